This design comes from an exercise in tuning for small area on the open sky130 flow, not from production work. RTL that was checked went through simulation tests only; none was proved equivalent to the original. Order is by start time. A run may have started before the one above it ended, and the first run may already hold edits. Some runs may be left out. An edit can pass the tests and still lose a function that they never use. Function not checked in runs 2 to 4: the RTL went through the layout flow alone.

==> flow/design.v <==
module bjt_cpu (
    input  wire        clk,
    input  wire        rst,         
    output wire [15:0] rom_addr,
    input  wire [7:0]  rom_rdata,
    output wire [15:0] ram_addr,
    output wire [7:0]  ram_wdata,
    output reg         ram_we,
    input  wire [7:0]  ram_rdata,
    output wire        halted,
    input  wire [4:0]  dbg_sel,
    output wire [7:0]  dbg_data
);
    reg [15:0] pc;           
    reg [7:0]  ir;           
    reg [7:0]  t;            
    reg [4:0]  st;
    reg [7:0]  ra, rb, rc, rsp, rbp, rbnk, radr;
    reg        fz, fc, fo, fn;
    localparam [4:0]
        S_F0  = 5'd0,
        S_E1  = 5'd1,
        S_E2  = 5'd2,
        S_E3  = 5'd3,
        S_E4  = 5'd4,
        S_J2  = 5'd5,
        S_L1  = 5'd8,    
        S_L2  = 5'd9,
        S_L3  = 5'd10,
        S_L4  = 5'd11,
        S_L5  = 5'd12,
        S_L6  = 5'd13,
        S_L7  = 5'd14,
        S_P8  = 5'd15,   
        S_R2  = 5'd16,   
        S_R3  = 5'd17,
        S_R4  = 5'd18,
        S_R5  = 5'd19,
        S_R6  = 5'd20,
        S_HLT = 5'd31;
    reg        pcall;        
    assign halted = (st == S_HLT);
    wire [3:0] fam = ir[7:4];
    wire [3:0] sub = ir[3:0];
    reg  [3:0] xidx;         
    reg        use_t, bx, br, inv, cin;
    reg        t_we, res_nand, res_din, din_ram;
    reg        w_en;
    reg  [3:0] widx;
    reg        ir_we, pc_inc, pc_load;
    reg        stk, romsel;
    reg  [1:0] osel;         
    reg        flag_we, additive;
    reg  [4:0] nst;
    reg        set_pcall;
    wire cond = (sub == 4'h0) | (sub == 4'h2 & fz) | (sub == 4'h3 & fn) |
                (sub == 4'h4 & fc) | (sub == 4'h5 & fo);
    always @(*) begin
        xidx = ir[3:0];
        use_t = 1'b0; bx = 1'b1; br = 1'b0; inv = 1'b0; cin = 1'b0;
        t_we = 1'b0; res_nand = 1'b0; res_din = 1'b0; din_ram = 1'b0;
        w_en = 1'b0; widx = ir[3:0];
        ir_we = 1'b0; pc_inc = 1'b0; pc_load = 1'b0;
        ram_we = 1'b0; stk = 1'b0; romsel = 1'b0; osel = 2'd0;
        flag_we = 1'b0; additive = 1'b1;
        nst = S_F0; set_pcall = 1'b0;
        case (st)
        S_F0: begin
            res_din = 1'b1; ir_we = 1'b1;
            pc_inc = !(rom_rdata == 8'h00 || rom_rdata == 8'h02);
            nst = S_E1;
        end
        S_E1: begin
            case (fam)
            4'h0: begin
                if (sub == 4'h0) nst = S_HLT;
                else if (sub == 4'h1) begin           
                    xidx = 4'hB; t_we = 1'b1; nst = S_R2;
                end else if (sub == 4'h2) begin       
                    xidx = 4'hA; t_we = 1'b1; nst = S_L2; set_pcall = 1'b1;
                end
            end
            4'h1: begin
                if (sub == 4'h0) begin                
                    xidx = 4'hA; t_we = 1'b1; nst = S_E2;
                end else if (sub == 4'h1) begin       
                    xidx = 4'hF; t_we = 1'b1; nst = S_E2;
                end else if (sub == 4'h2) begin       
                    xidx = rom_rdata[7:4]; t_we = 1'b1; nst = S_E2;
                end else
                    pc_inc = 1'b1;
            end
            4'h2: begin                               
                xidx = 4'hA; t_we = 1'b1; nst = S_E2;
            end
            4'h3: begin                               
                romsel = 1'b1; res_din = 1'b1; w_en = 1'b1;
            end
            4'hA: begin                               
                res_din = 1'b1; w_en = 1'b1; pc_inc = 1'b1;
            end
            4'hC, 4'hD: begin                         
                xidx = rom_rdata[7:4]; t_we = 1'b1; pc_inc = 1'b1; nst = S_E2;
            end
            4'hE: begin
                if (sub == 4'h1) begin                
                    res_din = 1'b1; ir_we = 1'b1; pc_inc = 1'b1; nst = S_L1;
                end else if (cond) begin              
                    res_din = 1'b1; ir_we = 1'b1; pc_inc = 1'b1; nst = S_J2;
                end else begin
                    pc_inc = 1'b1; nst = S_E2;
                end
            end
            4'hF: begin                               
                xidx = 4'hF; t_we = 1'b1; nst = S_E2;
            end
            default: begin                            
                xidx = rom_rdata[7:4]; t_we = 1'b1; nst = S_E2;
            end
            endcase
        end
        S_E2: begin
            case (fam)
            4'h1: begin
                xidx = rom_rdata[7:4];
                if (sub == 4'h0) begin                
                    ram_we = 1'b1; stk = 1'b1;
                    use_t = 1'b1; bx = 1'b0; cin = 1'b1; t_we = 1'b1;
                    nst = S_E3;
                end else if (sub == 4'h1) begin       
                    ram_we = 1'b1; pc_inc = 1'b1;
                end else begin                        
                    xidx = rom_rdata[3:0];
                    use_t = 1'b1; inv = 1'b1; cin = 1'b1; t_we = 1'b1;
                    nst = S_E3;
                end
            end
            4'h2: begin                               
                use_t = 1'b1; bx = 1'b0; inv = 1'b1; t_we = 1'b1; nst = S_E3;
            end
            4'h4, 4'h5, 4'h7, 4'h8: begin
                xidx = rom_rdata[3:0];
                use_t = 1'b1; t_we = 1'b1;
                inv = (fam == 4'h7) | (fam == 4'h8);    
                cin = (fam == 4'h4) ? 1'b0 :
                      (fam == 4'h5) ? fc :
                      (fam == 4'h7) ? 1'b1 : !fc;
                nst = S_E3;
            end
            4'h6, 4'h9: begin                         
                xidx = rom_rdata[3:0];
                use_t = 1'b1; t_we = 1'b1; nst = S_E3;
            end
            4'hB: begin                               
                xidx = rom_rdata[3:0];
                res_nand = 1'b1; w_en = 1'b1; pc_inc = 1'b1;
            end
            4'hC, 4'hD: begin                         
                use_t = 1'b1; bx = 1'b0; br = 1'b1; t_we = 1'b1;
                inv = fam[0]; cin = fam[0];
                nst = S_E3;
            end
            4'hE: begin                               
                pc_inc = 1'b1;
            end
            default: begin                            
                res_din = 1'b1; din_ram = 1'b1; w_en = 1'b1;
            end
            endcase
        end
        S_E3: begin
            case (fam)
            4'h1: begin
                if (sub == 4'h0) begin                
                    use_t = 1'b1; bx = 1'b0; w_en = 1'b1; widx = 4'hA;
                    pc_inc = 1'b1;
                end else begin                        
                    xidx = rom_rdata[7:4];
                    use_t = 1'b1; inv = 1'b1; cin = 1'b1;
                    flag_we = 1'b1; additive = 1'b0; pc_inc = 1'b1;
                end
            end
            4'h2: begin                               
                use_t = 1'b1; bx = 1'b0; w_en = 1'b1; widx = 4'hA;
                nst = S_E4;
            end
            4'h6: begin                               
                ram_we = 1'b1; pc_inc = 1'b1;
            end
            4'h9: begin                               
                res_din = 1'b1; din_ram = 1'b1; w_en = 1'b1; pc_inc = 1'b1;
            end
            default: begin                            
                use_t = 1'b1; inv = 1'b1; cin = 1'b1;
                flag_we = 1'b1; nst = S_E4;
            end
            endcase
        end
        S_E4: begin
            if (fam == 4'h2) begin                    
                stk = 1'b1; res_din = 1'b1; din_ram = 1'b1; w_en = 1'b1;
            end else begin                            
                use_t = 1'b1; bx = 1'b0; w_en = 1'b1; pc_inc = 1'b1;
            end
        end
        S_J2: begin
            res_din = 1'b1; pc_load = 1'b1;
        end
        S_L1: begin                                   
            xidx = 4'hA; t_we = 1'b1; nst = S_L2;
        end
        S_L2: begin
            xidx = 4'hB; ram_we = 1'b1; stk = 1'b1;
            use_t = 1'b1; bx = 1'b0; cin = 1'b1; t_we = 1'b1; nst = S_L3;
        end
        S_L3: begin
            osel = 2'd1; ram_we = 1'b1; stk = 1'b1;
            use_t = 1'b1; bx = 1'b0; cin = 1'b1; t_we = 1'b1; nst = S_L4;
        end
        S_L4: begin
            osel = 2'd2; ram_we = 1'b1; stk = 1'b1;
            use_t = 1'b1; bx = 1'b0; cin = 1'b1; t_we = 1'b1; nst = S_L5;
        end
        S_L5: begin
            use_t = 1'b1; bx = 1'b0; w_en = 1'b1; widx = 4'hA; nst = S_L6;
        end
        S_L6: begin
            use_t = 1'b1; bx = 1'b0; w_en = 1'b1; widx = 4'hB; nst = S_L7;
        end
        S_L7: begin
            if (pcall) begin                          
                xidx = 4'hE; ir_we = 1'b1; nst = S_P8;
            end else begin                            
                res_din = 1'b1; pc_load = 1'b1;
            end
        end
        S_P8: begin                                   
            xidx = 4'hF; pc_load = 1'b1;
        end
        S_R2: begin                                   
            use_t = 1'b1; bx = 1'b0; inv = 1'b1; t_we = 1'b1; nst = S_R3;
        end
        S_R3: begin
            stk = 1'b1; res_din = 1'b1; din_ram = 1'b1; ir_we = 1'b1;
            use_t = 1'b1; bx = 1'b0; inv = 1'b1; t_we = 1'b1; nst = S_R4;
        end
        S_R4: begin
            stk = 1'b1; res_din = 1'b1; din_ram = 1'b1; pc_load = 1'b1;
            use_t = 1'b1; bx = 1'b0; inv = 1'b1; t_we = 1'b1; nst = S_R5;
        end
        S_R5: begin
            stk = 1'b1; res_din = 1'b1; din_ram = 1'b1;
            w_en = 1'b1; widx = 4'hB; nst = S_R6;
        end
        S_R6: begin
            use_t = 1'b1; bx = 1'b0; w_en = 1'b1; widx = 4'hA;
        end
        default: begin                                
            xidx = dbg_sel[3:0];
            nst = S_HLT;
        end
        endcase
    end
    reg [7:0] xv;
    always @(*) begin
        case (xidx)
            4'h0:    xv = ra;
            4'h1:    xv = rb;
            4'h2:    xv = rc;
            4'hA:    xv = rsp;
            4'hB:    xv = rbp;
            4'hE:    xv = rbnk;
            4'hF:    xv = radr;
            default: xv = 8'h00;
        endcase
    end
    wire [7:0] opa  = t & {8{use_t}};
    wire [7:0] opb  = ((xv & {8{bx}}) | (rom_rdata & {8{br}})) ^ {8{inv}};
    wire [8:0] sum  = {1'b0, opa} + {1'b0, opb} + {8'd0, cin};
    wire [7:0] din  = din_ram ? ram_rdata : rom_rdata;
    wire [7:0] res  = res_din ? din : res_nand ? ~(t & xv) : sum[7:0];
    wire [15:0] pc_nx = pc + 16'd1;
    assign rom_addr = romsel ? {rbnk, radr} : pc;
    assign ram_addr = {rbnk | {8{stk}}, t};
    reg [7:0] obus;
    always @(*) begin
        if (halted) begin
            if (!dbg_sel[4])
                obus = xv;
            else case (dbg_sel[3:0])
                4'h0:    obus = {4'h0, fn, fo, fc, fz};
                4'h1:    obus = pc_nx[15:8];
                4'h2:    obus = pc_nx[7:0];
                default: obus = 8'h00;
            endcase
        end else begin
            case (osel)
                2'd1:    obus = pc_nx[7:0];
                2'd2:    obus = pc_nx[15:8];
                default: obus = xv;
            endcase
        end
    end
    assign ram_wdata = obus;
    assign dbg_data  = obus;
    wire       wr   = w_en | rst;
    wire [7:0] wval = rst ? 8'h00 : res;
    always @(posedge clk) begin
        if (wr && (rst || widx == 4'h0)) ra   <= wval;
        if (wr && (rst || widx == 4'h1)) rb   <= wval;
        if (wr && (rst || widx == 4'h2)) rc   <= wval;
        if (wr && (rst || widx == 4'hA)) rsp  <= wval;
        if (wr && (rst || widx == 4'hB)) rbp  <= wval;
        if (wr && (rst || widx == 4'hE)) rbnk <= wval;
        if (wr && (rst || widx == 4'hF)) radr <= wval;
    end
    always @(posedge clk) begin
        if (t_we) t <= sum[7:0];
        if (ir_we) ir <= res;
    end
    always @(posedge clk) begin
        if (rst) begin
            st    <= S_F0;
            pc    <= 16'h0000;
            pcall <= 1'b0;
            fz <= 1'b0; fc <= 1'b0; fo <= 1'b0; fn <= 1'b0;
        end else begin
            st <= nst;
            if (pc_load)
                pc <= {ir, res};
            else if (pc_inc)
                pc <= pc_nx;
            if (set_pcall)
                pcall <= 1'b1;
            else if (st == S_F0)
                pcall <= 1'b0;
            if (flag_we) begin
                fz <= (t == 8'h00);
                fn <= t[7];
                fo <= t[7] & ~xv[7];
                fc <= additive & ~sum[8];
            end
        end
    end
endmodule
==> flow/run.sh <==
#!/bin/bash
# synth_recipe.tcl (not shown) runs the flow's synth.tcl, then flattens the netlist and writes it again
# the make line also repeats each setting of config.mk as NAME=value (left out here)
make -C /OpenROAD-flow-scripts/flow DESIGN_CONFIG=/design/flow/config.mk WORK_HOME=/design/flow/orfs CLKGATE_MAP_FILE= SYNTH_SCRIPT=/design/flow/synth_recipe.tcl finish
==> flow/config.mk <==
export PLATFORM = sky130hd
export DESIGN_NAME = bjt_cpu
export DESIGN_NICKNAME = bjt_cpu
export VERILOG_FILES = /design/flow/design.v
export SDC_FILE = /design/flow/constraint.sdc
export NUM_CORES = 4
export LEC_CHECK = 0
export CAP_MARGIN = 20
export CORE_MARGIN = 2
export CORE_UTILIZATION = 40
export SLEW_MARGIN = 20
==> flow/constraint.sdc <==
create_clock -name core_clock -period 7.0 [get_ports {clk}]
set_input_delay 1.4000 -clock core_clock [delete_from_list [all_inputs] [get_ports {clk}]]
set_output_delay 1.4000 -clock core_clock [all_outputs]
set_load 0.01 [all_outputs]
==> results.sh, run 1 <==
export IMPL_run_status="timing/DRC/antenna clean"
export IMPL_regToRegStartpoint="ir[5]"
export IMPL_layout_min_cycle_time_ns=6.58
export IMPL_worst_margin_pin_slew_ns=1.18
export IMPL_grt_overflow=0
export IMPL_cts_clk_slew_worst_paths_ns=0.08
export IMPL_timing_final_setup_violations=0
export IMPL_worst_min_delay_path_class="reg2reg"
export IMPL_fin_tns_setup_ns=0
export IMPL_post_synth_instance_area_um2=7790
export IMPL_startpoint_type="primary input"
export IMPL_top_cell_types_by_occurrence_after_synthesis="sky130_fd_sc_hd__nor2_1 (112), sky130_fd_sc_hd__nand2_1 (88), sky130_fd_sc_hd__edfxtp_1 (72)"
export IMPL_mean_syn_cell_area_um2=8.45
export IMPL_layoutNonFillerInstCount=1266
export IMPL_first_global_vias=7076
export IMPL_yosys_cell_types_count=86
export IMPL_max_stage_delay_ns=0.64
export IMPL_path_buf_inv=3
export IMPL_pin_count_of_the_biggest_net_entering_global_routing=42
export IMPL_hpwl_mm=22.2
export IMPL_grt_antenna_before_repair=0
export IMPL_cts_setup_buffers=0
export IMPL_design_die_area_um2=20600
export IMPL_final_layout_size_suffix_gt1_share_pct=11.9
export IMPL_fp_coreArea_um2=19300
export IMPL_nFillCells=1911
export IMPL_grt_pass1_wl_mm=44.0
export IMPL_ctsResizeCount=0
export IMPL_cts_root_buf="sky130_fd_sc_hd__clkbuf_16"
export IMPL_synthCells=922
export IMPL_clock_skew_ns=0.0195
export IMPL_postSynth_topFlopCell="sky130_fd_sc_hd__edfxtp_1"
export IMPL_worst_r2r_cell_count=23
export IMPL_io_buffers=72
export IMPL_ys_warnings_count=1
export IMPL_drt_pass_1_iters=6
export IMPL_drc_errors=0
export IMPL_number_of_buffers_on_the_longest_clock_path=2
export IMPL_drv_cap=0
export IMPL_cts_hold_buffers=0
export IMPL_rsz_0062_raised_after_global_routing="false"
export IMPL_min_path_cells=2
export IMPL_routedWlPerCell_um=23.2
export IMPL_cts_tree="done"
export IMPL_clock_fmax_ghz=0.152
export IMPL_place_gp_congestion=0.992
export IMPL_numClockSinks=98
export IMPL_boundaryPins=73
export IMPL_mappedNetlistNets=958
export IMPL_crit_type="in2reg"
export IMPL_route_vias_total=7695
export IMPL_number_of_storage_elements_in_the_synthesis_netlist=98
export IMPL_initial_utilization_pct=40.4
export IMPL_dieHeight_um=144
export IMPL_largest_cells_by_area_after_synthesis="sky130_fd_sc_hd__edfxtp_1 (28%), sky130_fd_sc_hd__dfxtp_1 (6.7%), sky130_fd_sc_hd__nor2_1 (5.4%)"
export IMPL_final_antenna_net_count=0
export IMPL_cp_depth=23
export IMPL_layout_overhead_on_the_synthesized_area_pct=18.8
export IMPL_global_route_usage_total_pct=28.6
export IMPL_finalMaxSlewViolations=0
export IMPL_synthMostInstantiatedCell="sky130_fd_sc_hd__nor2_1"
export IMPL_crit_path_cell_trace="clkdlybuf4s50_1 > inv_1 > a211o_1 > o2111a_1 > a41oi_2 > buf_4 > nand3_1 > o22ai_1 > a211oi_1 > o21ai_0 > xnor2_1 > fa_1 > fa_1 > nor2b_1 > o21ai_0 > a21boi_0 > o21ai_0 > nand2b_1 > and2_1 > nor2_1 > or2_2 > a31oi_1 > nor2_1"
export IMPL_crit_path_max_fanout=12
export IMPL_hold_violations=0
export IMPL_yosysTopAreaCell="sky130_fd_sc_hd__edfxtp_1"
export IMPL_share_of_synthesized_registers_carrying_an_async_set_or_reset_pct=0
export IMPL_required_time_of_the_worst_setup_path_ns=7.06
export IMPL_hp_start="fz"
export IMPL_timing_critical_path_arrival_ns=6.64
export IMPL_insertion_delay_ns=0.37
export IMPL_num_antenna_cells=0
export IMPL_timing_critical_path_from="rom_rdata[4]"
export IMPL_drt_iter0_markers=976
export IMPL_crit_top_cell="sky130_fd_sc_hd__o21ai_0"
export IMPL_post_synth_edffs=72
export IMPL_crit_path_end_kind="flop"
export IMPL_fin_crit_sh_pct=94.1
export IMPL_cts_made_buffers=9
export IMPL_avgViaCountPerCell=6.08
export IMPL_cp_slowest_cell="sky130_fd_sc_hd__clkdlybuf4s50_1"
export IMPL_placementRows=51
export IMPL_cts_htree_levels=3
export IMPL_dieWidth_um=144
export IMPL_critPathTopFamily="compound AO/OA/AOI/OAI gates"
export IMPL_finalNetCount=1032
export IMPL_yosys_area_top_type_share_pct=27.8
export IMPL_synth_seq_area_share_pct=34.4
export IMPL_slew_headroom_pct=20.9
export IMPL_route_final_wire_length_mm=29.4
export IMPL_placed_cells_incl_taps=1249
[cell families (layout without fill, tap and decap cells)]
kind of cell             count (synthesis)  after routing  share of synthesized area [%]
adder cells (fa/ha/maj)                 13             13                           2.28
AO/OA/AOI/OAI                          261            261                           23.4
flip-flops                              98             98                           34.4
buffers and inverters                   96            175                           5.75
multiplexers                            45             45                           6.04
AND/OR/NAND/NOR                        363            363                           23.0
XOR/XNOR                                46             46                           5.17
[tightest hold or removal path: cells and delay by family (launching register included)]
kind,cells,cell delay [ns]
compound gates,1,0.06
flops,1,0.34
simple gates,1,0.07
[worst paths after layout]
check	slack, ns	to
max	0.42	radr[6]
min	0.52	fz
max reg2reg	0.57	radr[6]
min reg2reg	0.52	fz
[layout by cell type (no fill, tap or decap), drive strengths merged, types with 18 or more instances in the layout]
cell           netlist  layout
nand2b              18      18
xor2                25      25
nor3                26      26
o21ai               56      56
clkdlybuf4s50        0      72
nand3               32      32
nor2               114     114
inv                 28      31
a211oi              25      25
nand2               88      88
nor2b               18      18
mux2i               29      29
xnor2               21      21
dfxtp               26      26
edfxtp              72      72
buf                 39      57
a21oi               55      55
[stage by stage]
stage | setup slack, ns | hold WS, ns | util [%] | instance area (um2)
2_1_floorplan | 1.29 | 0.455 | - | 7790
3_3_place_gp | 0.330 | 0.495 | 46.4 | 8940
3_5_place_dp | 0.175 | 0.504 | 46.4 | 8940
4_1_cts | 0.519 | 0.516 | 48.0 | 9240
5_1_grt | 0.190 | 0.554 | 48.0 | 9250
6_report | 0.416 | 0.521 | 48.0 | 9250
[per-layer routing]
metal	GRT usage [%]	up-vias	share of wire (%)	wire, um
met5	0	-	0	0
met2	42.1	444	43	12800
li1	-	3539	-	-
met3	5.60	69	9.4	2760
met4	10.8	0	3.3	982
met1	41.4	3643	44	12900
[registers in the layout, summed over array words and instances (netlist names)]
name,cells
pc,16
ir,8
ra,8
radr,8
rb,8
rbnk,8
rbp,8
rc,8
rsp,8
t,8
st,5
fc,1
fn,1
fo,1
fz,1
pcall,1
[cell type report]
type	instances	area (um2)	area share (%)
inverter	30	113	1.22
sequential	98	2680	29.0
clock buffer	9	225	2.43
clock inverter	7	81.3	0.879
multi-input combinational	728	4670	50.4
timing repair buffer	129	1150	12.5
tap	265	332	3.58
Power of run 1 is not shown: the default activity estimate is doubtful for this run.
==> run 2: changes to the inputs <==
==> flow/design.v (replaced) <==
module bjt_cpu (
    input  wire        clk,
    input  wire        rst,         
    output wire [15:0] rom_addr,
    input  wire [7:0]  rom_rdata,
    output wire [15:0] ram_addr,
    output wire [7:0]  ram_wdata,
    output reg         ram_we,
    input  wire [7:0]  ram_rdata,
    output wire        halted,
    input  wire [4:0]  dbg_sel,
    output wire [7:0]  dbg_data
);
    reg [15:0] pc;           
    reg [7:0]  ir;           
    reg [7:0]  t;            
    reg [5:0]  st;
    reg        pcall;        
    reg [7:0]  ra, rb, rc, rsp, rbp, rbnk, radr;
    reg        fz, fc, fo, fn;
    localparam [5:0]
        S_F0  = 6'd0,
        S_N1  = 6'd1,    
        S_I1  = 6'd2,    
        S_D1  = 6'd3,    
        S_S1  = 6'd4,    
        S_S2  = 6'd5,
        S_U1  = 6'd6,    
        S_U2  = 6'd7,
        S_U3  = 6'd8,
        S_O1  = 6'd9,    
        S_O2  = 6'd10,
        S_O3  = 6'd11,
        S_O4  = 6'd12,
        S_A1  = 6'd13,   
        S_A2  = 6'd14,   
        S_A3  = 6'd15,   
        S_A4  = 6'd16,   
        S_K1  = 6'd17,   
        S_K2  = 6'd18,   
        S_X3  = 6'd19,   
        S_Y3  = 6'd20,   
        S_J1  = 6'd21,   
        S_J2  = 6'd22,
        S_C1  = 6'd23,   
        S_P0  = 6'd24,   
        S_L1  = 6'd25,
        S_L2  = 6'd26,
        S_L3  = 6'd27,
        S_L4  = 6'd28,
        S_L5  = 6'd29,
        S_L6  = 6'd30,
        S_L7  = 6'd31,
        S_R1  = 6'd32,   
        S_R2  = 6'd33,
        S_R3  = 6'd34,
        S_R4  = 6'd35,
        S_R5  = 6'd36,
        S_R6  = 6'd37,
        S_R3B = 6'd38,
        S_R4B = 6'd39,
        S_HLT = 6'd63;
    localparam [4:0]
        X_RSP  = 5'h0A,
        X_RBP  = 5'h0B,
        X_RBNK = 5'h0E,
        X_RADR = 5'h0F,
        X_FLG  = 5'h10,
        X_RETH = 5'h11,
        X_RETL = 5'h12,
        X_ROM  = 5'h13,
        X_RAM  = 5'h14;
    assign halted = (st == S_HLT);
    wire [3:0] fam = ir[7:4];
    localparam [1:0] XS_K = 2'd0, XS_A = 2'd1, XS_B = 2'd2, XS_D = 2'd3;
    reg  [1:0] xs;           
    reg  [4:0] xk;           
    reg        use_t, bx, inv;
    reg  [1:0] cs;           
    reg        t_we, res_nand;
    reg        w_en;
    reg  [1:0] ws;           
    reg        ir_we, pc_inc, pc_load;
    reg        stk, romsel;
    reg        flag_we, additive;
    reg  [5:0] nst;
    wire cond = (ir[3:0] == 4'h0) | (ir[3:0] == 4'h2 & fz) |
                (ir[3:0] == 4'h3 & fn) | (ir[3:0] == 4'h4 & fc) |
                (ir[3:0] == 4'h5 & fo);
    always @(*) begin
        xs = XS_K; xk = X_RSP;
        use_t = 1'b0; bx = 1'b1; inv = 1'b0; cs = 2'd0;
        t_we = 1'b0; res_nand = 1'b0;
        w_en = 1'b0; ws = 2'd0;
        ir_we = 1'b0; pc_inc = 1'b0; pc_load = 1'b0;
        ram_we = 1'b0; stk = 1'b0; romsel = 1'b0;
        flag_we = 1'b0; additive = 1'b1;
        nst = S_F0;
        case (st)
        S_F0: begin
            xk = X_ROM; ir_we = 1'b1;
            pc_inc = !(rom_rdata == 8'h00 || rom_rdata == 8'h02);
            case (rom_rdata[7:4])
            4'h0: nst = (rom_rdata[3:0] == 4'h0) ? S_HLT :
                        (rom_rdata[3:0] == 4'h1) ? S_R1 :
                        (rom_rdata[3:0] == 4'h2) ? S_P0 : S_F0;
            4'h1: nst = (rom_rdata[3:0] == 4'h0) ? S_U1 :
                        (rom_rdata[3:0] == 4'h1) ? S_S1 :
                        (rom_rdata[3:0] == 4'h2) ? S_A1 : S_N1;
            4'h2: nst = S_O1;
            4'h3: nst = S_D1;
            4'hA: nst = S_I1;
            4'hC, 4'hD: nst = S_K1;
            4'hE: nst = (rom_rdata[3:0] == 4'h1) ? S_C1 : S_J1;
            4'hF: nst = S_S1;
            default: nst = S_A1;
            endcase
        end
        S_N1: pc_inc = 1'b1;
        S_I1: begin
            xk = X_ROM; w_en = 1'b1; pc_inc = 1'b1;
        end
        S_D1: begin
            romsel = 1'b1; xk = X_ROM; w_en = 1'b1;
        end
        S_S1: begin
            xk = X_RADR; t_we = 1'b1; nst = S_S2;
        end
        S_S2: begin
            if (fam == 4'h1) begin                    
                xs = XS_A; ram_we = 1'b1; pc_inc = 1'b1;
            end else begin                            
                xk = X_RAM; w_en = 1'b1;
            end
        end
        S_U1: begin
            t_we = 1'b1; nst = S_U2;
        end
        S_U2: begin
            xs = XS_A; ram_we = 1'b1; stk = 1'b1;
            use_t = 1'b1; bx = 1'b0; cs = 2'd1; t_we = 1'b1; nst = S_U3;
        end
        S_U3: begin
            use_t = 1'b1; bx = 1'b0; w_en = 1'b1; ws = 2'd1; pc_inc = 1'b1;
        end
        S_O1: begin
            t_we = 1'b1; nst = S_O2;
        end
        S_O2: begin
            use_t = 1'b1; bx = 1'b0; inv = 1'b1; t_we = 1'b1; nst = S_O3;
        end
        S_O3: begin
            use_t = 1'b1; bx = 1'b0; w_en = 1'b1; ws = 2'd1; nst = S_O4;
        end
        S_O4: begin
            stk = 1'b1; xk = X_RAM; w_en = 1'b1;
        end
        S_A1: begin
            xs = XS_A; t_we = 1'b1; nst = S_A2;
        end
        S_A2: begin
            xs = XS_B; use_t = 1'b1;
            case (fam)
            4'h1: begin                               
                inv = 1'b1; cs = 2'd1; t_we = 1'b1; nst = S_A3;
            end
            4'h4: begin t_we = 1'b1; nst = S_A3; end
            4'h5: begin cs = 2'd2; t_we = 1'b1; nst = S_A3; end
            4'h7: begin inv = 1'b1; cs = 2'd1; t_we = 1'b1; nst = S_A3; end
            4'h8: begin inv = 1'b1; cs = 2'd3; t_we = 1'b1; nst = S_A3; end
            4'h6: begin t_we = 1'b1; nst = S_X3; end
            4'h9: begin t_we = 1'b1; nst = S_Y3; end
            default: begin                            
                res_nand = 1'b1; w_en = 1'b1; pc_inc = 1'b1;
            end
            endcase
        end
        S_K1: begin
            xs = XS_A; t_we = 1'b1; pc_inc = 1'b1; nst = S_K2;
        end
        S_K2: begin
            xk = X_ROM; use_t = 1'b1; t_we = 1'b1;
            inv = fam[0]; cs = {1'b0, fam[0]};
            nst = S_A3;
        end
        S_A3: begin
            use_t = 1'b1; inv = 1'b1; cs = 2'd1; flag_we = 1'b1;
            if (fam == 4'h1) begin                    
                xs = XS_A; additive = 1'b0; pc_inc = 1'b1;
            end else begin
                xs = XS_D; nst = S_A4;
            end
        end
        S_A4: begin
            use_t = 1'b1; bx = 1'b0; w_en = 1'b1; pc_inc = 1'b1;
        end
        S_X3: begin
            xs = XS_D; ram_we = 1'b1; pc_inc = 1'b1;
        end
        S_Y3: begin
            xk = X_RAM; w_en = 1'b1; pc_inc = 1'b1;
        end
        S_J1: begin
            pc_inc = 1'b1;
            if (cond) begin
                xk = X_ROM; ir_we = 1'b1; nst = S_J2;
            end else
                nst = S_N1;
        end
        S_J2: begin
            xk = X_ROM; pc_load = 1'b1;
        end
        S_C1: begin
            xk = X_ROM; ir_we = 1'b1; pc_inc = 1'b1; nst = S_L1;
        end
        S_P0: begin                                   
            xk = X_RBNK; ir_we = 1'b1; nst = S_L1;
        end
        S_L1: begin
            t_we = 1'b1; nst = S_L2;
        end
        S_L2: begin
            xk = X_RBP; ram_we = 1'b1; stk = 1'b1;
            use_t = 1'b1; bx = 1'b0; cs = 2'd1; t_we = 1'b1; nst = S_L3;
        end
        S_L3: begin
            xk = X_RETL; ram_we = 1'b1; stk = 1'b1;
            use_t = 1'b1; bx = 1'b0; cs = 2'd1; t_we = 1'b1; nst = S_L4;
        end
        S_L4: begin
            xk = X_RETH; ram_we = 1'b1; stk = 1'b1;
            use_t = 1'b1; bx = 1'b0; cs = 2'd1; t_we = 1'b1; nst = S_L5;
        end
        S_L5: begin
            use_t = 1'b1; bx = 1'b0; w_en = 1'b1; ws = 2'd1; nst = S_L6;
        end
        S_L6: begin
            use_t = 1'b1; bx = 1'b0; w_en = 1'b1; ws = 2'd2; nst = S_L7;
        end
        S_L7: begin                                   
            xk = pcall ? X_RADR : X_ROM; pc_load = 1'b1;
        end
        S_R1: begin
            xk = X_RBP; t_we = 1'b1; nst = S_R2;
        end
        S_R2: begin
            use_t = 1'b1; bx = 1'b0; inv = 1'b1; t_we = 1'b1; nst = S_R3;
        end
        S_R3: begin                                   
            stk = 1'b1; xk = X_RAM; ir_we = 1'b1; nst = S_R3B;
        end
        S_R3B: begin
            use_t = 1'b1; bx = 1'b0; inv = 1'b1; t_we = 1'b1; nst = S_R4;
        end
        S_R4: begin                                   
            stk = 1'b1; xk = X_RAM; pc_load = 1'b1; nst = S_R4B;
        end
        S_R4B: begin
            use_t = 1'b1; bx = 1'b0; inv = 1'b1; t_we = 1'b1; nst = S_R5;
        end
        S_R5: begin
            stk = 1'b1; xk = X_RAM;
            w_en = 1'b1; ws = 2'd2; nst = S_R6;
        end
        S_R6: begin
            use_t = 1'b1; bx = 1'b0; w_en = 1'b1; ws = 2'd1;
        end
        default: nst = S_HLT;                         
        endcase
    end
    wire [15:0] pc_nx = pc + 16'd1;
    reg [4:0] xidx;
    always @(*) begin
        if (halted)
            xidx = dbg_sel;
        else case (xs)
            XS_A:    xidx = {1'b0, rom_rdata[7:4]};
            XS_B:    xidx = {1'b0, rom_rdata[3:0]};
            XS_D:    xidx = {1'b0, ir[3:0]};
            default: xidx = xk;
        endcase
    end
    reg [7:0] xv;
    always @(*) begin
        case (xidx)
            5'h00:   xv = ra;
            5'h01:   xv = rb;
            5'h02:   xv = rc;
            5'h0A:   xv = rsp;
            5'h0B:   xv = rbp;
            5'h0E:   xv = rbnk;
            5'h0F:   xv = radr;
            5'h10:   xv = {4'h0, fn, fo, fc, fz};
            5'h11:   xv = pc_nx[15:8];
            5'h12:   xv = pc_nx[7:0];
            5'h13:   xv = halted ? 8'h00 : rom_rdata;
            5'h14:   xv = halted ? 8'h00 : ram_rdata;
            default: xv = 8'h00;
        endcase
    end
    wire       cin  = cs[1] ? (fc ^ cs[0]) : cs[0];
    wire [7:0] opa  = t & {8{use_t}};
    wire [7:0] opb  = (xv & {8{bx}}) ^ {8{inv}};
    wire [8:0] sum  = {1'b0, opa} + {1'b0, opb} + {8'd0, cin};
    wire [7:0] res  = res_nand ? ~(t & xv) : sum[7:0];
    assign rom_addr  = romsel ? {rbnk, radr} : pc;
    assign ram_addr  = {rbnk | {8{stk}}, t};
    assign ram_wdata = xv;
    assign dbg_data  = xv;
    reg [3:0] widx;
    always @(*) begin
        case (ws)
            2'd1:    widx = 4'hA;
            2'd2:    widx = 4'hB;
            default: widx = ir[3:0];
        endcase
    end
    wire       wr   = w_en | rst;
    wire [7:0] wval = rst ? 8'h00 : res;
    always @(posedge clk) begin
        if (wr && (rst || widx == 4'h0)) ra   <= wval;
        if (wr && (rst || widx == 4'h1)) rb   <= wval;
        if (wr && (rst || widx == 4'h2)) rc   <= wval;
        if (wr && (rst || widx == 4'hA)) rsp  <= wval;
        if (wr && (rst || widx == 4'hB)) rbp  <= wval;
        if (wr && (rst || widx == 4'hE)) rbnk <= wval;
        if (wr && (rst || widx == 4'hF)) radr <= wval;
    end
    always @(posedge clk) begin
        if (t_we) t <= sum[7:0];
        if (ir_we) ir <= res;
    end
    always @(posedge clk) begin
        if (rst) begin
            st    <= S_F0;
            pc    <= 16'h0000;
            pcall <= 1'b0;
            fz <= 1'b0; fc <= 1'b0; fo <= 1'b0; fn <= 1'b0;
        end else begin
            st <= nst;
            if (pc_load)
                pc <= {ir, res};
            else if (pc_inc)
                pc <= pc_nx;
            if (st == S_F0)
                pcall <= (rom_rdata == 8'h02);
            if (flag_we) begin
                fz <= (t == 8'h00);
                fn <= t[7];
                fo <= t[7] & ~xv[7];
                fc <= additive & ~sum[8];
            end
        end
    end
endmodule
==> run 2 against run 1 <==
Net effect: still clean on timing, DRC and antenna; synthesized area down 1.8%; global-route usage fell by 1.3 points; final cell count fell by 5.7%; die area down 1.8%; via count shrank 2.1%; setup slack better by 0.42 ns; wire length down 5.1%; non-clock buffer count fell by 12; clock skew is 0.0061 ns lower; core utilization increased by 0.087 points; critical path type is now reg2reg; critical endpoint is now rsp[7].
==> results.sh, run 2 <==
export IMPL_run_status="timing/DRC/antenna clean"
export IMPL_synth_seq_area_share_pct=35.3
export IMPL_post_synth_edffs=72
export IMPL_initial_utilization_pct=40.9
export IMPL_worst_margin_pin_slew_ns=1.17
export IMPL_cts_hold_buffers=0
export IMPL_rsz_0062_raised_after_global_routing="false"
export IMPL_crit_top_cell="sky130_fd_sc_hd__a21oi_1"
export IMPL_max_stage_delay_ns=0.64
export IMPL_cts_setup_buffers=0
export IMPL_mappedNetlistNets=932
export IMPL_dieWidth_um=142
export IMPL_finalNetCount=989
export IMPL_crit_path_end_kind="flop"
export IMPL_ys_warnings_count=1
export IMPL_nFillCells=1797
export IMPL_top_register="pc"
export IMPL_avgViaCountPerCell=6.31
export IMPL_numClockSinks=99
export IMPL_fin_tns_setup_ns=0
export IMPL_place_gp_congestion=0.983
export IMPL_met3_length_mm=1.73
export IMPL_drt_iter0_markers=791
export IMPL_slew_headroom_pct=22.3
export IMPL_cp_slowest_cell="sky130_fd_sc_hd__o32ai_1"
export IMPL_grt_antenna_before_repair=0
export IMPL_crit_path_max_fanout=13
export IMPL_route_final_wire_length_mm=27.9
export IMPL_pin_count_of_the_biggest_net_entering_global_routing=44
export IMPL_largest_reg_flops=16
export IMPL_yosysTopAreaCell="sky130_fd_sc_hd__edfxtp_1"
export IMPL_cts_made_buffers=9
export IMPL_yosys_area_top_type_share_pct=28.3
export IMPL_yosys_cell_types_count=89
export IMPL_dieHeight_um=142
export IMPL_largest_cells_by_area_after_synthesis="sky130_fd_sc_hd__edfxtp_1 (28%), sky130_fd_sc_hd__dfxtp_1 (7.1%), sky130_fd_sc_hd__a21oi_1 (4.8%)"
export IMPL_final_antenna_net_count=0
export IMPL_startpoint_type="flop"
export IMPL_timing_final_setup_violations=0
export IMPL_seqCellArea_um2=2700
export IMPL_placementRows=50
export IMPL_top_cell_types_by_occurrence_after_synthesis="sky130_fd_sc_hd__nor2_1 (96), sky130_fd_sc_hd__nand2_1 (93), sky130_fd_sc_hd__a21oi_1 (74)"
export IMPL_mean_syn_cell_area_um2=8.52
export IMPL_number_of_buffers_on_the_longest_clock_path=2
export IMPL_critPathTopFamily="compound AO/OA/AOI/OAI gates"
export IMPL_insertion_delay_ns=0.36
export IMPL_layout_min_cycle_time_ns=6.17
export IMPL_topRoutingLayerUsed="met4"
export IMPL_share_of_synthesized_registers_carrying_an_async_set_or_reset_pct=0
export IMPL_cts_htree_levels=3
export IMPL_most_used_cells_in_the_layout_excluding_fill_and_tap_cells="sky130_fd_sc_hd__nor2_1 (96), sky130_fd_sc_hd__nand2_1 (93), sky130_fd_sc_hd__a21oi_1 (74)"
export IMPL_hpwl_mm=20.9
export IMPL_num_antenna_cells=0
export IMPL_layoutNonFillerInstCount=1194
export IMPL_drv_cap=0
export IMPL_most_frequent_standard_cell_in_the_layout_excluding_fill_and_tap_cells="sky130_fd_sc_hd__nor2_1"
export IMPL_design_die_area_um2=20200
export IMPL_synthMostInstantiatedCell="sky130_fd_sc_hd__nor2_1"
export IMPL_met2WireLength_mm=12.9
export IMPL_postSynth_topFlopCell="sky130_fd_sc_hd__edfxtp_1"
export IMPL_drt_pass_1_iters=7
export IMPL_post_synth_instance_area_um2=7650
export IMPL_number_of_storage_elements_in_the_synthesis_netlist=99
export IMPL_io_buffers=72
export IMPL_hold_violations=0
export IMPL_multi_input_area_um2=4540
export IMPL_grt_pass1_wl_mm=41.5
export IMPL_placed_cells_incl_taps=1178
export IMPL_path_buf_inv=1
export IMPL_global_route_usage_total_pct=27.3
export IMPL_routedWlPerCell_um=23.4
export IMPL_cts_clk_slew_worst_paths_ns=0.08
export IMPL_ctsResizeCount=0
export IMPL_ff2ff_setup_slack_ns=0.83
export IMPL_required_time_of_the_worst_setup_path_ns=7.21
export IMPL_clock_fmax_ghz=0.162
export IMPL_timing_critical_path_arrival_ns=6.37
export IMPL_finalMaxSlewViolations=0
export IMPL_worst_min_delay_path_class="reg2reg"
export IMPL_layout_overhead_on_the_synthesized_area_pct=17.7
export IMPL_boundaryPins=73
export IMPL_clock_skew_ns=0.0134
export IMPL_drc_errors=0
export IMPL_fp_coreArea_um2=18700
export IMPL_crit_type="reg2reg"
export IMPL_first_global_vias=6772
export IMPL_cts_root_buf="sky130_fd_sc_hd__clkbuf_16"
export IMPL_wirelength_met1_mm=12.3
export IMPL_crit_path_cell_trace="or4b_4 > a32oi_2 > o21ai_2 > o32ai_1 > nand3_1 > nor2_1 > and2_1 > o21ai_0 > a21oi_1 > xnor2_1 > fa_1 > a21o_1 > a21oi_1 > o21bai_1 > a21oi_1 > o21bai_1 > a21oi_1 > xnor2_1 > nor2_1 > a31oi_2 > nor2b_1 > buf_4"
export IMPL_whs_ns=0.495
export IMPL_fin_crit_sh_pct=88.1
export IMPL_route_vias_total=7532
export IMPL_cts_tree="done"
export IMPL_final_layout_size_suffix_gt1_share_pct=13.1
export IMPL_synthCells=898
export IMPL_grt_overflow=0
run 2: cell count changes after synthesis, moves of 7 or more:
cell and delta:
sky130_fd_sc_hd__and2_1 -7, sky130_fd_sc_hd__nor2_1 -16, sky130_fd_sc_hd__nand3_1 -14, sky130_fd_sc_hd__clkbuf_1 +11, sky130_fd_sc_hd__nor3_1 -7, sky130_fd_sc_hd__a211oi_1 -15
sky130_fd_sc_hd__xor2_1 -13, sky130_fd_sc_hd__a21oi_1 +20
run 2: cells by family after synthesis:
logic type      share of synthesized area, %
mux                                     6.05
compound gates                          25.1
buf+inv                                 5.63
simple gates                            22.0
xor+xnor                                3.89
fa+ha+maj                               2.00
flops                                   35.3
run 2: path summary, 6_finish.rpt:
path / from / endpoint / cells past startpoint
hold / removal: fn / fn / 2
setup / recovery: ir[4] / rsp[7] / 22
setup reg to reg: ir[4] / rsp[7] / 22
hold reg to reg: fn / fn / 2
run 2: stage by stage:
| step | util [%] | setup slack (ns) | instance area, um2 |
|---|---|---|---|
| 2_1_floorplan | - | 1.65 | 7650 |
| 3_3_place_gp | 46.5 | 0.803 | 8690 |
| 3_5_place_dp | 46.5 | 0.743 | 8690 |
| 4_1_cts | 48.1 | 0.920 | 8990 |
| 5_1_grt | 48.1 | 0.309 | 9000 |
| 6_report | 48.1 | 0.835 | 9000 |
run 2: layer usage:
| layer | up-vias | GRT usage, % |
|---|---|---|
| met2 | 365 | 44.1 |
| met1 | 3642 | 37.9 |
| met4 | 0 | 9.95 |
| met3 | 57 | 3.03 |
| li1 | 3468 | - |
| met5 | - | 0 |
run 2: worst min-delay path: cells and delay by family (launching register included):
kind / cells / cell delay [ns]
AOI/OAI and AO/OA: 1 / 0.06
and+or+nand+nor: 1 / 0.06
DFF: 1 / 0.33
run 2: area by class of cell:
class | count | area share [%]
Timing Repair Buffer | 117 | 11.8
Clock buffer | 9 | 2.50
Sequential cell | 99 | 30.0
Clock inverter | 7 | 0.890
Multi-Input combinational cell | 701 | 50.4
Tap cell | 234 | 3.25
Inverter | 27 | 1.13
Power of run 2 is not shown: the default activity estimate is doubtful for this run.
==> run 3: changes to the inputs <==
==> flow/flow/run.sh (new file) <==
#!/bin/bash
# Standard layout, with smaller port buffers and no CTS dummy loads.
set -euo pipefail
export BUFFER_PORTS_ARGS="-buffer_cell sky130_fd_sc_hd__buf_1"
export CTS_ARGS="-sink_clustering_enable -repair_clock_nets -dont_use_dummy_load"
bash standard.sh > standard.log 2>&1
==> flow/standard.sh (new file) <==
#!/bin/bash
# synth_recipe.tcl (not shown) runs the flow's synth.tcl, then flattens the netlist and writes it again
# the make line also repeats each setting of config.mk as NAME=value (left out here)
make -C /OpenROAD-flow-scripts/flow DESIGN_CONFIG=/design/flow/config.mk WORK_HOME=/design/flow/orfs CLKGATE_MAP_FILE= SYNTH_SCRIPT=/design/flow/synth_recipe.tcl "${@:-finish}"
removed: flow/run.sh
==> run 3 against run 2 <==
Net effect: via count is 2.7% lower; final cell count is 1.2% lower; critical path depth stayed put; core utilization is 3.1 points lower; wire length is 1.1% lower; first-iteration DRC count is 3.9% lower; flip-flop and latch count stayed put.
==> results.sh, run 3 <==
export IMPL_route_vias_total=7330
export IMPL_drv_cap=0
export IMPL_hold_violations=0
export IMPL_largest_reg_flops=16
export IMPL_drt_pass_1_iters=6
export IMPL_cts_htree_levels=3
export IMPL_startpoint_type="flop"
export IMPL_insertion_delay_ns=0.36
export IMPL_timing_final_setup_violations=0
export IMPL_avgViaCountPerCell=6.21
export IMPL_finalNetCount=982
export IMPL_crit_top_cell="sky130_fd_sc_hd__a21oi_1"
export IMPL_synthMostInstantiatedCell="sky130_fd_sc_hd__nor2_1"
export IMPL_critPathTopFamily="compound AO/OA/AOI/OAI gates"
export IMPL_top_cell_types_by_occurrence_after_synthesis="sky130_fd_sc_hd__nor2_1 (96), sky130_fd_sc_hd__nand2_1 (93), sky130_fd_sc_hd__a21oi_1 (74)"
export IMPL_crit_path_end_kind="flop"
export IMPL_path_buf_inv=1
export IMPL_placed_cell_area_um2=8190
export IMPL_clock_skew_ns=0.0247
export IMPL_number_of_buffers_on_the_longest_clock_path=2
export IMPL_max_stage_delay_ns=0.89
export IMPL_crit_type="reg2reg"
export IMPL_fp_coreArea_um2=18700
export IMPL_top_register="pc"
export IMPL_num_antenna_cells=0
export IMPL_cp_slowest_cell="sky130_fd_sc_hd__dfxtp_1"
export IMPL_cts_hold_buffers=0
export IMPL_post_synth_edffs=72
export IMPL_layout_overhead_on_the_synthesized_area_pct=10.1
export IMPL_grt_overflow=0
export IMPL_most_used_cells_in_the_layout_excluding_fill_and_tap_cells="sky130_fd_sc_hd__nor2_1 (95), sky130_fd_sc_hd__nand2_1 (93), sky130_fd_sc_hd__a21oi_1 (74)"
export IMPL_number_of_storage_elements_in_the_synthesis_netlist=99
export IMPL_synthCells=898
export IMPL_run_status="timing/DRC/antenna clean"
export IMPL_ys_warnings_count=1
export IMPL_drt_iter0_markers=760
export IMPL_yosysTopAreaCell="sky130_fd_sc_hd__edfxtp_1"
export IMPL_first_global_vias=6707
export IMPL_boundaryPins=73
export IMPL_hpwl_mm=20.8
export IMPL_final_antenna_net_count=0
export IMPL_ff2ff_setup_slack_ns=0.48
export IMPL_cts_tree="done"
export IMPL_routedWlPerCell_um=23.4
export IMPL_synth_seq_area_share_pct=35.3
export IMPL_required_time_of_the_worst_setup_path_ns=7.20
export IMPL_dieHeight_um=142
export IMPL_cts_root_buf="sky130_fd_sc_hd__clkbuf_16"
export IMPL_global_route_usage_total_pct=27.2
export IMPL_worst_margin_pin_slew_ns=1.09
export IMPL_cts_clk_slew_worst_paths_ns=0.06
export IMPL_crit_path_max_fanout=23
export IMPL_largest_cells_by_area_after_synthesis="sky130_fd_sc_hd__edfxtp_1 (28%), sky130_fd_sc_hd__dfxtp_1 (7.1%), sky130_fd_sc_hd__a21oi_1 (4.8%)"
export IMPL_numClockSinks=99
export IMPL_pin_count_of_the_biggest_net_entering_global_routing=45
export IMPL_timing_critical_path_arrival_ns=6.72
export IMPL_fin_crit_sh_pct=93.1
export IMPL_cts_setup_buffers=0
export IMPL_place_gp_congestion=0.969
export IMPL_place_worst_setup_slack_ns=0.728
export IMPL_timing_critical_path_from="st[1]"
export IMPL_route_final_wire_length_mm=27.6
export IMPL_placementRows=50
export IMPL_grt_pass1_wl_mm=41.6
export IMPL_rsz_0062_raised_after_global_routing="false"
export IMPL_final_setup_worst_slack_ns=0.482
export IMPL_most_frequent_standard_cell_in_the_layout_excluding_fill_and_tap_cells="sky130_fd_sc_hd__nor2_1"
export IMPL_post_synth_instance_area_um2=7650
export IMPL_regToRegStartpoint="st[1]"
export IMPL_stdcell_area_um2=8420
export IMPL_hp_start="fn"
export IMPL_crit_path_cell_trace="nor4bb_1 > a32oi_2 > o21ai_2 > o32ai_1 > nand3_1 > nor2_1 > and2_1 > o21ai_0 > a21oi_1 > xnor2_1 > fa_1 > a21o_1 > a21oi_1 > o21bai_1 > a21oi_1 > o21bai_1 > a21oi_1 > xnor2_1 > nor2_1 > a31oi_2 > nor2b_1 > buf_4"
export IMPL_grt_antenna_before_repair=0
export IMPL_ctsResizeCount=0
export IMPL_io_buffers=72
export IMPL_mappedNetlistNets=932
export IMPL_final_layout_size_suffix_gt1_share_pct=12.1
export IMPL_worst_min_delay_path_class="reg2reg"
export IMPL_yosys_area_top_type_share_pct=28.3
export IMPL_finalMaxSlewViolations=0
export IMPL_dieWidth_um=142
export IMPL_postSynth_topFlopCell="sky130_fd_sc_hd__edfxtp_1"
export IMPL_drc_errors=0
export IMPL_mean_syn_cell_area_um2=8.52
export IMPL_final_util_pct=45.0
export IMPL_yosys_cell_types_count=89
export IMPL_initial_utilization_pct=40.9
export IMPL_cts_made_buffers=9
export IMPL_share_of_synthesized_registers_carrying_an_async_set_or_reset_pct=0
export IMPL_nFillCells=1880
export IMPL_layout_min_cycle_time_ns=6.52
export IMPL_fin_tns_setup_ns=0
export IMPL_slew_headroom_pct=26.3
export IMPL_design_die_area_um2=20200
export IMPL_clock_fmax_ghz=0.153
==> run 3: cell types whose count changed in the layout (fill, tap and decap cells not counted) <==
cell,change
sky130_fd_sc_hd__clkdlybuf4s50_1,-72
sky130_fd_sc_hd__nor2_1,-1
sky130_fd_sc_hd__o21ai_0,+1
sky130_fd_sc_hd__inv_6,-1
sky130_fd_sc_hd__nor2_2,+1
sky130_fd_sc_hd__clkinv_4,-1
sky130_fd_sc_hd__clkinv_8,-2
sky130_fd_sc_hd__inv_8,-2
sky130_fd_sc_hd__o21ai_1,-1
sky130_fd_sc_hd__clkinvlp_4,-1
sky130_fd_sc_hd__buf_4,-7
sky130_fd_sc_hd__clkbuf_2,+1
sky130_fd_sc_hd__buf_1,+71
==> run 3: cell families after synthesis <==
logic type / count (synthesis) / share of synthesized area (%)
and+or+nand+nor: 337 / 22.0
AOI/OAI and AO/OA: 275 / 25.1
DFF: 99 / 35.3
buffers and inverters: 98 / 5.63
muxes: 44 / 6.05
xor gates and xnor gates: 34 / 3.89
adders and majority gates: 11 / 2.00
==> run 3: worst reg2reg max path, delay by kind of cell, from the launching register on <==
| family | cells | cell delay [ns] |
|---|---|---|
| buffers and inverters | 1 | 0.17 |
| DFF | 1 | 0.89 |
| AOI/OAI and AO/OA | 12 | 2.89 |
| xor gates and xnor gates | 2 | 0.32 |
| adders and majority gates | 1 | 0.45 |
| and+or+nand+nor | 6 | 1.64 |
==> run 3: per-stage QoR <==
stage                     instances  hold slack [ns]
after floorplan                 898            0.449
after global placement         1171            0.488
after detailed placement       1171            0.493
after CTS                      1180            0.501
after global routing           1180            0.531
final                          1180            0.500
==> run 3: final cells by class <==
cell class | instances | area, um2 | area share (%)
Multi-Input combinational cell | 701 | 4540 | 53.9
Sequential cell | 99 | 2700 | 32.1
Timing Repair Buffer | 110 | 557 | 6.61
Tap cell | 234 | 293 | 3.48
Clock buffer | 9 | 225 | 2.67
Inverter | 27 | 101 | 1.20
==> run 3: layer usage <==
metal,up-vias,routed length [um],track usage [%]
met4,0,829,7.74
li1,3427,-,-
met5,-,0,0
met1,3497,12000,37.5
met2,357,13000,44.9
met3,49,1760,3.50
==> run 3: path summary, 6_finish.rpt <==
kind	end	depth (start not counted)
max reg2reg	radr[7]	22
min reg2reg	fn	2
max	radr[7]	22
min	fn	2
Power of run 3 is not shown: the default activity estimate is doubtful for this run.
==> run 4: changes to the inputs <==
--- a/flow/design.v
+++ b/flow/design.v
@@ -269,5 +269,11 @@
         endcase
     end
-    wire [15:0] pc_nx = pc + 16'd1;
+    wire [15:0] pc_cy;
+    assign pc_cy[0] = 1'b1;
+    genvar gi;
+    generate for (gi = 1; gi < 16; gi = gi + 1) begin : g_inc
+        assign pc_cy[gi] = pc_cy[gi-1] & pc[gi-1];
+    end endgenerate
+    wire [15:0] pc_nx = pc ^ pc_cy;
     reg [4:0] xidx;
     always @(*) begin
--- a/flow/config.mk
+++ b/flow/config.mk
@@ -9,3 +9,4 @@
 export CORE_MARGIN = 2
 export CORE_UTILIZATION = 40
+export GPL_TIMING_DRIVEN = 0
 export SLEW_MARGIN = 20
==> run 4 against run 3 <==
Net effect: still clean; wire length up 3.7%; first-iteration DRC count up 26%; hold slack worse by 0.014 ns; non-clock buffer count up 27; core utilization up 0.76 points; cell area down 1.4%; synthesized cell count down 4.9%; highest routed layer is now met5.
==> results.sh, run 4 <==
export IMPL_worst_margin_pin_slew_ns=1.07
export IMPL_postSynth_topFlopCell="sky130_fd_sc_hd__edfxtp_1"
export IMPL_critPathTopFamily="simple AND/OR/NAND/NOR gates"
export IMPL_grt_antenna_before_repair=1
export IMPL_initial_utilization_pct=41.2
export IMPL_run_status="timing/DRC/antenna clean"
export IMPL_largest_reg_flops=16
export IMPL_hpwl_mm=22.2
export IMPL_cts_root_buf="sky130_fd_sc_hd__clkbuf_16"
export IMPL_cts_clk_slew_worst_paths_ns=0.06
export IMPL_io_buffers=70
export IMPL_fp_coreArea_um2=18100
export IMPL_synthMostInstantiatedCell="sky130_fd_sc_hd__nor2_1"
export IMPL_top_cell_types_by_occurrence_after_synthesis="sky130_fd_sc_hd__nor2_1 (86), sky130_fd_sc_hd__nand2_1 (73), sky130_fd_sc_hd__edfxtp_1 (72)"
export IMPL_worst_min_delay_path_class="reg2reg"
export IMPL_top_register="pc"
export IMPL_hold_violations=0
export IMPL_boundaryPins=73
export IMPL_crit_top_cell="sky130_fd_sc_hd__nor2_1"
export IMPL_insertion_delay_ns=0.36
export IMPL_post_synth_instance_area_um2=7470
export IMPL_path_buf_inv=2
export IMPL_crit_type="in2reg"
export IMPL_finalNetCount=984
export IMPL_met2WireLength_mm=13.0
export IMPL_slew_headroom_pct=27.9
export IMPL_cts_tree="done"
export IMPL_num_antenna_cells=0
export IMPL_synth_seq_area_share_pct=36.2
export IMPL_nFillCells=1831
export IMPL_drv_cap=0
export IMPL_numClockSinks=99
export IMPL_place_gp_congestion=0.950
export IMPL_multi_input_area_um2=4440
export IMPL_drt_pass_1_iters=7
export IMPL_drt_iter0_markers=958
export IMPL_post_synth_edffs=72
export IMPL_first_global_vias=6982
export IMPL_global_route_usage_total_pct=28.7
export IMPL_crit_path_cell_trace="clkbuf_1 > inv_1 > or3_1 > mux2i_4 > nor2_8 > mux2i_1 > o22ai_1 > or4b_4 > nand2_1 > xor2_1 > fa_1 > fa_1 > a21oi_1 > nor2_1 > nor2_1 > o21bai_1 > a21oi_1 > xnor2_1 > nor2_1 > a311oi_4"
export IMPL_required_time_of_the_worst_setup_path_ns=7.09
export IMPL_cts_htree_levels=3
export IMPL_stdcell_area_um2=8310
export IMPL_mappedNetlistNets=901
export IMPL_dieHeight_um=141
export IMPL_drc_errors=0
export IMPL_fin_crit_sh_pct=94.2
export IMPL_final_layout_size_suffix_gt1_share_pct=9.95
export IMPL_crit_path_end_kind="flop"
export IMPL_seqCellArea_um2=2700
export IMPL_finalMaxSlewViolations=0
export IMPL_most_used_cells_in_the_layout_excluding_fill_and_tap_cells="sky130_fd_sc_hd__nor2_1 (84), sky130_fd_sc_hd__buf_1 (75), sky130_fd_sc_hd__nand2_1 (73)"
export IMPL_grt_overflow=0
export IMPL_met3_length_mm=2.38
export IMPL_clock_skew_ns=0.0240
export IMPL_pin_count_of_the_biggest_net_entering_global_routing=19
export IMPL_route_final_wire_length_mm=28.6
export IMPL_startpoint_type="primary input"
export IMPL_max_stage_delay_ns=0.57
export IMPL_final_antenna_net_count=0
export IMPL_topRoutingLayerUsed="met5"
export IMPL_yosysTopAreaCell="sky130_fd_sc_hd__edfxtp_1"
export IMPL_layout_min_cycle_time_ns=6.59
export IMPL_share_of_synthesized_registers_carrying_an_async_set_or_reset_pct=0
export IMPL_layout_overhead_on_the_synthesized_area_pct=11.1
export IMPL_timing_critical_path_arrival_ns=6.68
export IMPL_avgViaCountPerCell=6.43
export IMPL_design_die_area_um2=19800
export IMPL_mean_syn_cell_area_um2=8.75
export IMPL_number_of_storage_elements_in_the_synthesis_netlist=99
export IMPL_clock_fmax_ghz=0.152
export IMPL_placementRows=49
export IMPL_wirelength_met1_mm=12.1
export IMPL_dieWidth_um=141
export IMPL_grt_pass1_wl_mm=43.1
export IMPL_largest_cells_by_area_after_synthesis="sky130_fd_sc_hd__edfxtp_1 (29%), sky130_fd_sc_hd__dfxtp_1 (7.2%), sky130_fd_sc_hd__a21oi_1 (4.8%)"
export IMPL_routedWlPerCell_um=24.6
export IMPL_crit_path_max_fanout=9
export IMPL_rsz_0062_raised_after_global_routing="false"
export IMPL_yosys_cell_types_count=97
export IMPL_timing_final_setup_violations=0
export IMPL_placed_cell_area_um2=8020
export IMPL_synthCells=854
export IMPL_most_frequent_standard_cell_in_the_layout_excluding_fill_and_tap_cells="sky130_fd_sc_hd__nor2_1"
export IMPL_route_vias_total=7482
export IMPL_cp_slowest_cell="sky130_fd_sc_hd__or4b_4"
export IMPL_number_of_buffers_on_the_longest_clock_path=2
export IMPL_cts_made_buffers=9
export IMPL_yosys_area_top_type_share_pct=28.9
export IMPL_ys_warnings_count=1
==> run 4: path summary, 6_finish.rpt <==
path | startpoint | end | slack [ns] | cells after the start
hold / removal | pc[7] | pc[7] | 0.49 | 2
setup / recovery | rom_rdata[6] | rbp[6] | 0.41 | 20
setup reg to reg | st[3] | rsp[7] | 0.53 | 24
hold reg to reg | pc[7] | pc[7] | 0.49 | 2
==> run 4: metal layers <==
metal | track usage, % | vias to the layer above
met5 | 0 | -
met4 | 9.95 | 2
met3 | 5.43 | 83
met2 | 46.7 | 405
met1 | 38.4 | 3616
li1 | - | 3376
==> run 4: area by class of cell <==
type | count | share of cell area, %
well taps | 229 | 3.45
clock buffers | 9 | 2.71
multi-input cells | 675 | 53.4
inverters | 15 | 0.678
repair buffers | 72 | 3.34
flip-flops and latches | 99 | 32.5
plain buffers | 65 | 3.84
==> run 4: logic make-up after synthesis <==
group           count (synthesis)  synth area share, %
buf+inv                        80                 5.02
compound gates                249                 22.1
flops                          99                 36.2
xor+xnor                       21                 2.46
simple gates                  346                 24.8
mux                            34                 5.07
fa+ha+maj                      25                 4.35
==> run 4: stage by stage <==
step	setup TNS, ns	hold WS (ns)	util (%)	setup slack [ns]	std cells
5_1_grt	0	0.514	45.8	0.131	1164
4_1_cts	0	0.484	45.5	0.180	1162
2_1_floorplan	0	0.441	-	0.939	854
6_report	0	0.486	45.8	0.408	1164
3_3_place_gp	-2.20	0.475	44.2	-0.315	1153
3_5_place_dp	-2.91	0.476	44.2	-0.415	1153
==> run 4: repair_timing <==
action / CTS / global route
pin swaps: 0 / 1
hold buffers: 0 / 0
setup buffers: 0 / 2
resized for setup: 1 / 5
setup endpoints to repair: 7 / 16
gates cloned: 0 / 0
==> run 4: worst register-to-register path, delay by kind of cell (launching register included) <==
family / cells / cell delay [ns]
AO/OA/AOI/OAI: 11 / 2.54
AND/OR/NAND/NOR: 6 / 1.43
buffers and inverters: 3 / 0.95
XOR/XNOR: 3 / 0.72
flip-flops: 1 / 0.33
adder cells (fa/ha/maj): 1 / 0.28
Power of run 4 is not shown: the default activity estimate is doubtful for this run.
==> run 5: changes to the inputs <==
--- a/flow/design.v
+++ b/flow/design.v
@@ -58,6 +58,4 @@
         S_R5  = 6'd36,
         S_R6  = 6'd37,
-        S_R3B = 6'd38,
-        S_R4B = 6'd39,
         S_HLT = 6'd63;
     localparam [4:0]
@@ -78,5 +76,5 @@
     reg        use_t, bx, inv;
     reg  [1:0] cs;           
-    reg        t_we, res_nand;
+    reg        res_nand;
     reg        w_en;
     reg  [1:0] ws;           
@@ -90,6 +88,6 @@
     always @(*) begin
         xs = XS_K; xk = X_RSP;
-        use_t = 1'b0; bx = 1'b1; inv = 1'b0; cs = 2'd0;
-        t_we = 1'b0; res_nand = 1'b0;
+        use_t = 1'b1; bx = 1'b0; inv = 1'b0; cs = 2'd0;    
+        res_nand = 1'b0;
         w_en = 1'b0; ws = 2'd0;
         ir_we = 1'b0; pc_inc = 1'b0; pc_load = 1'b0;
@@ -118,12 +116,12 @@
         end
         S_N1: pc_inc = 1'b1;
-        S_I1: begin
-            xk = X_ROM; w_en = 1'b1; pc_inc = 1'b1;
+        S_I1: begin                                   
+            xk = X_ROM; use_t = 1'b0; bx = 1'b1; w_en = 1'b1; pc_inc = 1'b1;
         end
-        S_D1: begin
-            romsel = 1'b1; xk = X_ROM; w_en = 1'b1;
+        S_D1: begin                                   
+            romsel = 1'b1; xk = X_ROM; use_t = 1'b0; bx = 1'b1; w_en = 1'b1;
         end
-        S_S1: begin
-            xk = X_RADR; t_we = 1'b1; nst = S_S2;
+        S_S1: begin                                   
+            xk = X_RADR; use_t = 1'b0; bx = 1'b1; nst = S_S2;
         end
         S_S2: begin
@@ -131,44 +129,41 @@
                 xs = XS_A; ram_we = 1'b1; pc_inc = 1'b1;
             end else begin                            
-                xk = X_RAM; w_en = 1'b1;
+                xk = X_RAM; use_t = 1'b0; bx = 1'b1; w_en = 1'b1;
             end
         end
-        S_U1: begin
-            t_we = 1'b1; nst = S_U2;
+        S_U1: begin                                   
+            use_t = 1'b0; bx = 1'b1; nst = S_U2;
         end
-        S_U2: begin
-            xs = XS_A; ram_we = 1'b1; stk = 1'b1;
-            use_t = 1'b1; bx = 1'b0; cs = 2'd1; t_we = 1'b1; nst = S_U3;
+        S_U2: begin                                   
+            xs = XS_A; ram_we = 1'b1; stk = 1'b1; cs = 2'd1; nst = S_U3;
         end
-        S_U3: begin
-            use_t = 1'b1; bx = 1'b0; w_en = 1'b1; ws = 2'd1; pc_inc = 1'b1;
+        S_U3: begin                                   
+            w_en = 1'b1; ws = 2'd1; pc_inc = 1'b1;
         end
-        S_O1: begin
-            t_we = 1'b1; nst = S_O2;
+        S_O1: begin                                   
+            use_t = 1'b0; bx = 1'b1; nst = S_O2;
         end
-        S_O2: begin
-            use_t = 1'b1; bx = 1'b0; inv = 1'b1; t_we = 1'b1; nst = S_O3;
+        S_O2: begin                                   
+            inv = 1'b1; nst = S_O3;
         end
-        S_O3: begin
-            use_t = 1'b1; bx = 1'b0; w_en = 1'b1; ws = 2'd1; nst = S_O4;
+        S_O3: begin                                   
+            w_en = 1'b1; ws = 2'd1; nst = S_O4;
         end
-        S_O4: begin
-            stk = 1'b1; xk = X_RAM; w_en = 1'b1;
+        S_O4: begin                                   
+            stk = 1'b1; xk = X_RAM; use_t = 1'b0; bx = 1'b1; w_en = 1'b1;
         end
-        S_A1: begin
-            xs = XS_A; t_we = 1'b1; nst = S_A2;
+        S_A1: begin                                   
+            xs = XS_A; use_t = 1'b0; bx = 1'b1; nst = S_A2;
         end
         S_A2: begin
-            xs = XS_B; use_t = 1'b1;
+            xs = XS_B; bx = 1'b1;
             case (fam)
-            4'h1: begin                               
-                inv = 1'b1; cs = 2'd1; t_we = 1'b1; nst = S_A3;
-            end
-            4'h4: begin t_we = 1'b1; nst = S_A3; end
-            4'h5: begin cs = 2'd2; t_we = 1'b1; nst = S_A3; end
-            4'h7: begin inv = 1'b1; cs = 2'd1; t_we = 1'b1; nst = S_A3; end
-            4'h8: begin inv = 1'b1; cs = 2'd3; t_we = 1'b1; nst = S_A3; end
-            4'h6: begin t_we = 1'b1; nst = S_X3; end
-            4'h9: begin t_we = 1'b1; nst = S_Y3; end
+            4'h1: begin inv = 1'b1; cs = 2'd1; nst = S_A3; end    
+            4'h4: nst = S_A3;
+            4'h5: begin cs = 2'd2; nst = S_A3; end
+            4'h7: begin inv = 1'b1; cs = 2'd1; nst = S_A3; end
+            4'h8: begin inv = 1'b1; cs = 2'd3; nst = S_A3; end
+            4'h6: nst = S_X3;
+            4'h9: nst = S_Y3;
             default: begin                            
                 res_nand = 1'b1; w_en = 1'b1; pc_inc = 1'b1;
@@ -176,14 +171,14 @@
             endcase
         end
-        S_K1: begin
-            xs = XS_A; t_we = 1'b1; pc_inc = 1'b1; nst = S_K2;
+        S_K1: begin                                   
+            xs = XS_A; use_t = 1'b0; bx = 1'b1; pc_inc = 1'b1; nst = S_K2;
         end
-        S_K2: begin
-            xk = X_ROM; use_t = 1'b1; t_we = 1'b1;
+        S_K2: begin                                   
+            xk = X_ROM; bx = 1'b1;
             inv = fam[0]; cs = {1'b0, fam[0]};
             nst = S_A3;
         end
-        S_A3: begin
-            use_t = 1'b1; inv = 1'b1; cs = 2'd1; flag_we = 1'b1;
+        S_A3: begin                                   
+            bx = 1'b1; inv = 1'b1; cs = 2'd1; flag_we = 1'b1;
             if (fam == 4'h1) begin                    
                 xs = XS_A; additive = 1'b0; pc_inc = 1'b1;
@@ -192,24 +187,24 @@
             end
         end
-        S_A4: begin
-            use_t = 1'b1; bx = 1'b0; w_en = 1'b1; pc_inc = 1'b1;
+        S_A4: begin                                   
+            xs = XS_D; bx = 1'b1; w_en = 1'b1; pc_inc = 1'b1;
         end
-        S_X3: begin
+        S_X3: begin                                   
             xs = XS_D; ram_we = 1'b1; pc_inc = 1'b1;
         end
-        S_Y3: begin
-            xk = X_RAM; w_en = 1'b1; pc_inc = 1'b1;
+        S_Y3: begin                                   
+            xk = X_RAM; use_t = 1'b0; bx = 1'b1; w_en = 1'b1; pc_inc = 1'b1;
         end
         S_J1: begin
             pc_inc = 1'b1;
-            if (cond) begin
+            if (cond) begin                           
                 xk = X_ROM; ir_we = 1'b1; nst = S_J2;
             end else
                 nst = S_N1;
         end
-        S_J2: begin
+        S_J2: begin                                   
             xk = X_ROM; pc_load = 1'b1;
         end
-        S_C1: begin
+        S_C1: begin                                   
             xk = X_ROM; ir_we = 1'b1; pc_inc = 1'b1; nst = S_L1;
         end
@@ -217,52 +212,43 @@
             xk = X_RBNK; ir_we = 1'b1; nst = S_L1;
         end
-        S_L1: begin
-            t_we = 1'b1; nst = S_L2;
+        S_L1: begin                                   
+            use_t = 1'b0; bx = 1'b1; nst = S_L2;
         end
         S_L2: begin
-            xk = X_RBP; ram_we = 1'b1; stk = 1'b1;
-            use_t = 1'b1; bx = 1'b0; cs = 2'd1; t_we = 1'b1; nst = S_L3;
+            xk = X_RBP; ram_we = 1'b1; stk = 1'b1; cs = 2'd1; nst = S_L3;
         end
         S_L3: begin
-            xk = X_RETL; ram_we = 1'b1; stk = 1'b1;
-            use_t = 1'b1; bx = 1'b0; cs = 2'd1; t_we = 1'b1; nst = S_L4;
+            xk = X_RETL; ram_we = 1'b1; stk = 1'b1; cs = 2'd1; nst = S_L4;
         end
         S_L4: begin
-            xk = X_RETH; ram_we = 1'b1; stk = 1'b1;
-            use_t = 1'b1; bx = 1'b0; cs = 2'd1; t_we = 1'b1; nst = S_L5;
+            xk = X_RETH; ram_we = 1'b1; stk = 1'b1; cs = 2'd1; nst = S_L5;
         end
-        S_L5: begin
-            use_t = 1'b1; bx = 1'b0; w_en = 1'b1; ws = 2'd1; nst = S_L6;
+        S_L5: begin                                   
+            w_en = 1'b1; ws = 2'd1; nst = S_L6;
         end
-        S_L6: begin
-            use_t = 1'b1; bx = 1'b0; w_en = 1'b1; ws = 2'd2; nst = S_L7;
+        S_L6: begin                                   
+            w_en = 1'b1; ws = 2'd2; nst = S_L7;
         end
         S_L7: begin                                   
             xk = pcall ? X_RADR : X_ROM; pc_load = 1'b1;
         end
-        S_R1: begin
-            xk = X_RBP; t_we = 1'b1; nst = S_R2;
+        S_R1: begin                                   
+            xk = X_RBP; use_t = 1'b0; bx = 1'b1; nst = S_R2;
         end
-        S_R2: begin
-            use_t = 1'b1; bx = 1'b0; inv = 1'b1; t_we = 1'b1; nst = S_R3;
+        S_R2: begin                                   
+            inv = 1'b1; nst = S_R3;
         end
         S_R3: begin                                   
-            stk = 1'b1; xk = X_RAM; ir_we = 1'b1; nst = S_R3B;
-        end
-        S_R3B: begin
-            use_t = 1'b1; bx = 1'b0; inv = 1'b1; t_we = 1'b1; nst = S_R4;
+            stk = 1'b1; xk = X_RAM; ir_we = 1'b1; inv = 1'b1; nst = S_R4;
         end
         S_R4: begin                                   
-            stk = 1'b1; xk = X_RAM; pc_load = 1'b1; nst = S_R4B;
-        end
-        S_R4B: begin
-            use_t = 1'b1; bx = 1'b0; inv = 1'b1; t_we = 1'b1; nst = S_R5;
+            stk = 1'b1; xk = X_RAM; pc_load = 1'b1; inv = 1'b1; nst = S_R5;
         end
-        S_R5: begin
-            stk = 1'b1; xk = X_RAM;
-            w_en = 1'b1; ws = 2'd2; nst = S_R6;
+        S_R5: begin                                   
+            w_en = 1'b1; ws = 2'd1; nst = S_R6;
         end
-        S_R6: begin
-            use_t = 1'b1; bx = 1'b0; w_en = 1'b1; ws = 2'd1;
+        S_R6: begin                                   
+            stk = 1'b1; xk = X_RAM; use_t = 1'b0; bx = 1'b1;
+            w_en = 1'b1; ws = 2'd2;
         end
         default: nst = S_HLT;                         
@@ -334,6 +320,6 @@
     end
     always @(posedge clk) begin
-        if (t_we) t <= sum[7:0];
-        if (ir_we) ir <= res;
+        t <= sum[7:0];
+        if (ir_we) ir <= xv;
     end
     always @(posedge clk) begin
@@ -346,5 +332,5 @@
             st <= nst;
             if (pc_load)
-                pc <= {ir, res};
+                pc <= {ir, xv};
             else if (pc_inc)
                 pc <= pc_nx;
--- a/flow/config.mk
+++ b/flow/config.mk
@@ -6,4 +6,5 @@
 export NUM_CORES = 4
 export LEC_CHECK = 0
+export ABC_AREA = 1
 export CAP_MARGIN = 20
 export CORE_MARGIN = 2
==> run 5 against run 4 <==
Net effect: still clean on timing, DRC and antenna; wire length shrank 12%; via count shrank 5.0%; clock skew shrank 0.0093 ns; global-route usage shrank 0.99 points; hold slack gained 0.011 ns; fmax grew 10%; setup slack gained 0.61 ns; critical endpoint is now rbnk[6].
==> results.sh, run 5 <==
export IMPL_run_status="timing/DRC/antenna clean"
export IMPL_ctsResizeCount=0
export IMPL_design_die_area_um2=18600
export IMPL_crit_path_cell_trace="buf_1 > inv_1 > nor2_1 > a21oi_1 > nand4_2 > nor2_4 > nand3_1 > o21ai_0 > nor2_1 > nand3_2 > nand3_1 > nand2_1 > fa_1 > inv_1 > fa_1 > nand3_1 > nand2_1 > a21oi_1 > inv_1 > a21oi_1 > xor2_1 > o21ai_0 > a31oi_1"
export IMPL_synth_seq_area_share_pct=37.4
export IMPL_top_cell_types_by_occurrence_after_synthesis="sky130_fd_sc_hd__nand2_1 (233), sky130_fd_sc_hd__nand3_1 (107), sky130_fd_sc_hd__nor2_1 (107)"
export IMPL_drc_errors=0
export IMPL_route_final_wire_length_mm=25.2
export IMPL_number_of_buffers_on_the_longest_clock_path=2
export IMPL_timing_final_setup_violations=0
export IMPL_top_register="pc"
export IMPL_hpwl_mm=20.0
export IMPL_cts_htree_levels=3
export IMPL_worst_min_delay_path_class="reg2reg"
export IMPL_synthMostInstantiatedCell="sky130_fd_sc_hd__nand2_1"
export IMPL_ys_warnings_count=1
export IMPL_synthCells=962
export IMPL_yosys_area_top_type_share_pct=27.4
export IMPL_nFillCells=1826
export IMPL_clock_skew_ns=0.0148
export IMPL_cts_clk_slew_worst_paths_ns=0.06
export IMPL_regToRegStartpoint="pc[0]"
export IMPL_first_global_vias=6542
export IMPL_grt_antenna_before_repair=0
export IMPL_combinational_family_with_the_most_area_after_synthesis="simple AND/OR/NAND/NOR gates"
export IMPL_drv_cap=0
export IMPL_finalMaxSlewViolations=0
export IMPL_hp_start="fo"
export IMPL_layoutNonFillerInstCount=1268
export IMPL_max_stage_delay_ns=0.86
export IMPL_xor_xnor_portion_of_the_synthesized_cell_area_pct=1.75
export IMPL_fin_tns_setup_ns=0
export IMPL_placed_cells_incl_taps=1259
export IMPL_grt_pass1_wl_mm=38.1
export IMPL_place_gp_congestion=0.954
export IMPL_drt_pass_1_iters=6
export IMPL_final_antenna_net_count=0
export IMPL_crit_path_end_kind="flop"
export IMPL_slew_headroom_pct=24.1
export IMPL_cts_setup_buffers=0
export IMPL_dieHeight_um=136
export IMPL_cts_tree="done"
export IMPL_post_synth_instance_area_um2=7020
export IMPL_largest_cells_by_area_after_synthesis="sky130_fd_sc_hd__edfxtp_1 (27%), sky130_fd_sc_hd__nand2_1 (12%), sky130_fd_sc_hd__dfxtp_1 (10%)"
export IMPL_layout_min_cycle_time_ns=5.98
export IMPL_layout_overhead_on_the_synthesized_area_pct=11.1
export IMPL_io_buffers=72
export IMPL_cts_root_buf="sky130_fd_sc_hd__clkbuf_16"
export IMPL_crit_path_max_fanout=9
export IMPL_mean_syn_cell_area_um2=7.30
export IMPL_hold_path_endpoint="fo"
export IMPL_min_path_cells=2
export IMPL_insertion_delay_ns=0.35
export IMPL_most_used_cells_in_the_layout_excluding_fill_and_tap_cells="sky130_fd_sc_hd__nand2_1 (233), sky130_fd_sc_hd__nor2_1 (107), sky130_fd_sc_hd__nand3_1 (107)"
export IMPL_avgViaCountPerCell=5.61
export IMPL_placementRows=48
export IMPL_cts_hold_buffers=0
export IMPL_mappedNetlistNets=1009
export IMPL_boundaryPins=73
export IMPL_final_layout_size_suffix_gt1_share_pct=9.78
export IMPL_drt_iter0_markers=746
export IMPL_pin_count_of_the_biggest_net_entering_global_routing=19
export IMPL_critical_path_reg2reg_endpoint="rbnk[6]"
export IMPL_worst_r2r_cell_count=24
export IMPL_dieWidth_um=136
export IMPL_finalNetCount=1092
export IMPL_hold_violations=0
export IMPL_numClockSinks=99
export IMPL_worst_margin_pin_slew_ns=1.13
export IMPL_place_worst_setup_slack_ns=0.779
export IMPL_initial_utilization_pct=40.7
export IMPL_final_setup_worst_slack_ns=1.02
export IMPL_cp_slowest_cell="sky130_fd_sc_hd__a31oi_1"
export IMPL_rsz_0062_raised_after_global_routing="false"
export IMPL_grt_overflow=0
export IMPL_route_vias_total=7109
export IMPL_cts_made_buffers=9
export IMPL_yosysTopAreaCell="sky130_fd_sc_hd__edfxtp_1"
export IMPL_fp_coreArea_um2=17200
export IMPL_global_route_usage_total_pct=27.7
export IMPL_yosys_cell_types_count=42
export IMPL_yosys_mux_area_fraction_pct=0.963
export IMPL_most_frequent_standard_cell_in_the_layout_excluding_fill_and_tap_cells="sky130_fd_sc_hd__nand2_1"
export IMPL_startpoint_type="primary input"
export IMPL_post_synth_and_or_nand_nor_area_fraction_pct=37.0
export IMPL_post_synth_edffs=64
export IMPL_synth_compound_area_share_pct=9.22
export IMPL_postSynth_topFlopCell="sky130_fd_sc_hd__edfxtp_1"
export IMPL_largest_reg_flops=16
export IMPL_crit_type="in2reg"
export IMPL_clock_fmax_ghz=0.167
export IMPL_fin_crit_sh_pct=85.4
export IMPL_required_time_of_the_worst_setup_path_ns=6.99
export IMPL_num_antenna_cells=0
export IMPL_share_of_synthesized_registers_carrying_an_async_set_or_reset_pct=0
export IMPL_timing_critical_path_arrival_ns=5.97
export IMPL_ff2ff_setup_slack_ns=1.04
export IMPL_routedWlPerCell_um=19.9
export IMPL_number_of_storage_elements_in_the_synthesis_netlist=99
export IMPL_synth_fa_ha_area_share_pct=4.49
==> run 5: cell count changes after synthesis, sizes merged, moves of 13 or more <==
| cell | delta |
|---|---|
| a21oi | -37 |
| nand3 | +90 |
| and2 | -19 |
| mux2i | -13 |
| inv | +104 |
| mux2 | -15 |
| nor2 | +42 |
| buf | -14 |
| nand2b | -23 |
| nand2 | +170 |
| clkbuf | -20 |
==> run 5: logic make-up (layout without fill, tap and decap cells) <==
family / after synthesis / count (layout)
buffers and inverters: 150 / 231
AOI/OAI and AO/OA: 117 / 117
adders and majority gates: 24 / 24
xor gates and xnor gates: 14 / 14
and+or+nand+nor: 552 / 552
DFF: 99 / 99
muxes: 6 / 6
==> run 5: critical path: cells and delay by family <==
kind	cells	cell delay, ns
AO/OA/AOI/OAI	6	1.81
XOR/XNOR	1	0.21
adder cells (fa/ha/maj)	2	0.62
buffers and inverters	4	0.43
AND/OR/NAND/NOR	10	1.46
==> run 5: layout make-up <==
type	count	area [um2]	share of cell area, %
Clock buffer	9	225	2.89
Multi-Input combinational cell	713	3750	48.1
Inverter	119	447	5.73
Timing Repair Buffer	72	270	3.47
Sequential cell	99	2620	33.6
Buffer	31	203	2.60
Tap cell	225	282	3.61
==> run 5: worst max path at each step <==
stage | start | cells after the start | endpoint
finish | rom_rdata[0] | 23 | rbnk[6]
CTS | pc[0] | 24 | radr[6]
detailed placement | rom_rdata[0] | 23 | rbnk[6]
global route | ir[2] | 28 | rbp[7]
global placement | rom_rdata[0] | 23 | rbnk[6]
floorplan | pc[0] | 22 | ram_wdata[7]
==> run 5: through the flow <==
step	hold slack (ns)	utilization, %	instance area, um2
detailed placement	0.489	43.9	7570
floorplan	0.458	-	7020
CTS	0.498	45.2	7800
global placement	0.484	43.9	7570
finish	0.498	45.2	7800
global route	0.522	45.2	7800
==> run 5: layer usage <==
layer	wire [um]	part of all wire, %	vias to the layer above	global-route usage (%)
li1	-	-	3379	-
met1	11100	44	3375	38.4
met2	11500	46	303	43.7
met3	1770	7.0	52	4.36
met4	826	3.3	0	9.78
met5	0	0	-	0
Power of run 5 is not shown: the default activity estimate is doubtful for this run.

-- static timing again, ports no longer ideal --
Ports are ideal in the flow. The routed layouts listed here were re-timed in OpenROAD.
Step 1, drivers: a clkbuf_16 drives clk and a buf_2 each remaining input, both assumed.
Step 2 adds t to the input delays and takes it off the output delays; t is the mean of the earliest and latest rising clock arrival at the registers after step 1. Input paths then give back, and output paths get back, about the clock's delay inside the block.
Three values: no drivers, after step 1, after step 2; two values: the first two.
run	t, ns	slack for setup (ns)	hold WS [ns]	worst data-port slew with drivers (ns)	pins driven straight from the clock port
run 1	0.405	0.416 / 0.438 / 0.032	0.521 / 0.521 / 0.521	0.04	1
run 2	0.399	0.835 / 0.835 / 0.632	0.495 / 0.495 / 0.495	0.03	1
run 3	0.391	0.482 / 0.482 / 0.482	0.500 / 0.500 / 0.500	0.03	1
run 4	0.389	0.408 / 0.421 / 0.032	0.486 / 0.486 / 0.486	0.04	1
run 5	0.390	1.022 / 1.036 / 0.655	0.498 / 0.498 / 0.498	0.03	1
After both steps every run listed still meets setup and hold. The setup slack of run 1, which loses most, moves by +0.022 ns with the drivers and by -0.384 ns with both steps.
